Background: an optimization exercise with open tools, aiming at small area, a short achievable clock period and few clock cycles. Do not read the settings as production practice. In this exercise RTL edits were held to simulation tests only and were not proved equivalent to the original. Runs are listed by start time; runs that overlapped did not see each other's results, and the first one shown may already differ from the original design. Some runs may be left out. An edit can pass the tests and still lose a function that they never use.

==> flow/run.sh <==
#!/bin/bash
# synth_recipe.tcl (not shown) runs the flow's synth.tcl, then flattens the netlist and writes it again
# the make line also repeats each setting of config.mk as NAME=value (left out here)
make -C /OpenROAD-flow-scripts/flow DESIGN_CONFIG=/design/flow/config.mk WORK_HOME=/design/flow/orfs CLKGATE_MAP_FILE= SYNTH_SCRIPT=/design/flow/synth_recipe.tcl finish
==> flow/config.mk <==
export PLATFORM = sky130hd
export DESIGN_NAME = epcb
export DESIGN_NICKNAME = epcb
export VERILOG_FILES = /design/flow/design.v
export SDC_FILE = /design/flow/constraint.sdc
export NUM_CORES = 4
export LEC_CHECK = 0
export CAP_MARGIN = 20
export CORE_MARGIN = 2
export CORE_UTILIZATION = 30
export PLACE_DENSITY = 0.45
export SLEW_MARGIN = 20
==> flow/constraint.sdc <==
create_clock -name core_clock -period 10.0 [get_ports {clk}]
set_input_delay 2.0000 -clock core_clock [delete_from_list [all_inputs] [get_ports {clk}]]
set_output_delay 2.0000 -clock core_clock [all_outputs]
set_load 0.01 [all_outputs]
==> flow/design.v <==
module epcb (
  input  wire        clk,
  input  wire        rst,           
  input  wire        bus_valid,
  input  wire        bus_we,
  input  wire [15:0] bus_addr,
  input  wire [31:0] bus_wdata,
  output reg  [31:0] bus_rdata,
  output reg         bus_err,
  output wire        irq
);
  localparam integer BUF_BYTES = 256;
  localparam [3:0] ERR_NONE   = 4'd0,
                   ERR_OPCODE = 4'd1,
                   ERR_NOKEY  = 4'd2,
                   ERR_LENGTH = 4'd3,
                   ERR_BOUNDS = 4'd4;
  localparam [3:0] OPC_CRC16  = 4'd1,
                   OPC_CRC16A = 4'd2,
                   OPC_CRC32  = 4'd3,
                   OPC_CRC32A = 4'd4,
                   OPC_CBC1   = 4'd5,
                   OPC_CBCN   = 4'd6,
                   OPC_DERIVE = 4'd7;
  localparam [2:0] S_IDLE  = 3'd0,
                   S_CHECK = 3'd1,
                   S_CRC   = 3'd2,
                   S_APP   = 3'd3,
                   S_LOAD  = 3'd4,
                   S_CALC  = 3'd5,
                   S_STORE = 3'd6;
  function [15:0] crc16_upd(input [15:0] crc, input [7:0] b);
    integer i;
    reg [15:0] c;
    begin
      c = crc ^ {8'h00, b};
      for (i = 0; i < 8; i = i + 1)
        c = c[0] ? ((c >> 1) ^ 16'h8408) : (c >> 1);
      crc16_upd = c;
    end
  endfunction
  function [31:0] crc32_upd(input [31:0] crc, input [7:0] b);
    integer i;
    reg [31:0] c;
    begin
      c = crc ^ {24'h000000, b};
      for (i = 0; i < 8; i = i + 1)
        c = c[0] ? ((c >> 1) ^ 32'hEDB88320) : (c >> 1);
      crc32_upd = c;
    end
  endfunction
  function [127:0] toy_e(input [127:0] k, input [127:0] x, input bs16);
    integer i;
    reg [127:0] y;
    begin
      y = 128'd0;
      for (i = 0; i < 16; i = i + 1) begin
        if (bs16)
          y[8*i +: 8] = x[8*((i + 1) % 16) +: 8] ^ k[8*i +: 8];
        else if (i < 8)
          y[8*i +: 8] = x[8*((i + 1) % 8) +: 8] ^ k[8*i +: 8];
      end
      toy_e = y;
    end
  endfunction
  function [127:0] toy_d(input [127:0] k, input [127:0] y, input bs16);
    integer j;
    reg [127:0] x;
    begin
      x = 128'd0;
      for (j = 0; j < 16; j = j + 1) begin
        if (bs16)
          x[8*j +: 8] = y[8*((j + 15) % 16) +: 8] ^ k[8*((j + 15) % 16) +: 8];
        else if (j < 8)
          x[8*j +: 8] = y[8*((j + 7) % 8) +: 8] ^ k[8*((j + 7) % 8) +: 8];
      end
      toy_d = x;
    end
  endfunction
  function [127:0] cipher(input [1:0] typ, input [191:0] key, input dec, input [127:0] x);
    reg [127:0] k1, k2, k3, ka;
    begin
      k1 = {64'd0, key[63:0]};
      k2 = {64'd0, key[127:64]};
      k3 = {64'd0, key[191:128]};
      ka = key[127:0];
      case (typ)
        2'd0: cipher = dec ? toy_d(k1, x, 1'b0) : toy_e(k1, x, 1'b0);
        2'd1: cipher = dec ? toy_d(k1, toy_e(k2, toy_d(k1, x, 1'b0), 1'b0), 1'b0)
                           : toy_e(k1, toy_d(k2, toy_e(k1, x, 1'b0), 1'b0), 1'b0);
        2'd2: cipher = dec ? toy_d(k1, toy_e(k2, toy_d(k3, x, 1'b0), 1'b0), 1'b0)
                           : toy_e(k3, toy_d(k2, toy_e(k1, x, 1'b0), 1'b0), 1'b0);
        default: cipher = dec ? toy_d(ka, x, 1'b1) : toy_e(ka, x, 1'b1);
      endcase
    end
  endfunction
  function [127:0] dbl(input [127:0] x, input bs16);
    integer i;
    reg [127:0] v, w, r;
    begin
      v = 128'd0;
      r = 128'd0;
      if (bs16) begin
        for (i = 0; i < 16; i = i + 1) v[8*(15 - i) +: 8] = x[8*i +: 8];
        w = v << 1;
        if (v[127]) w = w ^ 128'h87;
        for (i = 0; i < 16; i = i + 1) r[8*i +: 8] = w[8*(15 - i) +: 8];
      end else begin
        for (i = 0; i < 8; i = i + 1) v[8*(7 - i) +: 8] = x[8*i +: 8];
        w = {64'd0, v[62:0], 1'b0};
        if (v[63]) w = w ^ 128'h1B;
        for (i = 0; i < 8; i = i + 1) r[8*i +: 8] = w[8*(7 - i) +: 8];
      end
      dbl = r;
    end
  endfunction
  reg         ctrl_ie, ctrl_gen;
  reg         st_busy, st_done, st_cz, st_ovr;
  reg  [3:0]  st_err;
  reg  [15:0] off_r, len_r;
  reg  [31:0] crcr;
  reg  [31:0] pend;
  reg  [1:0]   ktype   [0:1];
  reg          kvalid  [0:1];
  reg          skvalid [0:1];
  reg  [191:0] key     [0:1];
  reg  [127:0] iv      [0:1];
  reg  [127:0] k1      [0:1];
  reg  [127:0] k2      [0:1];
  reg  [8*BUF_BYTES-1:0] bufm;
  assign irq = ctrl_ie & st_done;
  reg  [2:0]   state;
  reg  [8:0]   ptr;
  reg  [8:0]   cnt;
  reg  [31:0]  crc;
  reg  [3:0]   bi;
  reg  [127:0] blk;
  reg  [127:0] civ;
  wire [3:0] opc    = pend[3:0];
  wire       f_ctx  = pend[4];
  wire       f_dir  = pend[5];
  wire       f_op   = pend[6];
  wire       is_crc  = (opc >= OPC_CRC16) && (opc <= OPC_CRC32A);
  wire       is_c16  = (opc == OPC_CRC16) || (opc == OPC_CRC16A);
  wire       is_app  = (opc == OPC_CRC16A) || (opc == OPC_CRC32A);
  wire       reserved = (|pend[31:7]) ||
                        (opc == 4'd0) || (opc >= 4'd8) ||
                        (is_crc && (pend[6:4] != 3'd0)) ||
                        ((opc == OPC_DERIVE) && (pend[6:5] != 2'd0));
  wire [1:0]   c_type  = ktype[f_ctx];
  wire         c_kv    = kvalid[f_ctx];
  wire [191:0] c_key   = key[f_ctx];
  wire         c_bs16  = (c_type == 2'd3);
  wire [4:0]   c_bs    = c_bs16 ? 5'd16 : 5'd8;
  wire [17:0] a_ext   = {2'b00, off_r};
  wire [17:0] n_ext   = {2'b00, len_r};
  wire [17:0] crc_end = a_ext + n_ext + (opc == OPC_CRC16A ? 18'd2 :
                                         opc == OPC_CRC32A ? 18'd4 : 18'd0);
  wire [17:0] cbc1_end = a_ext + {13'd0, c_bs};
  wire [17:0] cbcn_end = a_ext + n_ext;
  wire        len_bad  = c_bs16 ? (len_r[3:0] != 4'd0) : (len_r[2:0] != 3'd0);
  reg  [3:0] chk_err;
  always @(*) begin
    chk_err = ERR_NONE;
    if (reserved)
      chk_err = ERR_OPCODE;
    else if (is_crc) begin
      if (crc_end > BUF_BYTES) chk_err = ERR_BOUNDS;
    end else if (opc == OPC_CBC1) begin
      if (!c_kv) chk_err = ERR_NOKEY;
      else if (cbc1_end > BUF_BYTES) chk_err = ERR_BOUNDS;
    end else if (opc == OPC_CBCN) begin
      if (!c_kv) chk_err = ERR_NOKEY;
      else if (len_bad) chk_err = ERR_LENGTH;
      else if (cbcn_end > BUF_BYTES) chk_err = ERR_BOUNDS;
    end else begin  
      if (!c_kv) chk_err = ERR_NOKEY;
    end
  end
  wire [7:0] eng_raddr = ptr[7:0] + {4'd0, bi};
  wire [7:0] eng_rbyte = bufm[8*eng_raddr +: 8];
  reg        eng_we;
  reg  [7:0] eng_waddr;
  reg  [7:0] eng_wbyte;
  always @(*) begin
    eng_we    = 1'b0;
    eng_waddr = ptr[7:0] + {4'd0, bi};
    eng_wbyte = 8'd0;
    if (state == S_APP) begin
      eng_we    = 1'b1;
      eng_wbyte = crc[8*bi[1:0] +: 8];
    end else if (state == S_STORE) begin
      eng_we    = 1'b1;
      eng_wbyte = blk[8*bi +: 8];
    end
  end
  wire [127:0] cbc_in  = f_dir ? blk : (blk ^ civ);
  wire [127:0] cbc_ci  = cipher(c_type, c_key, f_op, cbc_in);
  wire [127:0] cbc_y   = f_dir ? (cbc_ci ^ civ) : cbc_ci;
  wire [127:0] cbc_niv = f_dir ? blk : cbc_ci;
  wire [127:0] drv_l  = cipher(c_type, c_key, 1'b0, 128'd0);
  wire [127:0] drv_s1 = dbl(drv_l, c_bs16);
  wire [127:0] drv_s2 = dbl(drv_s1, c_bs16);
  wire [31:0] crc_res = is_c16 ? {16'd0, crc[15:0]} : crc;
  wire        aligned = (bus_addr[1:0] == 2'b00);
  wire        h_wr    = bus_valid & bus_we & aligned;
  wire        h_rd    = bus_valid & ~bus_we & aligned;
  wire        a_glob  = (bus_addr[15:5] == 11'd0);
  wire        a_ctx   = ((bus_addr[15:8] == 8'h01) || (bus_addr[15:8] == 8'h02)) &&
                        (bus_addr[7] == 1'b0);
  wire        a_cidx  = bus_addr[9];
  wire [6:0]  a_coff  = bus_addr[6:0];
  wire        a_buf   = (bus_addr[15:8] == 8'h80);
  wire [5:0]  a_bword = bus_addr[7:2];
  wire a_keycfg = a_ctx && (a_coff == 7'h00);
  wire a_key    = a_ctx && (a_coff >= 7'h20) && (a_coff <= 7'h34);
  wire a_iv     = a_ctx && (a_coff >= 7'h40) && (a_coff <= 7'h4C);
  wire a_k1     = a_ctx && (a_coff >= 7'h60) && (a_coff <= 7'h6C);
  wire a_k2     = a_ctx && (a_coff >= 7'h70) && (a_coff <= 7'h7C);
  wire [2:0] a_keyw = a_coff[4:2];         
  wire [1:0] a_ivw  = a_coff[3:2];
  wire [31:0] status_word = {24'd0, st_err, st_ovr, st_cz, st_done, st_busy};
  reg  [31:0] rd_val;
  always @(*) begin
    rd_val = 32'd0;
    if (a_glob) begin
      case (bus_addr[4:2])
        3'd0: rd_val = 32'h45504231;
        3'd1: rd_val = {30'd0, ctrl_gen, ctrl_ie};
        3'd2: rd_val = status_word;
        3'd3: rd_val = 32'd0;
        3'd4: rd_val = {16'd0, off_r};
        3'd5: rd_val = {16'd0, len_r};
        3'd6: rd_val = crcr;
        default: rd_val = BUF_BYTES;
      endcase
    end else if (a_keycfg)
      rd_val = {22'd0, skvalid[a_cidx], kvalid[a_cidx], 6'd0, ktype[a_cidx]};
    else if (a_iv)
      rd_val = iv[a_cidx][32*a_ivw +: 32];
    else if (a_k1)
      rd_val = k1[a_cidx][32*a_ivw +: 32];
    else if (a_k2)
      rd_val = k2[a_cidx][32*a_ivw +: 32];
    else if (a_buf)
      rd_val = bufm[32*a_bword +: 32];
  end
  always @(posedge clk) begin
    if (rst) begin
      bus_rdata <= 32'd0;
      bus_err   <= 1'b0;
    end else begin
      bus_rdata <= h_rd ? rd_val : 32'd0;
      bus_err   <= bus_valid & ~aligned;
    end
  end
  wire h_wr_idle   = h_wr & ~st_busy;
  wire h_wr_status = h_wr && a_glob && (bus_addr[4:2] == 3'd2);
  wire h_wr_cmd    = h_wr_idle && a_glob && (bus_addr[4:2] == 3'd3);
  genvar gb;
  generate
    for (gb = 0; gb < BUF_BYTES; gb = gb + 1) begin : g_buf
      always @(posedge clk) begin
        if (h_wr_idle && a_buf && (a_bword == gb / 4))
          bufm[8*gb +: 8] <= bus_wdata[8*(gb % 4) +: 8];
        else if (eng_we && (eng_waddr == gb))
          bufm[8*gb +: 8] <= eng_wbyte;
      end
    end
  endgenerate
  integer c;
  always @(posedge clk) begin
    if (rst) begin
      ctrl_ie  <= 1'b0;
      ctrl_gen <= 1'b0;
      st_busy  <= 1'b0;
      st_done  <= 1'b0;
      st_cz    <= 1'b0;
      st_ovr   <= 1'b0;
      st_err   <= ERR_NONE;
      off_r    <= 16'd0;
      len_r    <= 16'd0;
      crcr     <= 32'd0;
      state    <= S_IDLE;
      for (c = 0; c < 2; c = c + 1) begin
        ktype[c]   <= 2'd0;
        kvalid[c]  <= 1'b0;
        skvalid[c] <= 1'b0;
        key[c]     <= 192'd0;
        iv[c]      <= 128'd0;
        k1[c]      <= 128'd0;
        k2[c]      <= 128'd0;
      end
    end else begin
      if (h_wr_status) begin
        if (bus_wdata[1]) st_done <= 1'b0;
        if (bus_wdata[3]) st_ovr  <= 1'b0;
      end
      if (h_wr && st_busy && !h_wr_status)
        st_ovr <= 1'b1;
      if (h_wr_idle) begin
        if (a_glob) begin
          case (bus_addr[4:2])
            3'd1: begin
              ctrl_ie  <= bus_wdata[0];
              ctrl_gen <= bus_wdata[1];
            end
            3'd3: begin
              pend    <= bus_wdata;
              st_busy <= 1'b1;
              st_done <= 1'b0;
              st_err  <= ERR_NONE;
              state   <= S_CHECK;
            end
            3'd4: off_r <= bus_wdata[15:0];
            3'd5: len_r <= bus_wdata[15:0];
            default: ;
          endcase
        end
        if (a_keycfg) begin
          ktype[a_cidx]   <= bus_wdata[1:0];
          kvalid[a_cidx]  <= 1'b1;
          skvalid[a_cidx] <= 1'b0;
          k1[a_cidx]      <= 128'd0;
          k2[a_cidx]      <= 128'd0;
        end
        if (a_key) begin
          key[a_cidx][32*a_keyw +: 32] <= bus_wdata;
          kvalid[a_cidx]  <= 1'b0;
          skvalid[a_cidx] <= 1'b0;
          k1[a_cidx]      <= 128'd0;
          k2[a_cidx]      <= 128'd0;
        end
        if (a_iv)
          iv[a_cidx][32*a_ivw +: 32] <= bus_wdata;
      end
      case (state)
        S_CHECK: begin
          bi <= 4'd0;
          if (chk_err != ERR_NONE) begin
            st_err  <= chk_err;
            st_busy <= 1'b0;
            st_done <= 1'b1;
            state   <= S_IDLE;
          end else if (is_crc) begin
            ptr   <= off_r[8:0];
            cnt   <= len_r[8:0];
            crc   <= is_c16 ? 32'h00006363 : 32'hFFFFFFFF;
            state <= S_CRC;
          end else if (opc == OPC_DERIVE) begin
            k1[f_ctx]      <= drv_s1;
            k2[f_ctx]      <= drv_s2;
            skvalid[f_ctx] <= 1'b1;
            st_busy        <= 1'b0;
            st_done        <= 1'b1;
            state          <= S_IDLE;
          end else begin
            ptr <= off_r[8:0];
            if (opc == OPC_CBC1) begin
              cnt   <= {4'd0, c_bs};
              civ   <= iv[f_ctx];
              state <= S_LOAD;
            end else begin
              cnt <= len_r[8:0];
              if (f_ctx && !ctrl_gen) begin
                iv[1] <= 128'd0;
                civ   <= 128'd0;
              end else
                civ <= iv[f_ctx];
              if (len_r == 16'd0) begin
                st_busy <= 1'b0;
                st_done <= 1'b1;
                state   <= S_IDLE;
              end else
                state <= S_LOAD;
            end
          end
        end
        S_CRC: begin
          if (cnt == 9'd0) begin
            if (is_app) begin
              bi    <= 4'd0;
              state <= S_APP;
            end else begin
              crcr    <= crc_res;
              st_cz   <= (crc_res == 32'd0);
              st_busy <= 1'b0;
              st_done <= 1'b1;
              state   <= S_IDLE;
            end
          end else begin
            if (is_c16)
              crc <= {16'd0, crc16_upd(crc[15:0], eng_rbyte)};
            else
              crc <= crc32_upd(crc, eng_rbyte);
            ptr <= ptr + 9'd1;
            cnt <= cnt - 9'd1;
          end
        end
        S_APP: begin
          bi <= bi + 4'd1;
          if (bi == (is_c16 ? 4'd1 : 4'd3)) begin
            crcr    <= crc_res;
            st_cz   <= (crc_res == 32'd0);
            st_busy <= 1'b0;
            st_done <= 1'b1;
            state   <= S_IDLE;
          end
        end
        S_LOAD: begin
          blk[8*bi +: 8] <= eng_rbyte;
          bi <= bi + 4'd1;
          if (bi == c_bs[3:0] - 4'd1)
            state <= S_CALC;
        end
        S_CALC: begin
          blk   <= cbc_y;
          civ   <= cbc_niv;
          bi    <= 4'd0;
          state <= S_STORE;
        end
        S_STORE: begin
          bi <= bi + 4'd1;
          if (bi == c_bs[3:0] - 4'd1) begin
            bi  <= 4'd0;
            ptr <= ptr + {4'd0, c_bs};
            cnt <= cnt - {4'd0, c_bs};
            if (cnt == {4'd0, c_bs}) begin
              if (c_bs16)
                iv[f_ctx] <= civ;
              else
                iv[f_ctx][63:0] <= civ[63:0];
              st_busy <= 1'b0;
              st_done <= 1'b1;
              state   <= S_IDLE;
            end else
              state <= S_LOAD;
          end
        end
        default: ;
      endcase
    end
  end
endmodule
==> run summary, run 1 <==
first-pass GRT wire length 1280 mm; largest net degree at the start of global routing 156; number of global-route vias before repair 138096; hold path cells 2; GRT Total Usage 27.9%; Fill cells 64360; post-synth design cell area 0.198 mm^2; Worst EP required 10.79 ns; Port Buffers 85; dpl hpwl 643 mm; initial antenna violation count 136; cells after synthesis 15159; starting density of the core 30.1%; H-tree levels 5; Synth Flop Type edfxtp_1; die span in x 816 um; outcome complete, no violations; Mapped Nets 15257; postcts setup bufs 0; post-cts sizing count 0; Synth async-reset ratio 0%; Crit path max-delay family simple AND/OR/NAND/NOR gates; Worst Skew 0.0913 ns; final-stage net count 14780; R2R cell count 16; HP Class flop to flop; global route overflow 0; DRC 0; drt wl/cell 40.4 um; Yosys warning total 1; sequential-to-total area share from yosys stat 51.4%; clock latency (worst-skew pair) 1.10 ns; Max-slew headroom 10.7%; fmax 0.132 GHz; setup violators final 0; Worst setup EP type flop; Area Growth Syn to Fin 12.5%; RSZ-0062 raised after global routing no; Critical Path Start Type flop; via-per-instance ratio 6.15; CP Buf/Inv Count 2; clk sink count 3420; Worst Max-Slew Pin Slew 1.33 ns; final wirelength 960 mm; Worst Path Arrival 8.36 ns; syn avg cell area 13.0 um^2; CP cell instances ha_1 > or2_4 > and2_4 > xnor2_4 > buf_4 > buf_4 > mux4_2 > o22ai_1 > o21ai_0 > and4_2 > xnor2_4 > xnor2_1 > xnor2_1 > a22oi_1 > o22ai_1 > a21oi_1; Critical Path Stages 16; FP Rows 298; initial detailed-routing violation count 22967; Final period util 75.7%; die area 0.665 mm^2; max_cap viols 0; #FFs+latches synth 3420; Period minus WS final 7.57 ns; core area 0.657 mm^2; CTS tree built; Hold-fix buffers, CTS 0; via count 146199; number of synthesized flops with an enable pin 3307; deepest clock path buffer count 4; gp weighted congestion 0.956; Critical Path Fanout Max 21; Worst Path Class, Setup flop to flop; Pins Over Slew Limit 0; CP max stage delay 1.12 ns; CTS buffer count 392; total negative setup slack 0 ns; Yosys cell types 93; Clock transition at path regs 0.07 ns; post-route ant nets 0; share of layout cells above drive strength 1 19.9%; DIE HEIGHT 816 um; first drt pass iteration count 8; final hold vios 0; R2R Setup Slk 2.43 ns; CP max-delay cell and4_2; clock root cell clkbuf_16; Top Ports 86
[per-stage QoR]
| stage | utilization, % | setup slack, ns | hold WS [ns] | instance area [um^2] | instances |
|---|---|---|---|---|---|
| 6_report | 33.8 | 2.43 | 0.447 | 222000 | 23767 |
| 5_1_grt | 33.8 | 2.45 | 0.462 | 222000 | 23721 |
| 4_1_cts | 33.8 | 2.61 | 0.445 | 222000 | 23703 |
| 3_5_place_dp | 31.8 | 2.58 | 0.435 | 209000 | 22984 |
| 3_3_place_gp | 31.8 | 2.56 | 0.435 | 209000 | 22980 |
| 2_1_floorplan | - | 0.190 | 0.418 | 198000 | 15159 |
[worst min-delay path, stage by stage (launching register included)]
cell	delay [ns]
dfxtp_1	0.31
nand2_1	0.05
nand2_1	0.04
[cell type report]
cell class,instances,area [um^2],area share (%)
clock inverters,251,2620,1.18
inverters,45,171,0.0771
diodes,60,150,0.0675
repair buffers,649,5650,2.54
multi-input cells,10174,90900,40.9
flip-flops and latches,3420,102000,45.7
clock buffers,468,10300,4.64
well taps,8700,10900,4.90
[final timing paths]
| path | endpoint | startpoint |
|---|---|---|
| max | crc[2] | bi[2] |
| min | skvalid[1] | skvalid[1] |
| max reg2reg | crc[2] | bi[2] |
| min reg2reg | skvalid[1] | skvalid[1] |
[cell families (layout without fill, tap and decap cells)]
group,Yosys count,count (layout),synth area share [%]
AO/OA/AOI/OAI,3850,3850,13.5
XOR/XNOR,1060,1060,4.83
adder cells (fa/ha/maj),47,47,0.315
buffers and inverters,1565,1413,3.26
flip-flops,3420,3420,51.4
multiplexers,1966,1966,19.4
other,0,60,0
AND/OR/NAND/NOR,3251,3251,7.30
[Yosys cell counts, drive strengths merged (10+ instances only)]
master  instances  share of area [%]
a211oi         22              0.086
a21o           14              0.053
a21oi         459                1.2
a221oi        139               0.62
a22o          199               0.88
a22oi          62               0.24
a31oi          26              0.093
a32oi          10              0.044
and2          432                1.4
and3           28              0.089
and4           10              0.044
buf           306               0.87
clkbuf       1214                2.3
dfxtp         113                1.1
edfxtp       3307                 50
ha             41               0.26
inv            45              0.085
mux2           13              0.074
mux2i         471                2.4
mux4         1482                 17
nand2        1451                2.8
nand2b         39               0.12
nand3          89               0.23
nand4          20              0.063
nor2          881                1.7
nor2b         152               0.48
nor3           47               0.12
nor4           33               0.11
o211ai         97               0.37
o21a         1954                7.4
o21ai         519                1.3
o22ai         211               0.67
o31ai          68               0.26
o32ai          24               0.11
or2            30              0.096
or3            10              0.032
or4            14              0.053
xnor2         598                2.8
xor2          462                2.1
[registers in the layout (all words and copies together) (netlist names), 32 cells and up, named ones only]
signal and count:
civ 128, pend 32, bufm 2048, iv 256, crc 32, bus_rdata 32
key 384, blk 128, k1 256, crcr 32
[cell usage in the layout, fill, tap and decap left out, drive strengths merged, types with 97 or more instances in the layout]
cell type,n
clkbuf,470
mux4,1482
xnor2,598
a21oi,459
mux2i,471
o21ai,519
a22o,199
o21a,1954
o211ai,97
xor2,462
dfxtp,113
nor2b,152
buf,602
a221oi,139
and2,432
edfxtp,3307
clkinv,169
nor2,881
o22ai,211
nand2,1451
[per-layer routing]
metal	routed length, um	track usage (%)	vias up	share of wire (%)
met2	407000	40.6	9456	42
met3	115000	8.88	2036	12
met5	627	0.135	-	0.065
met1	380000	37.5	77017	40
met4	57100	13.6	68	5.9
li1	-	-	57622	-
Testbench counts, summed over its fixed seeds: cycles 39,561.
Power of run 1 is not shown: the default activity estimate is doubtful for this run.
==> inputs of run 2 (changes only) <==
==> flow/design.v (replaced) <==
module epcb (
  input  wire        clk,
  input  wire        rst,           
  input  wire        bus_valid,
  input  wire        bus_we,
  input  wire [15:0] bus_addr,
  input  wire [31:0] bus_wdata,
  output reg  [31:0] bus_rdata,
  output reg         bus_err,
  output wire        irq
);
  localparam [3:0] ERR_NONE   = 4'd0,
                   ERR_OPCODE = 4'd1,
                   ERR_NOKEY  = 4'd2,
                   ERR_LENGTH = 4'd3,
                   ERR_BOUNDS = 4'd4;
  localparam [1:0] S_IDLE = 2'd0,
                   S_RUN  = 2'd1,
                   S_APP  = 2'd2;
  function [15:0] crc16_upd(input [15:0] crc, input [7:0] b);
    integer i;
    reg [15:0] c;
    begin
      c = crc ^ {8'h00, b};
      for (i = 0; i < 8; i = i + 1)
        c = c[0] ? ((c >> 1) ^ 16'h8408) : (c >> 1);
      crc16_upd = c;
    end
  endfunction
  function [31:0] crc32_upd(input [31:0] crc, input [7:0] b);
    integer i;
    reg [31:0] c;
    begin
      c = crc ^ {24'h000000, b};
      for (i = 0; i < 8; i = i + 1)
        c = c[0] ? ((c >> 1) ^ 32'hEDB88320) : (c >> 1);
      crc32_upd = c;
    end
  endfunction
  function [15:0] crc16_w(input [31:0] v);
    begin
      crc16_w = crc16_upd(crc16_upd(crc16_upd(crc16_upd(16'd0, v[7:0]), v[15:8]),
                                    v[23:16]), v[31:24]);
    end
  endfunction
  function [31:0] crc32_w(input [31:0] v);
    begin
      crc32_w = crc32_upd(crc32_upd(crc32_upd(crc32_upd(32'd0, v[7:0]), v[15:8]),
                                    v[23:16]), v[31:24]);
    end
  endfunction
  function [31:0] rotl8(input [31:0] x, input [1:0] n);
    begin
      case (n)
        2'd0: rotl8 = x;
        2'd1: rotl8 = {x[23:0], x[31:24]};
        2'd2: rotl8 = {x[15:0], x[31:16]};
        default: rotl8 = {x[7:0],  x[31:8]};
      endcase
    end
  endfunction
  reg         ctrl_ie, ctrl_gen;
  reg         st_busy, st_done, st_cz, st_ovr;
  reg  [3:0]  st_err;
  reg  [15:0] off_r, len_r;
  reg  [31:0] crcr;             
  reg         crcv;             
  reg  [1:0]   ktype0, ktype1;
  reg          kv0, kv1, skv0, skv1;
  reg  [191:0] key0, key1;
  reg  [127:0] iv0, iv1;
  reg  [2047:0] bufm;
  assign irq = ctrl_ie & st_done;
  reg  [3:0]  p_err;
  reg         p_crc, p_c16, p_app, p_cbc, p_drv;
  reg         p_ctx, p_dir, p_op, p_bs16;
  reg  [1:0]  p_o;              
  reg  [1:0]  state;
  reg         first;
  reg  [5:0]  rr;               
  reg  [1:0]  rg;               
  reg         bub;              
  reg  [5:0]  wb;               
  reg  [1:0]  g;                
  reg  [5:0]  nb;               
  reg  [8:0]  rem;              
  reg         last;             
  reg  [7:0]  uw;               
  wire [1:0] s = off_r[1:0];
  wire        aligned = (bus_addr[1:0] == 2'b00);
  wire        h_wr    = bus_valid & bus_we & aligned;
  wire        h_rd    = bus_valid & ~bus_we & aligned;
  wire        a_glob  = (bus_addr[15:5] == 11'd0);
  wire        a_ctx   = ((bus_addr[15:8] == 8'h01) || (bus_addr[15:8] == 8'h02)) &&
                        (bus_addr[7] == 1'b0);
  wire        a_cidx  = bus_addr[9];
  wire [6:0]  a_coff  = bus_addr[6:0];
  wire        a_buf   = (bus_addr[15:8] == 8'h80);
  wire a_keycfg = a_ctx && (a_coff == 7'h00);
  wire a_key    = a_ctx && (a_coff >= 7'h20) && (a_coff <= 7'h34);
  wire a_iv     = a_ctx && (a_coff >= 7'h40) && (a_coff <= 7'h4C);
  wire a_k1     = a_ctx && (a_coff >= 7'h60) && (a_coff <= 7'h6C);
  wire a_k2     = a_ctx && (a_coff >= 7'h70) && (a_coff <= 7'h7C);
  wire [2:0] a_keyw = a_coff[4:2];
  wire [1:0] a_ivw  = a_coff[3:2];
  wire h_wr_idle   = h_wr & ~st_busy;
  wire h_wr_status = h_wr && a_glob && (bus_addr[4:2] == 3'd2);
  wire h_wr_cmd    = h_wr_idle && a_glob && (bus_addr[4:2] == 3'd3);
  wire [1:0]  kg     = a_ivw;
  wire [1:0]  k_type = a_cidx ? ktype1 : ktype0;
  wire        k_skv  = a_cidx ? skv1 : skv0;
  wire        k_bs16 = (k_type == 2'd3);
  function [31:0] kword(input [1:0] w, input [191:0] key, input [1:0] t);
    reg [31:0] a, b, d;
    begin
      a = key[32*w +: 32];
      b = key[32*(2 + w[0]) +: 32];
      d = key[32*(4 + w[0]) +: 32];
      if (t == 2'd3)
        kword = a;
      else if (w[1])
        kword = 32'd0;
      else if (t == 2'd1)
        kword = b;
      else if (t == 2'd2)
        kword = a ^ b ^ d;
      else
        kword = a;
    end
  endfunction
  wire         ks_c   = st_busy ? p_ctx : (bus_we ? bus_wdata[4] : a_cidx);
  wire [1:0]   ks_g   = st_busy ? rg : (bus_we ? 2'd0 : a_ivw);
  wire [1:0]   ks_t   = ks_c ? ktype1 : ktype0;
  wire [191:0] ks_key = ks_c ? key1 : key0;
  wire [31:0]  k_w    = kword(ks_g, ks_key, ks_t);
  wire [31:0]  k_wn   = kword(ks_g + 2'd1, ks_key, ks_t);   
  wire [31:0]  k_w0   = kword(2'd0, ks_key, ks_t);          
  wire [31:0]  k_wp   = kword((ks_t == 2'd3) ? ks_g - 2'd1 : {1'b0, ~ks_g[0]}, ks_key, ks_t);
  reg  [31:0]  ekq;
  reg  [7:0]   ekpq;
  always @(posedge clk) begin
    ekq  <= k_w;
    ekpq <= k_wp[31:24];
  end
  wire [31:0] h_iv   = a_cidx ? iv1[32*kg +: 32] : iv0[32*kg +: 32];
  wire [127:0] e_iv   = p_ctx ? iv1 : iv0;
  wire [31:0]  iv_w   = e_iv[32*g +: 32];
  wire [1:0]   gn     = g + 2'd1;
  wire [1:0]   gp     = g - 2'd1;
  wire [7:0]   iv_nb  = e_iv[32*gn +: 8];
  wire [7:0]   iv_pb  = e_iv[32*gp + 24 +: 8];
  wire        k_m0   = k_w0[7];                        
  wire        k_m1   = k_w0[6];
  wire        k_lastw = k_bs16 ? (kg == 2'd3) : (kg == 2'd1);
  wire [7:0]  k_nxt  = (k_lastw || kg == 2'd3) ? 8'd0 : k_wn[7:0];
  wire [31:0] k1_raw, k2_raw;
  genvar gi;
  generate
    for (gi = 0; gi < 4; gi = gi + 1) begin : g_dbl
      wire [7:0] b0 = k_w[8*gi +: 8];
      wire [7:0] b1 = (gi == 3) ? k_nxt : k_w[8*gi + 8 +: 8];
      assign k1_raw[8*gi +: 8] = {b0[6:0], b1[7]};
      assign k2_raw[8*gi +: 8] = {b0[5:0], b1[7:6]};
    end
  endgenerate
  wire [7:0]  k_red  = k_bs16 ? 8'h87 : 8'h1B;
  wire [31:0] k1_w   = k_lastw ? (k1_raw ^ {(k_m0 ? k_red : 8'd0), 24'd0}) : k1_raw;
  wire [31:0] k2_w   = k_lastw
                       ? (k2_raw ^ {(k_m1 ? k_red : 8'd0), 24'd0}
                                 ^ {(k_m0 ? {k_red[6:0], 1'b0} : 8'd0), 24'd0}
                                 ^ {8'd0, (k_m0 ? {7'd0, k_red[7]} : 8'd0), 16'd0})
                       : k2_raw;
  wire [31:0] bank_e [0:31];
  wire [31:0] bank_o [0:31];
  generate
    for (gi = 0; gi < 32; gi = gi + 1) begin : g_bank
      assign bank_e[gi] = bufm[64*gi +: 32];
      assign bank_o[gi] = bufm[64*gi + 32 +: 32];
    end
  endgenerate
  wire [5:0]  pre   = off_r[7:2];
  wire [5:0]  rbase = st_busy ? rr : (bus_we ? pre : bus_addr[7:2]);
  wire [4:0]  r_ei  = st_busy ? (rr[5:1] + {4'd0, rr[0]})
                              : (bus_we ? (pre[5:1] + {4'd0, pre[0]}) : bus_addr[7:3]);
  wire [4:0]  r_oi  = rbase[5:1];
  wire [31:0] r_e   = bank_e[r_ei];
  wire [31:0] r_o   = bank_o[r_oi];
  wire [31:0] r_lo  = rbase[0] ? r_o : r_e;
  wire [31:0] r_hi  = rbase[0] ? r_e : r_o;
  reg  [63:0] rdq;
  always @(posedge clk) rdq <= {r_hi, r_lo};
  wire [39:0] r_win = rdq >> {p_o, 3'b000};             
  reg  [5:0]  e_wbase;
  reg  [7:0]  e_mask8;
  reg  [31:0] e_wdata;
  wire [5:0]  wbase = st_busy ? e_wbase : bus_addr[7:2];
  wire [7:0]  wm8   = st_busy ? e_mask8 : ((h_wr_idle && a_buf) ? 8'h0F : 8'h00);
  wire [31:0] wdata = st_busy ? e_wdata : bus_wdata;
  wire [4:0]  w_ei  = st_busy ? (e_wbase[5:1] + {4'd0, e_wbase[0]}) : bus_addr[7:3];
  wire [4:0]  w_oi  = wbase[5:1];
  wire [3:0]  w_em  = wbase[0] ? wm8[7:4] : wm8[3:0];
  wire [3:0]  w_om  = wbase[0] ? wm8[3:0] : wm8[7:4];
  genvar gb;
  generate
    for (gb = 0; gb < 256; gb = gb + 1) begin : g_buf
      wire we_b = ((gb / 4) % 2 == 0) ? (w_em[gb % 4] && (w_ei == gb / 8))
                                      : (w_om[gb % 4] && (w_oi == gb / 8));
      always @(posedge clk) begin
        if (we_b)
          bufm[8*gb +: 8] <= wdata[8*(gb % 4) +: 8];
      end
    end
  endgenerate
  wire [1:0]  pad   = last ? (2'd0 - rem[1:0]) : 2'd0;    
  wire [2:0]  nby   = 3'd4 - {1'b0, pad};
  wire [31:0] c_in  = first ? (p_c16 ? 32'h00006363 : 32'hFFFFFFFF) : crcr;
  wire [31:0] c_v   = (r_win[31:0] ^ c_in) << {pad, 3'b000};
  wire [31:0] c_sh  = nby[2] ? 32'd0 : (c_in >> {nby[1:0], 3'b000});
  wire [31:0] crc_n = (p_c16 ? {16'd0, crc16_w(c_v)} : crc32_w(c_v)) ^ c_sh;
  wire [8:0]  end9  = off_r[8:0] + len_r[8:0];
  wire        cbc_go = (state == S_RUN) && p_cbc && (p_err == ERR_NONE) && (nb != 6'd0) && !bub;
  wire        g_lst  = p_bs16 ? (g == 2'd3) : (g == 2'd1);
  wire        wrap   = p_op ? (g == 2'd0) : g_lst;
  wire [31:0] xa     = p_op ? r_win[39:8] : r_win[31:0];
  wire [31:0] xs0    = p_op ? r_win[31:0] : r_win[39:8];
  wire [31:0] ivs    = p_op ? {iv_w[23:0], iv_pb} : {iv_nb, iv_w[31:8]};
  wire [31:0] us0    = p_dir ? xs0 : (xs0 ^ ivs);
  wire [31:0] us     = !wrap ? us0 : (p_op ? {us0[31:8], uw} : {uw, us0[23:0]});
  wire [31:0] kk     = p_op ? {ekq[23:0], ekpq} : ekq;
  wire [31:0] y      = us ^ kk ^ (p_dir ? iv_w : 32'd0);
  wire [31:0] niv    = p_dir ? xa : y;
  wire [31:0] ua     = p_dir ? xa : (xa ^ iv_w);
  always @(*) begin
    e_wbase = wb;
    e_mask8 = 8'h00;
    e_wdata = rotl8(y, s);
    if (state == S_APP) begin
      e_wbase = end9[7:2];
      e_mask8 = (p_c16 ? 8'h03 : 8'h0F) << end9[1:0];
      e_wdata = rotl8(crcr, end9[1:0]);
    end else if (cbc_go) begin
      e_mask8 = 8'h0F << s;
    end
  end
  wire [31:0] status_word = {24'd0, st_err, st_ovr,
                             (st_busy ? st_cz : (crcv && crcr == 32'd0)),
                             st_done, st_busy};
  reg  [31:0] rd_val;
  always @(*) begin
    rd_val = 32'd0;
    if (a_glob) begin
      case (bus_addr[4:2])
        3'd0: rd_val = 32'h45504231;
        3'd1: rd_val = {30'd0, ctrl_gen, ctrl_ie};
        3'd2: rd_val = status_word;
        3'd3: rd_val = 32'd0;
        3'd4: rd_val = {16'd0, off_r};
        3'd5: rd_val = {16'd0, len_r};
        3'd6: rd_val = crcr;
        default: rd_val = 32'd256;
      endcase
    end else if (a_keycfg)
      rd_val = {22'd0, k_skv, (a_cidx ? kv1 : kv0), 6'd0, k_type};
    else if (a_iv)
      rd_val = h_iv;
    else if (a_k1)
      rd_val = k_skv ? k1_w : 32'd0;
    else if (a_k2)
      rd_val = k_skv ? k2_w : 32'd0;
    else if (a_buf)
      rd_val = r_lo;
  end
  always @(posedge clk) begin
    if (rst) begin
      bus_rdata <= 32'd0;
      bus_err   <= 1'b0;
    end else begin
      bus_rdata <= h_rd ? rd_val : 32'd0;
      bus_err   <= bus_valid & ~aligned;
    end
  end
  wire [3:0]  w_opc  = bus_wdata[3:0];
  wire        w_ctx  = bus_wdata[4];
  wire        w_op   = bus_wdata[6];
  wire        w_crc  = (w_opc >= 4'd1) && (w_opc <= 4'd4);
  wire        w_c16  = (w_opc == 4'd1) || (w_opc == 4'd2);
  wire        w_app  = (w_opc == 4'd2) || (w_opc == 4'd4);
  wire        w_cbc1 = (w_opc == 4'd5);
  wire        w_cbcn = (w_opc == 4'd6);
  wire        w_rsv  = (|bus_wdata[31:7]) || (w_opc == 4'd0) || (w_opc >= 4'd8) ||
                       (w_crc && (bus_wdata[6:4] != 3'd0)) ||
                       ((w_opc == 4'd7) && (bus_wdata[6:5] != 2'd0));
  wire        w_kv   = w_ctx ? kv1 : kv0;
  wire        w_bs16 = (w_ctx ? ktype1 : ktype0) == 2'd3;
  wire [17:0] a_ext    = {2'b00, off_r};
  wire [17:0] n_ext    = {2'b00, len_r};
  wire [17:0] cbcn_end = a_ext + n_ext;
  wire        crc_bad  = (cbcn_end + (w_app ? (w_c16 ? 18'd2 : 18'd4) : 18'd0)) > 18'd256;
  wire        cbc1_bad = (a_ext + (w_bs16 ? 18'd16 : 18'd8)) > 18'd256;
  wire        len_bad  = w_bs16 ? (len_r[3:0] != 4'd0) : (len_r[2:0] != 3'd0);
  reg  [3:0] w_err;
  always @(*) begin
    w_err = ERR_NONE;
    if (w_rsv)
      w_err = ERR_OPCODE;
    else if (w_crc) begin
      if (crc_bad) w_err = ERR_BOUNDS;
    end else if (!w_kv)
      w_err = ERR_NOKEY;
    else if (w_cbc1) begin
      if (cbc1_bad) w_err = ERR_BOUNDS;
    end else if (w_cbcn) begin
      if (len_bad) w_err = ERR_LENGTH;
      else if (cbcn_end > 18'd256) w_err = ERR_BOUNDS;
    end
  end
  wire        w_zero = h_wr_cmd && (w_err == ERR_NONE) && w_cbcn && w_ctx && !ctrl_gen;
  wire [31:0] kd = rst ? 32'd0 : bus_wdata;
  wire [31:0] vd = (rst || w_zero) ? 32'd0 : (st_busy ? niv : bus_wdata);
  genvar gw;
  generate
    for (gw = 0; gw < 6; gw = gw + 1) begin : g_key
      always @(posedge clk) begin
        if (rst || (h_wr_idle && a_key && !a_cidx && a_keyw == gw)) key0[32*gw +: 32] <= kd;
        if (rst || (h_wr_idle && a_key &&  a_cidx && a_keyw == gw)) key1[32*gw +: 32] <= kd;
      end
    end
    for (gw = 0; gw < 4; gw = gw + 1) begin : g_iv
      always @(posedge clk) begin
        if (rst || (h_wr_idle && a_iv && !a_cidx && a_ivw == gw) ||
            (cbc_go && !p_ctx && g == gw))
          iv0[32*gw +: 32] <= vd;
        if (rst || w_zero || (h_wr_idle && a_iv && a_cidx && a_ivw == gw) ||
            (cbc_go && p_ctx && g == gw && (p_bs16 || gw < 2)))
          iv1[32*gw +: 32] <= vd;
      end
    end
  endgenerate
  wire [8:0] rem_n = rem - 9'd4;
  always @(posedge clk) begin
    if (rst) begin
      ctrl_ie  <= 1'b0;
      ctrl_gen <= 1'b0;
      st_busy  <= 1'b0;
      st_done  <= 1'b0;
      st_cz    <= 1'b0;
      st_ovr   <= 1'b0;
      st_err   <= ERR_NONE;
      off_r    <= 16'd0;
      len_r    <= 16'd0;
      crcr     <= 32'd0;
      crcv     <= 1'b0;
      state    <= S_IDLE;
      ktype0 <= 2'd0; ktype1 <= 2'd0;
      kv0 <= 1'b0; kv1 <= 1'b0; skv0 <= 1'b0; skv1 <= 1'b0;
    end else begin
      if (!st_busy) st_cz <= crcv && (crcr == 32'd0);
      if (h_wr_status) begin
        if (bus_wdata[1]) st_done <= 1'b0;
        if (bus_wdata[3]) st_ovr  <= 1'b0;
      end
      if (h_wr && st_busy && !h_wr_status)
        st_ovr <= 1'b1;
      if (h_wr_idle) begin
        if (a_glob) begin
          case (bus_addr[4:2])
            3'd1: begin
              ctrl_ie  <= bus_wdata[0];
              ctrl_gen <= bus_wdata[1];
            end
            3'd3: begin
              st_busy <= 1'b1;
              st_done <= 1'b0;
              st_err  <= ERR_NONE;
              state   <= S_RUN;
            end
            3'd4: off_r <= bus_wdata[15:0];
            3'd5: len_r <= bus_wdata[15:0];
            default: ;
          endcase
        end
        if (a_keycfg) begin
          if (a_cidx) begin ktype1 <= bus_wdata[1:0]; kv1 <= 1'b1; skv1 <= 1'b0; end
          else        begin ktype0 <= bus_wdata[1:0]; kv0 <= 1'b1; skv0 <= 1'b0; end
        end
        if (a_key) begin
          if (a_cidx) begin kv1 <= 1'b0; skv1 <= 1'b0; end
          else        begin kv0 <= 1'b0; skv0 <= 1'b0; end
        end
      end
      if (state == S_RUN) begin
        first <= 1'b0;
        if (first && p_err != ERR_NONE) begin
          st_err  <= p_err;
          st_busy <= 1'b0;
          st_done <= 1'b1;
          state   <= S_IDLE;
        end else if (p_drv) begin
          if (p_ctx) skv1 <= 1'b1; else skv0 <= 1'b1;
          st_busy <= 1'b0;
          st_done <= 1'b1;
          state   <= S_IDLE;
        end else if (p_crc) begin
          crcv <= 1'b1;
          crcr <= (len_r == 16'd0) ? c_in : crc_n;
          rr   <= rr + 6'd1;
          rem  <= rem_n;
          last <= (rem_n <= 9'd4);
          if (last || len_r == 16'd0) begin
            if (p_app)
              state <= S_APP;
            else begin
              st_busy <= 1'b0;
              st_done <= 1'b1;
              state   <= S_IDLE;
            end
          end
        end else begin
          if (!p_op) begin
            rr <= rr + 6'd1;
            rg <= ((p_bs16 ? 2'd3 : 2'd1) == rg) ? 2'd0 : rg + 2'd1;
          end else if (rg == 2'd0) begin
            rg <= p_bs16 ? 2'd3 : 2'd1;
            rr <= rr + (p_bs16 ? 6'd7 : 6'd3);
          end else begin
            rg <= rg - 2'd1;
            rr <= rr - 6'd1;
          end
          bub <= 1'b0;
          if (!bub) begin
            if (p_op ? g_lst : (g == 2'd0))
              uw <= p_op ? ua[31:24] : ua[7:0];
            if (p_op ? (g == 2'd0) : g_lst) begin
              nb <= nb - 6'd1;
              if (p_op) begin
                g  <= p_bs16 ? 2'd3 : 2'd1;
                wb <= wb + (p_bs16 ? 6'd7 : 6'd3);
              end else begin
                g  <= 2'd0;
                wb <= wb + 6'd1;
              end
            end else if (p_op) begin
              g  <= g - 2'd1;
              wb <= wb - 6'd1;
            end else begin
              g  <= g + 2'd1;
              wb <= wb + 6'd1;
            end
            if (nb == 6'd0 || ((p_op ? (g == 2'd0) : g_lst) && nb == 6'd1)) begin
              st_busy <= 1'b0;
              st_done <= 1'b1;
              state   <= S_IDLE;
            end
          end
        end
      end else if (state == S_APP) begin
        st_busy <= 1'b0;
        st_done <= 1'b1;
        state   <= S_IDLE;
      end
      if (h_wr_cmd) begin
        first  <= 1'b1;
        p_err  <= w_err;
        p_crc  <= w_crc;
        p_c16  <= w_c16;
        p_app  <= w_app;
        p_cbc  <= w_cbc1 || w_cbcn;
        p_drv  <= (w_opc == 4'd7);
        p_ctx  <= w_ctx;
        p_dir  <= bus_wdata[5];
        p_op   <= w_op;
        p_bs16 <= w_bs16;
        p_o    <= ((w_cbc1 || w_cbcn) && w_op) ? s - 2'd1 : s;
        rem    <= len_r[8:0];
        last   <= (len_r[8:0] <= 9'd4);
        nb     <= w_cbc1 ? 6'd1 : (w_bs16 ? {1'b0, len_r[8:4]} : len_r[8:3]);
        if ((w_cbc1 || w_cbcn) && w_op) begin
          bub <= 1'b1;
          g   <= w_bs16 ? 2'd3 : 2'd1;
          rg  <= w_bs16 ? 2'd3 : 2'd1;
          wb  <= off_r[7:2] + (w_bs16 ? 6'd3 : 6'd1);
          rr  <= off_r[7:2] + (w_bs16 ? 6'd3 : 6'd1) - ((s == 2'd0) ? 6'd1 : 6'd0);
        end else begin
          bub <= 1'b0;
          g   <= 2'd0;
          rg  <= 2'd1;
          wb  <= off_r[7:2];
          rr  <= off_r[7:2] + 6'd1;
        end
      end
    end
  end
endmodule
--- a/flow/config.mk
+++ b/flow/config.mk
@@ -9,4 +9,4 @@
 export CORE_MARGIN = 2
-export CORE_UTILIZATION = 30
-export PLACE_DENSITY = 0.45
+export CORE_UTILIZATION = 50
+export PLACE_DENSITY = 0.65
 export SLEW_MARGIN = 20
==> run 2 against run 1 <==
  * Flip-flop and latch count down 454
  * Via count decreased by 36%
  * Design area shrank 33%
  * Maximum frequency grew 2.2%
  * Global-route usage grew 9.0 points
  * Largest cell class unchanged
  * Highest routed layer unchanged
==> run summary, run 2 <==
outcome complete, no violations; top cell type's share of synthesized area 62.3%; Max-slew headroom 12.1%; Worst Path Arrival 8.21 ns; post-synth design cell area 0.132 mm^2; initial antenna violation count 39; share of layout cells above drive strength 1 15.5%; die span in x 518 um; final-stage net count 9771; most frequent cells in the layout 2744 x edfxtp_1, 771 x nand2_1, 665 x nor2_1; HP Class flop to flop; Worst Path Class, Setup input port to flop; first-pass GRT wire length 698 mm; Critical Path Start Type input port; postcts setup bufs 0; FP Rows 188; global route overflow 0; via-per-instance ratio 6.99; initial detailed-routing violation count 17508; DRC 0; commonest non-fill, non-tap cell in the layout edfxtp_1; clk sink count 2966; GRT Total Usage 36.9%; cell taking the most area after synthesis edfxtp_1; gp weighted congestion 1.06; Mapped Nets 9585; Biggest register bufm; #FFs+latches synth 2966; Synth async-reset ratio 0%; post-cts sizing count 0; Final period util 74.0%; setup violators final 0; Yosys cell types 96; final wirelength 509 mm; Hold-fix buffers, CTS 0; Clock transition at path regs 0.06 ns; fmax 0.135 GHz; largest net degree at the start of global routing 114; Worst Skew 0.0652 ns; Design Area, Final 0.150 mm^2; total negative setup slack 0 ns; cells after synthesis 9474; dpl hpwl 340 mm; Yosys warning total 1; Worst Max-Slew Pin Slew 1.31 ns; sequential-to-total area share from yosys stat 65.6%; post-route ant nets 0; Critical Path Fanout Max 15; Largest regs bufm: 2048 flops, key0: 192 flops, key1: 192 flops; drt wl/cell 37.9 um; via count 94055; Top Ports 86; Worst setup EP type flop; Period minus WS final 7.40 ns; number of synthesized flops with an enable pin 2744; clock root cell clkbuf_16; Synth top cells by count 2744 x edfxtp_1, 798 x nor2_1, 772 x nand2_1; max_cap viols 0; Worst EP required 10.80 ns; clock latency (worst-skew pair) 0.92 ns; first drt pass iteration count 8; top cells by area, synth edfxtp_1 62%, mux4_2 5.2%, dfxtp_1 3.4%; H-tree levels 5; Synth Flop Type edfxtp_1; die area 0.269 mm^2; syn avg cell area 14.0 um^2; Pins Over Slew Limit 0; CTS buffer count 319; number of global-route vias before repair 87407; DIE HEIGHT 518 um; top-count cell post-synth edfxtp_1; Largest register FFs 2048; RSZ-0062 raised after global routing no; CTS tree built; Area Growth Syn to Fin 13.2%; core area 0.263 mm^2; deepest clock path buffer count 4; DP Area 0.139 mm^2; starting density of the core 50.4%; final hold vios 0; Port Buffers 85
==> run 2: through the flow <==
stage | hold WS (ns) | util, % | setup WS, ns | cells
6_report | 0.471 | 57.0 | 2.60 | 13450
5_1_grt | 0.481 | 57.0 | 2.45 | 13435
4_1_cts | 0.470 | 56.9 | 2.60 | 13420
3_5_place_dp | 0.457 | 53.1 | 2.09 | 12844
3_3_place_gp | 0.447 | 53.0 | 2.07 | 12837
2_1_floorplan | 0.432 | - | 2.60 | 9474
==> run 2: layout make-up <==
class	count	area (um^2)
clock inverter	179	1490
sequential	2966	86800
multi-input combinational	5798	44000
tap	3515	4400
clock buffer	397	8640
fill	20439	113000
timing repair buffer	470	3950
inverter	105	397
antenna	20	50.0
==> run 2: worst paths after layout <==
check,from,to,slack (ns),depth (start not counted)
max reg2reg,p_o[0],crcr[18],2.85,18
min reg2reg,crcv,crcv,0.47,2
max,bus_we,bus_rdata[16],2.60,17
min,crcv,crcv,0.47,2
==> run 2: critical path, stage by stage <==
cell and delay [ns]:
clkdlybuf4s50_1 0.66, buf_4 0.40, mux2i_1 0.34, o21ai_1 0.30, nor2_1 0.63, nand2_1 0.40
nor2_2 0.97, buf_4 0.47, a221oi_1 0.16, nand4_1 0.17, nor3_1 0.12, a21oi_1 0.27
mux2_2 0.30, nand2_1 0.33, a221oi_1 0.39, a21oi_1 0.13, nor2_1 0.12
==> run 2: metal layers <==
metal / track usage, % / share of wire (%) / vias up
met5: 0 / 0.040 / -
met4: 20.2 / 6.8 / 24
met3: 11.2 / 15 / 1565
met2: 53.4 / 43 / 7712
met1: 50.0 / 36 / 46978
li1: - / - / 37776
==> run 2: kinds of logic after synthesis <==
kind of cell / share of synthesized area, %
DFF: 65.6
AOI/OAI and AO/OA: 12.3
and+or+nand+nor: 7.48
buffers and inverters: 2.07
muxes: 7.87
xor gates and xnor gates: 4.09
adders and majority gates: 0.581
Testbench counts for the RTL of run 2, summed over its fixed seeds: cycles 14,651.
Power of run 2 is not shown: the default activity estimate is doubtful for this run.
==> inputs of run 3 (changes only) <==
--- a/flow/design.v
+++ b/flow/design.v
@@ -82,2 +82,5 @@
   reg         bub;              
+  reg         p_len0;           
+  reg  [1:0]  p_t;              
+  reg  [7:0]  p_m8;             
   reg  [5:0]  wb;               
@@ -131,4 +134,4 @@
   wire         ks_c   = st_busy ? p_ctx : (bus_we ? bus_wdata[4] : a_cidx);
-  wire [1:0]   ks_g   = st_busy ? rg : (bus_we ? 2'd0 : a_ivw);
   wire [1:0]   ks_t   = ks_c ? ktype1 : ktype0;
+  wire [1:0]   ks_g   = st_busy ? rg : (bus_we ? 2'd0 : a_ivw);
   wire [191:0] ks_key = ks_c ? key1 : key0;
@@ -151,6 +154,13 @@
   wire [7:0]   iv_pb  = e_iv[32*gp + 24 +: 8];
-  wire        k_m0   = k_w0[7];                        
-  wire        k_m1   = k_w0[6];
-  wire        k_lastw = k_bs16 ? (kg == 2'd3) : (kg == 2'd1);
-  wire [7:0]  k_nxt  = (k_lastw || kg == 2'd3) ? 8'd0 : k_wn[7:0];
+  wire        k_lastw_n = k_bs16 ? (kg == 2'd3) : (kg == 2'd1);
+  wire [1:0]  k_nxt_n   = (k_lastw_n || kg == 2'd3) ? 2'd0 : k_wn[7:6];
+  reg         k_m0, k_m1, k_lastw, k_bs16q;
+  reg  [1:0]  k_nxt;
+  always @(posedge clk) begin
+    k_m0    <= k_w0[7];                                 
+    k_m1    <= k_w0[6];
+    k_lastw <= k_lastw_n;
+    k_nxt   <= k_nxt_n;
+    k_bs16q <= k_bs16;
+  end
   wire [31:0] k1_raw, k2_raw;
@@ -159,9 +169,9 @@
     for (gi = 0; gi < 4; gi = gi + 1) begin : g_dbl
-      wire [7:0] b0 = k_w[8*gi +: 8];
-      wire [7:0] b1 = (gi == 3) ? k_nxt : k_w[8*gi + 8 +: 8];
-      assign k1_raw[8*gi +: 8] = {b0[6:0], b1[7]};
-      assign k2_raw[8*gi +: 8] = {b0[5:0], b1[7:6]};
+      wire [7:0] b0 = ekq[8*gi +: 8];
+      wire [1:0] b1 = (gi == 3) ? k_nxt : ekq[8*gi + 14 +: 2];
+      assign k1_raw[8*gi +: 8] = {b0[6:0], b1[1]};
+      assign k2_raw[8*gi +: 8] = {b0[5:0], b1};
     end
   endgenerate
-  wire [7:0]  k_red  = k_bs16 ? 8'h87 : 8'h1B;
+  wire [7:0]  k_red  = k_bs16q ? 8'h87 : 8'h1B;
   wire [31:0] k1_w   = k_lastw ? (k1_raw ^ {(k_m0 ? k_red : 8'd0), 24'd0}) : k1_raw;
@@ -180,6 +190,31 @@
   endgenerate
-  wire [5:0]  pre   = off_r[7:2];
+  wire [15:0] off_nx = rst ? 16'd0 :
+                       (h_wr_idle && a_glob && bus_addr[4:2] == 3'd4) ? bus_wdata[15:0] : off_r;
+  wire [15:0] len_nx = rst ? 16'd0 :
+                       (h_wr_idle && a_glob && bus_addr[4:2] == 3'd5) ? bus_wdata[15:0] : len_r;
+  reg  [5:0]  pre;
+  reg  [4:0]  pre_e;
+  always @(posedge clk) begin
+    pre   <= off_nx[7:2];
+    pre_e <= off_nx[7:3] + {4'd0, off_nx[2]};
+  end
+  wire [16:0] sum_nx = {1'b0, off_nx} + {1'b0, len_nx};
+  wire [8:0]  end_nx = off_nx[8:0] + len_nx[8:0];
+  reg         q_crc0, q_crc2, q_crc4, q_c1b8, q_c1b16, q_lb8, q_lb16, q_le4, q_len0;
+  reg  [8:0]  q_end;
+  always @(posedge clk) begin
+    q_crc0  <= (sum_nx > 17'd256);
+    q_crc2  <= (sum_nx > 17'd254);
+    q_crc4  <= (sum_nx > 17'd252);
+    q_c1b8  <= (off_nx > 16'd248);
+    q_c1b16 <= (off_nx > 16'd240);
+    q_lb8   <= (len_nx[2:0] != 3'd0);
+    q_lb16  <= (len_nx[3:0] != 4'd0);
+    q_le4   <= (len_nx <= 16'd4);
+    q_len0  <= (len_nx == 16'd0);
+    q_end   <= end_nx;
+  end
   wire [5:0]  rbase = st_busy ? rr : (bus_we ? pre : bus_addr[7:2]);
   wire [4:0]  r_ei  = st_busy ? (rr[5:1] + {4'd0, rr[0]})
-                              : (bus_we ? (pre[5:1] + {4'd0, pre[0]}) : bus_addr[7:3]);
+                              : (bus_we ? pre_e : bus_addr[7:3]);
   wire [4:0]  r_oi  = rbase[5:1];
@@ -187,7 +222,11 @@
   wire [31:0] r_o   = bank_o[r_oi];
-  wire [31:0] r_lo  = rbase[0] ? r_o : r_e;
-  wire [31:0] r_hi  = rbase[0] ? r_e : r_o;
-  reg  [63:0] rdq;
-  always @(posedge clk) rdq <= {r_hi, r_lo};
-  wire [39:0] r_win = rdq >> {p_o, 3'b000};             
+  reg  [63:0] rdq;              
+  reg         rsw;              
+  always @(posedge clk) begin
+    rdq <= {r_o, r_e};
+    rsw <= rbase[0];
+  end
+  wire [31:0] e_lo  = rsw ? rdq[63:32] : rdq[31:0];
+  wire [31:0] e_hi  = rsw ? rdq[31:0] : rdq[63:32];
+  wire [39:0] r_win = {e_hi, e_lo} >> {p_o, 3'b000};    
   reg  [5:0]  e_wbase;
@@ -213,10 +252,24 @@
   endgenerate
-  wire [1:0]  pad   = last ? (2'd0 - rem[1:0]) : 2'd0;    
-  wire [2:0]  nby   = 3'd4 - {1'b0, pad};
-  wire [31:0] c_in  = first ? (p_c16 ? 32'h00006363 : 32'hFFFFFFFF) : crcr;
-  wire [31:0] c_v   = (r_win[31:0] ^ c_in) << {pad, 3'b000};
-  wire [31:0] c_sh  = nby[2] ? 32'd0 : (c_in >> {nby[1:0], 3'b000});
+  reg  [1:0]  pad;                                     
+  reg  [2:0]  csel;
+  reg  [3:0]  czm;                                     
+  reg  [31:0] c_d;
+  integer cl;
+  always @(*) begin
+    for (cl = 0; cl < 4; cl = cl + 1)
+      c_d[8*cl +: 8] = czm[cl] ? rdq[8*((csel + cl) % 8) +: 8] : 8'd0;
+  end
+  wire [31:0] c_v   = c_d ^ (crcr << {pad, 3'b000});
+  wire [31:0] c_sh  = (pad == 2'd0) ? 32'd0 : (crcr >> {3'd4 - {1'b0, pad}, 3'b000});
   wire [31:0] crc_n = (p_c16 ? {16'd0, crc16_w(c_v)} : crc32_w(c_v)) ^ c_sh;
-  wire [8:0]  end9  = off_r[8:0] + len_r[8:0];
+  function [6:0] csel_of(input r0, input [1:0] o, input [1:0] pd);
+    begin
+      csel_of[6:4] = {r0, 2'b00} + {1'b0, o} - {1'b0, pd};
+      csel_of[3:0] = 4'hF << pd;
+    end
+  endfunction
+  wire [8:0]  end9  = q_end;
   wire        cbc_go = (state == S_RUN) && p_cbc && (p_err == ERR_NONE) && (nb != 6'd0) && !bub;
+  wire        crc_fin = last || p_len0;
+  wire        app_go = (state == S_APP);
   wire        g_lst  = p_bs16 ? (g == 2'd3) : (g == 2'd1);
@@ -234,11 +287,4 @@
     e_wbase = wb;
-    e_mask8 = 8'h00;
-    e_wdata = rotl8(y, s);
-    if (state == S_APP) begin
-      e_wbase = end9[7:2];
-      e_mask8 = (p_c16 ? 8'h03 : 8'h0F) << end9[1:0];
-      e_wdata = rotl8(crcr, end9[1:0]);
-    end else if (cbc_go) begin
-      e_mask8 = 8'h0F << s;
-    end
+    e_mask8 = (cbc_go || app_go) ? p_m8 : 8'h00;
+    e_wdata = rotl8(p_crc ? crcr : y, p_t);
   end
@@ -265,17 +311,27 @@
       rd_val = h_iv;
-    else if (a_k1)
-      rd_val = k_skv ? k1_w : 32'd0;
-    else if (a_k2)
-      rd_val = k_skv ? k2_w : 32'd0;
-    else if (a_buf)
-      rd_val = r_lo;
   end
+  localparam [1:0] R_Q = 2'd0, R_BUF = 2'd1, R_K1 = 2'd2, R_K2 = 2'd3;
+  reg  [31:0] rq;
+  reg  [1:0]  rsel;
+  reg         ra2;
   always @(posedge clk) begin
     if (rst) begin
-      bus_rdata <= 32'd0;
-      bus_err   <= 1'b0;
+      rq      <= 32'd0;
+      rsel    <= R_Q;
+      bus_err <= 1'b0;
     end else begin
-      bus_rdata <= h_rd ? rd_val : 32'd0;
-      bus_err   <= bus_valid & ~aligned;
+      rq      <= h_rd ? rd_val : 32'd0;
+      rsel    <= !h_rd ? R_Q : a_buf ? R_BUF : (a_k1 && k_skv) ? R_K1 :
+                 (a_k2 && k_skv) ? R_K2 : R_Q;
+      bus_err <= bus_valid & ~aligned;
     end
+    ra2 <= bus_addr[2];
+  end
+  always @(*) begin
+    case (rsel)
+      R_BUF:   bus_rdata = ra2 ? rdq[63:32] : rdq[31:0];
+      R_K1:    bus_rdata = k1_w;
+      R_K2:    bus_rdata = k2_w;
+      default: bus_rdata = rq;
+    endcase
   end
@@ -294,8 +350,5 @@
   wire        w_bs16 = (w_ctx ? ktype1 : ktype0) == 2'd3;
-  wire [17:0] a_ext    = {2'b00, off_r};
-  wire [17:0] n_ext    = {2'b00, len_r};
-  wire [17:0] cbcn_end = a_ext + n_ext;
-  wire        crc_bad  = (cbcn_end + (w_app ? (w_c16 ? 18'd2 : 18'd4) : 18'd0)) > 18'd256;
-  wire        cbc1_bad = (a_ext + (w_bs16 ? 18'd16 : 18'd8)) > 18'd256;
-  wire        len_bad  = w_bs16 ? (len_r[3:0] != 4'd0) : (len_r[2:0] != 3'd0);
+  wire        crc_bad  = w_app ? (w_c16 ? q_crc2 : q_crc4) : q_crc0;
+  wire        cbc1_bad = w_bs16 ? q_c1b16 : q_c1b8;
+  wire        len_bad  = w_bs16 ? q_lb16 : q_lb8;
   reg  [3:0] w_err;
@@ -313,3 +366,3 @@
       if (len_bad) w_err = ERR_LENGTH;
-      else if (cbcn_end > 18'd256) w_err = ERR_BOUNDS;
+      else if (q_crc0) w_err = ERR_BOUNDS;
     end
@@ -403,4 +456,4 @@
         end else if (p_crc) begin
-          crcv <= 1'b1;
-          crcr <= (len_r == 16'd0) ? c_in : crc_n;
+          if (!p_len0)
+            crcr <= crc_n;
           rr   <= rr + 6'd1;
@@ -408,3 +461,5 @@
           last <= (rem_n <= 9'd4);
-          if (last || len_r == 16'd0) begin
+          pad  <= (rem_n <= 9'd4) ? 2'd0 - rem[1:0] : 2'd0;
+          {csel, czm} <= csel_of(rr[0], s, (rem_n <= 9'd4) ? 2'd0 - rem[1:0] : 2'd0);
+          if (crc_fin) begin
             if (p_app)
@@ -462,2 +517,9 @@
         first  <= 1'b1;
+        p_len0 <= q_len0;
+        pad    <= q_le4 ? 2'd0 - len_r[1:0] : 2'd0;
+        {csel, czm} <= csel_of(pre[0], s, q_le4 ? 2'd0 - len_r[1:0] : 2'd0);
+        if (w_crc && w_err == ERR_NONE) begin
+          crcv <= 1'b1;
+          crcr <= w_c16 ? 32'h00006363 : 32'hFFFFFFFF;
+        end
         p_err  <= w_err;
@@ -474,4 +536,6 @@
         rem    <= len_r[8:0];
-        last   <= (len_r[8:0] <= 9'd4);
+        last   <= q_le4;
         nb     <= w_cbc1 ? 6'd1 : (w_bs16 ? {1'b0, len_r[8:4]} : len_r[8:3]);
+        p_t    <= w_crc ? end9[1:0] : s;
+        p_m8   <= w_crc ? ((w_c16 ? 8'h03 : 8'h0F) << end9[1:0]) : (8'h0F << s);
         if ((w_cbc1 || w_cbcn) && w_op) begin
@@ -486,3 +550,3 @@
           rg  <= 2'd1;
-          wb  <= off_r[7:2];
+          wb  <= w_crc ? end9[7:2] : off_r[7:2];
           rr  <= off_r[7:2] + 6'd1;
==> flow/flow/run.sh (new file) <==
#!/bin/bash
# Layout: the standard flow (standard.sh, unchanged synthesis and steps),
# except that the port buffers ORFS inserts before global placement are
# sky130_fd_sc_hd__buf_4 cells rather than the delay cells buffer_ports picks
# by default. Every input and output port still gets its buffer.
set -euo pipefail
export BUFFER_PORTS_ARGS="-buffer_cell sky130_fd_sc_hd__buf_4"
bash standard.sh > standard.log 2>&1
==> flow/standard.sh (new file) <==
#!/bin/bash
# synth_recipe.tcl (not shown) runs the flow's synth.tcl, then flattens the netlist and writes it again
# the make line also repeats each setting of config.mk as NAME=value (left out here)
make -C /OpenROAD-flow-scripts/flow DESIGN_CONFIG=/design/flow/config.mk WORK_HOME=/design/flow/orfs CLKGATE_MAP_FILE= SYNTH_SCRIPT=/design/flow/synth_recipe.tcl "${@:-finish}"
--- a/flow/config.mk
+++ b/flow/config.mk
@@ -10,3 +10,6 @@
 export CORE_UTILIZATION = 50
+export CTS_CLUSTER_DIAMETER = 70
+export CTS_CLUSTER_SIZE = 24
 export PLACE_DENSITY = 0.65
+export SETUP_SLACK_MARGIN = 5
 export SLEW_MARGIN = 20
removed: flow/run.sh
==> run 3 against run 2 <==
  * Flip-flop and latch count grew 56
  * Non-clock buffer count grew 139
  * Count of clock-buffer cells in the layout shrank 161
  * Critical endpoint is now iv0[91]
  * Global-route usage shrank 1.7 points
  * Design area grew 1.2%
==> run summary, run 3 <==
placed insts 13171; sequential-to-total area share from yosys stat 65.3%; top cells by area, synth edfxtp_1 61%, mux4_2 4.0%, dfxtp_1 3.9%; R2R Setup Slk 4.95 ns; Worst Path Class, Setup input port to flop; area share of xor/xnor cells in the synthesized design 4.68%; deepest clock path buffer count 3; fmax 0.190 GHz; Critical Path Start Type input port; Worst EP required 10.54 ns; Synth top cells by count 2762 x edfxtp_1, 988 x nand2_1, 671 x nor2_1; Worst Skew 0.0958 ns; final wirelength 495 mm; clock latency (worst-skew pair) 0.93 ns; syn avg cell area 13.7 um^2; post-synth design cell area 0.135 mm^2; Yosys cell types 85; first drt pass iteration count 9; final worst slack 4.74 ns; top-count cell post-synth edfxtp_1; Mapped Nets 9980; post-synthesis adder-cell area fraction 0.560%; initial antenna violation count 19; HP Class flop to flop; RSZ-0062 raised after global routing yes; Worst setup EP type flop; number of global-route vias before repair 88024; CP cell instances buf_4 > nor4_1 > nand3_1 > nor4_1 > nand4_1 > or2_2 > nor3_1 > nor4_4 > or2_4 > a211oi_1; Hold-fix buffers, CTS 0; pre-CTS worst setup slack 3.16 ns; Pins Over Slew Limit 0; Clock transition at path regs 0.10 ns; largest family of logic cells by synthesized area compound AO/OA/AOI/OAI gates; CP max stage delay 0.89 ns; Fill cells 21094; Synth async-reset ratio 0%; number of synthesized flops with an enable pin 2762; total negative setup slack 0 ns; Port Buffers 85; #FFs+latches synth 3022; GRT Total Usage 35.2%; cell taking the most area after synthesis edfxtp_1; DRC 0; Max-slew headroom 19.5%; via-per-instance ratio 6.90; Critical Path Fanout Max 16; Largest register FFs 2048; CP Buf/Inv Count 1; FP Rows 190; CTS buffer count 171; outcome complete, no violations; Worst Max-Slew Pin Slew 1.20 ns; CP max-delay cell a211oi_1; commonest non-fill, non-tap cell in the layout edfxtp_1; global route overflow 0; die span in x 524 um; compound-cell area share of the yosys netlist 11.6%; via count 94432; max_cap viols 0; drt wl/cell 36.1 um; hold slack 0.466 ns; most frequent CP cell nor4_1; Yosys warning total 1; most frequent cells in the layout 2762 x edfxtp_1, 975 x nand2_1, 557 x nor2_1; clk sink count 3022; initial detailed-routing violation count 15746; Largest regs bufm: 2048 flops, key0: 192 flops, key1: 192 flops; DIE HEIGHT 524 um; post-route insts no fill 13688; multiplexer area fraction after synthesis 7.76%; CTS tree built; Crit path max-delay family simple AND/OR/NAND/NOR gates; setup violators final 0; core area 0.268 mm^2; Final period util 52.6%; Synth Flop Type edfxtp_1; dpl hpwl 315 mm; top cell type's share of synthesized area 61.4%; die area 0.274 mm^2; post-route ant nets 0; starting density of the core 50.3%; Top Ports 86; Worst Path Arrival 5.81 ns; share of layout cells above drive strength 1 17.4%; gp weighted congestion 1.00; H-tree levels 4; cells after synthesis 9870; first-pass GRT wire length 680 mm; Area Growth Syn to Fin 12.3%; final hold vios 0; clock root cell clkbuf_16; Period minus WS final 5.26 ns; largest net degree at the start of global routing 168; simple-gate share of the synthesized area 8.01%; final-stage net count 10093; Biggest register bufm
==> run 3: timing repair <==
| action | 4_1_cts | 5_1_grt |
|---|---|---|
| gates cloned | 3 | 5 |
| gates resized for setup | 148 | 197 |
| endpoints found under the setup margin | 2805 | 2158 |
| setup buffers | 89 | 88 |
| pin swaps | 49 | 76 |
==> run 3: cell type report <==
cell class | instances | area [um^2] | share of cell area (%)
Multi-Input combinational cell | 6107 | 47500 | 31.3
Sequential cell | 3022 | 88200 | 58.2
Timing Repair Buffer | 609 | 5340 | 3.52
Clock inverter | 84 | 1250 | 0.827
Tap cell | 3552 | 4440 | 2.93
Antenna cell | 6 | 15.0 | 0.00990
Inverter | 72 | 312 | 0.206
Clock buffer | 236 | 4560 | 3.01
==> run 3: worst paths after layout <==
kind,to,start,cells past startpoint
max,iv0[91],bus_wdata[3],10
min,rdq[32],bufm[32],1
max reg2reg,crcr[19],csel[0],18
min reg2reg,rdq[32],bufm[32],1
==> run 3: stage by stage <==
stage	instance area (um^2)	utilization, %
detailed placement	142000	52.9
finish	152000	56.5
floorplan	136000	-
CTS	150000	55.7
global placement	142000	52.9
global route	152000	56.5
==> run 3: cell families after synthesis <==
logic type,after synthesis
adder cells (fa/ha/maj),58
multiplexers,737
flip-flops,3022
AO/OA/AOI/OAI,2279
buffers and inverters,744
XOR/XNOR,553
AND/OR/NAND/NOR,2477
==> run 3: per-layer routing <==
metal	wire [um]	global-route usage (%)	vias to the layer above	share of wire, %
met3	64100	8.61	1459	13
met4	34400	19.6	16	7.0
met1	178000	47.1	47135	36
met5	343	0	-	0.069
li1	-	-	38494	-
met2	218000	53.0	7328	44
==> run 3: worst register-to-register path: cells and delay by family (launching register included) <==
| kind | cells | cell delay [ns] |
|---|---|---|
| xor+xnor | 9 | 2.66 |
| fa+ha+maj | 1 | 0.29 |
| mux | 2 | 0.77 |
| compound gates | 1 | 0.08 |
| flops | 1 | 0.43 |
| simple gates | 1 | 0.17 |
| buf+inv | 4 | 0.54 |
Testbench counts for the RTL of run 3, summed over its fixed seeds: cycles 14,651.
Power of run 3 is not shown: the default activity estimate is doubtful for this run.
==> inputs of run 4 (changes only) <==
--- a/flow/design.v
+++ b/flow/design.v
@@ -83,2 +83,4 @@
   reg         p_len0;           
+  reg         p_zero;           
+  wire        zero_now = p_zero && first && (state == S_RUN);
   reg  [1:0]  p_t;              
@@ -149,7 +151,7 @@
   wire [127:0] e_iv   = p_ctx ? iv1 : iv0;
-  wire [31:0]  iv_w   = e_iv[32*g +: 32];
+  wire [31:0]  iv_w   = zero_now ? 32'd0 : e_iv[32*g +: 32];
   wire [1:0]   gn     = g + 2'd1;
   wire [1:0]   gp     = g - 2'd1;
-  wire [7:0]   iv_nb  = e_iv[32*gn +: 8];
-  wire [7:0]   iv_pb  = e_iv[32*gp + 24 +: 8];
+  wire [7:0]   iv_nb  = zero_now ? 8'd0 : e_iv[32*gn +: 8];
+  wire [7:0]   iv_pb  = zero_now ? 8'd0 : e_iv[32*gp + 24 +: 8];
   wire        k_lastw_n = k_bs16 ? (kg == 2'd3) : (kg == 2'd1);
@@ -200,4 +202,5 @@
   end
-  wire [16:0] sum_nx = {1'b0, off_nx} + {1'b0, len_nx};
-  wire [8:0]  end_nx = off_nx[8:0] + len_nx[8:0];
+  wire        hi_nx  = (|off_nx[15:9]) || (|len_nx[15:9]);
+  wire [9:0]  s9_nx  = {1'b0, off_nx[8:0]} + {1'b0, len_nx[8:0]};
+  wire [8:0]  end_nx = s9_nx[8:0];
   reg         q_crc0, q_crc2, q_crc4, q_c1b8, q_c1b16, q_lb8, q_lb16, q_le4, q_len0;
@@ -205,5 +208,5 @@
   always @(posedge clk) begin
-    q_crc0  <= (sum_nx > 17'd256);
-    q_crc2  <= (sum_nx > 17'd254);
-    q_crc4  <= (sum_nx > 17'd252);
+    q_crc0  <= hi_nx || (s9_nx > 10'd256);
+    q_crc2  <= hi_nx || (s9_nx > 10'd254);
+    q_crc4  <= hi_nx || (s9_nx > 10'd252);
     q_c1b8  <= (off_nx > 16'd248);
@@ -369,5 +372,5 @@
   end
-  wire        w_zero = h_wr_cmd && (w_err == ERR_NONE) && w_cbcn && w_ctx && !ctrl_gen;
+  wire        w_zero = (w_err == ERR_NONE) && w_cbcn && w_ctx && !ctrl_gen;
   wire [31:0] kd = rst ? 32'd0 : bus_wdata;
-  wire [31:0] vd = (rst || w_zero) ? 32'd0 : (st_busy ? niv : bus_wdata);
+  wire [31:0] vd = rst ? 32'd0 : (st_busy ? niv : bus_wdata);
   genvar gw;
@@ -385,5 +388,5 @@
           iv0[32*gw +: 32] <= vd;
-        if (rst || w_zero || (h_wr_idle && a_iv && a_cidx && a_ivw == gw) ||
+        if (rst || zero_now || (h_wr_idle && a_iv && a_cidx && a_ivw == gw) ||
             (cbc_go && p_ctx && g == gw && (p_bs16 || gw < 2)))
-          iv1[32*gw +: 32] <= vd;
+          iv1[32*gw +: 32] <= (zero_now && !(cbc_go && g == gw)) ? 32'd0 : vd;
       end
@@ -518,2 +521,3 @@
         p_len0 <= q_len0;
+        p_zero <= w_zero;
         pad    <= q_le4 ? 2'd0 - len_r[1:0] : 2'd0;
--- a/flow/config.mk
+++ b/flow/config.mk
@@ -9,6 +9,6 @@
 export CORE_MARGIN = 2
-export CORE_UTILIZATION = 50
+export CORE_UTILIZATION = 60
 export CTS_CLUSTER_DIAMETER = 70
 export CTS_CLUSTER_SIZE = 24
-export PLACE_DENSITY = 0.65
+export PLACE_DENSITY = 0.75
 export SETUP_SLACK_MARGIN = 5
==> run 4 against run 3 <==
  * Still clean on timing, DRC and antenna
  * Area after synthesis barely moved
  * Critical path depth rose by 5
  * Hold slack got worse by 0.054 ns
  * Design area decreased by 0.91%
  * Via count is 1.5% higher
  * Critical path type is now flop to flop
==> run summary, run 4 <==
Port Buffers 85; FP Rows 174; Synth top cells by count 2763 x edfxtp_1, 919 x nor2_1, 831 x nand2_1; dpl hpwl 315 mm; Yosys warning total 1; final wirelength 498 mm; Critical Path Start Type flop; Largest regs bufm: 2048 flops, key0: 192 flops, key1: 192 flops; via count 95863; Worst setup EP type flop; Critical Path Fanout Max 6; syn avg cell area 13.7 um^2; Worst Skew 0.0744 ns; Worst Path Arrival 6.04 ns; initial detailed-routing violation count 17356; number of global-route vias before repair 89173; DRC 0; Final period util 52.6%; cells after synthesis 9855; DIE HEIGHT 479 um; Period minus WS final 5.26 ns; top-count cell post-synth edfxtp_1; setup violators final 0; fmax 0.190 GHz; clock root cell clkbuf_16; gp weighted congestion 1.04; Worst Path Class, Setup flop to flop; clock latency (worst-skew pair) 0.89 ns; #FFs+latches synth 3023; post-synth design cell area 0.135 mm^2; Synth async-reset ratio 0%; top cell type's share of synthesized area 61.4%; core area 0.224 mm^2; CTS buffer count 165; drt wl/cell 37.9 um; global route overflow 0; final hold vios 0; cell taking the most area after synthesis edfxtp_1; first-pass GRT wire length 682 mm; hold path cells 0; most frequent cells in the layout 2763 x edfxtp_1, 808 x nand2_1, 762 x nor2_1; top cells by area, synth edfxtp_1 61%, dfxtp_1 3.9%, mux2i_1 3.6%; Clock transition at path regs 0.09 ns; post-route ant nets 0; Area Growth Syn to Fin 11.2%; H-tree levels 4; die span in x 479 um; Biggest register bufm; Worst EP required 10.78 ns; outcome complete, no violations; sequential-to-total area share from yosys stat 65.2%; R2R cell count 15; HP Class flop to flop; Mapped Nets 9958; first drt pass iteration count 9; Synth Flop Type edfxtp_1; Largest register FFs 2048; final-stage net count 10077; clk sink count 3023; Fill cells 15349; Pins Over Slew Limit 0; RSZ-0062 raised after global routing yes; Yosys cell types 87; number of synthesized flops with an enable pin 2763; share of layout cells above drive strength 1 16.4%; Hold-fix buffers, CTS 0; die area 0.229 mm^2; Design Area, Final 0.150 mm^2; Worst Max-Slew Pin Slew 1.35 ns; commonest non-fill, non-tap cell in the layout edfxtp_1; deepest clock path buffer count 3; Top Ports 86; CTS tree built; Max-slew headroom 9.60%; via-per-instance ratio 7.30; starting density of the core 60.2%; largest net degree at the start of global routing 168; max_cap viols 0; DP Area 0.141 mm^2; GRT Total Usage 42.5%; total negative setup slack 0 ns; initial antenna violation count 30
## run 4: cell count changes after synthesis, sizes merged, moves of 46 or more
| cell | previous run | this run |
|---|---|---|
| a21oi | 489 | 434 |
| a22oi | 436 | 375 |
| mux2i | 407 | 486 |
| nand2 | 988 | 831 |
| nor2 | 673 | 919 |
| nor2b | 60 | 107 |
| nor3 | 218 | 82 |
| o21ai | 387 | 341 |
## run 4: critical path: stages (launching register included)
cell and delay, ns:
dfxtp_1 0.88, mux2i_1 0.23, o22ai_1 0.37, o21ai_4 0.18, xnor2_4 0.33, xnor3_2 0.60, xnor3_2 0.45, buf_4 0.17
xor2_4 0.23, xor2_4 0.23, xnor2_4 0.19, xnor3_1 0.47, xor2_1 0.18, a211o_1 0.28, a31o_1 0.22, a21oi_2 0.12
## run 4: what timing repair did
| item | CTS | global route |
|---|---|---|
| setup buffers | 125 | 68 |
| cloned | 12 | 6 |
| pin swaps | 77 | 77 |
| resized for setup | 234 | 141 |
| endpoints found under the setup margin | 2360 | 2095 |
## run 4: final cells by class
type / count / area (um^2) / share of cell area, %
flip-flops and latches: 3023 / 88200 / 58.7
repair buffers: 590 / 5120 / 3.41
multi-input cells: 6102 / 47300 / 31.5
diodes: 25 / 62.6 / 0.0416
clock inverters: 63 / 876 / 0.583
well taps: 2992 / 3740 / 2.49
repair inverters: 1 / 8.76 / 0.00583
inverters: 91 / 362 / 0.241
clock buffers: 249 / 4530 / 3.02
## run 4: logic make-up (layout without fill, tap and decap cells)
kind of cell,count (synthesis),after routing,synth area share (%)
compound gates,2189,2197,11.4
xor+xnor,594,594,4.93
fa+ha+maj,51,51,0.494
buf+inv,741,994,2.14
flops,3023,3023,65.2
mux,787,787,7.83
other cells,0,25,0
simple gates,2470,2473,7.95
## run 4: layer usage
metal,GRT usage (%),up-vias,wire [um]
li1,-,38317,-
met1,55.6,47143,166000
met2,61.3,8557,212000
met3,13.8,1820,78400
met4,27.9,26,40800
met5,0,-,220
## run 4: through the flow
stage	hold slack, ns	instances	setup slack, ns	utilization [%]
6_report	0.412	13136	4.74	66.9
5_1_grt	0.420	13119	4.66	66.9
4_1_cts	0.410	13034	4.85	66.3
3_5_place_dp	0.389	12585	2.85	62.7
3_3_place_gp	0.389	12575	2.93	62.6
2_1_floorplan	0.386	9855	4.43	-
## run 4: worst paths after layout
path / start / end / slack [ns]
setup / recovery: rdq[42] / crcr[22] / 4.74
hold / removal: q_len0 / p_len0 / 0.41
setup reg to reg: rdq[42] / crcr[22] / 4.74
hold reg to reg: q_len0 / p_len0 / 0.41
Testbench counts for the RTL of run 4, summed over its fixed seeds: cycles 14,651.
Power of run 4 is not shown: the default activity estimate is doubtful for this run.
==> inputs of run 5 (changes only) <==
--- a/flow/config.mk
+++ b/flow/config.mk
@@ -9,6 +9,6 @@
 export CORE_MARGIN = 2
-export CORE_UTILIZATION = 60
+export CORE_UTILIZATION = 50
 export CTS_CLUSTER_DIAMETER = 70
 export CTS_CLUSTER_SIZE = 24
-export PLACE_DENSITY = 0.75
+export PLACE_DENSITY = 0.65
 export SETUP_SLACK_MARGIN = 5
==> run 5 against run 4 <==
  * Still clean on timing, DRC and antenna
  * Area after synthesis did not move
  * Final cell count is 5.4% higher
  * Clock skew grew 0.016 ns
  * Via count increased by 0.15%
  * Non-clock buffer count increased by 120
  * Utilization fell by 10 points
  * Die area rose by 20%
  * Count of clock-buffer cells in the layout decreased by 10
  * Maximum frequency grew 1.6%
  * Global-route usage is 5.2 points lower
  * Synthesized cell count is the same
==> run summary, run 5 <==
top cells by area, synth edfxtp_1 61%, dfxtp_1 3.9%, mux2i_1 3.6%; Biggest register bufm; R2R Setup Slk 4.82 ns; first drt pass iteration count 9; Max-slew headroom 7.20%; #FFs+latches synth 3023; Mapped Nets 9958; DRC 0; Hold-fix buffers, CTS 0; clk sink count 3023; fmax 0.193 GHz; GRT Total Usage 37.3%; Area Growth Syn to Fin 13.0%; Final period util 51.8%; top cell type's share of synthesized area 61.4%; Top Ports 86; total negative setup slack 0 ns; initial detailed-routing violation count 17264; worst r2r dst crcr[22]; Setup crit end crcr[22]; max_cap viols 0; Clock transition at path regs 0.08 ns; DP Area 0.142 mm^2; FP Rows 190; sequential-to-total area share from yosys stat 65.2%; dpl hpwl 336 mm; Largest register FFs 2048; clock root cell clkbuf_16; core area 0.268 mm^2; top-count cell post-synth edfxtp_1; cell taking the most area after synthesis edfxtp_1; Worst Path Arrival 5.96 ns; Critical Path Fanout Max 6; CTS buffer count 183; cells after synthesis 9855; share of layout cells above drive strength 1 17.8%; Worst Skew 0.0908 ns; final-stage net count 10217; hold path cells 0; Yosys warning total 1; R2R cell count 22; clock latency (worst-skew pair) 0.92 ns; Worst setup EP type flop; Synth Flop Type edfxtp_1; final hold vios 0; global route overflow 0; post-route ant nets 0; Worst Path Class, Setup flop to flop; Final Core Density 56.9%; initial antenna violation count 51; Synth async-reset ratio 0%; Period minus WS final 5.18 ns; deepest clock path buffer count 4; most frequent cells in the layout 2763 x edfxtp_1, 816 x nand2_1, 770 x nor2_1; RSZ-0062 raised after global routing yes; HP Class flop to flop; starting density of the core 50.3%; largest net degree at the start of global routing 184; Largest regs bufm: 2048 flops, key0: 192 flops, key1: 192 flops; H-tree levels 4; Fill cells 21037; worst r2r src csel[0]; die span in x 524 um; gp weighted congestion 1.04; Worst EP required 10.77 ns; Design Area, Final 0.153 mm^2; syn avg cell area 13.7 um^2; Yosys cell types 87; DIE HEIGHT 524 um; number of synthesized flops with an enable pin 2763; number of global-route vias before repair 87266; outcome complete, no violations; first-pass GRT wire length 708 mm; via-per-instance ratio 6.94; commonest non-fill, non-tap cell in the layout edfxtp_1; Critical Path Start Type flop; Worst setup startpoint csel[0]; Pins Over Slew Limit 0; drt wl/cell 38.2 um; die area 0.274 mm^2; Worst Max-Slew Pin Slew 1.39 ns; CTS tree built; via count 96010; Port Buffers 85; Synth top cells by count 2763 x edfxtp_1, 919 x nor2_1, 831 x nand2_1; final wirelength 528 mm; post-synth design cell area 0.135 mm^2; hold slack 0.438 ns; setup violators final 0
-- run 5: cell counts after synthesis --
No cell type changed its count.
-- run 5: worst max-delay path: stages (launching register included) --
cell	delay, ns
edfxtp_1	0.44
buf_12	0.18
buf_8	0.12
ha_4	0.19
xor2_4	0.18
buf_6	0.15
buf_4	0.14
a31oi_4	0.14
nand4_1	0.31
xnor2_4	0.24
buf_12	0.15
buf_4	0.15
xnor2_4	0.13
xnor3_2	0.53
xor2_4	0.27
xor2_2	0.20
buf_6	0.18
xnor2_4	0.14
xnor3_1	0.44
xor2_1	0.17
a211o_1	0.29
a31o_1	0.21
a21oi_1	0.12
-- run 5: routing by layer --
| metal | track usage [%] | routed length [um] |
|---|---|---|
| met4 | 20.0 | 34600 |
| met2 | 54.1 | 226000 |
| met3 | 11.8 | 77200 |
| met1 | 50.0 | 190000 |
| met5 | 0.797 | 539 |
-- run 5: cells by family (layout without fill, tap and decap cells) --
kind of cell / count (synthesis) / count (layout) / synth area share [%]
DFF: 3023 / 3023 / 65.2
and+or+nand+nor: 2470 / 2472 / 7.95
AOI/OAI and AO/OA: 2189 / 2197 / 11.4
muxes: 787 / 790 / 7.83
xor gates and xnor gates: 594 / 594 / 4.93
other: 0 / 40 / 0
adders and majority gates: 51 / 51 / 0.494
buffers and inverters: 741 / 1123 / 2.14
-- run 5: worst min-delay path by stage --
stage	start	end	slack [ns]
2_1_floorplan	q_len0	p_len0	0.39
3_3_place_gp	q_len0	p_len0	0.42
3_5_place_dp	q_len0	p_len0	0.41
4_1_cts	q_len0	p_len0	0.43
5_1_grt	q_len0	p_len0	0.43
6_report	q_len0	p_len0	0.44
-- run 5: area by class of cell --
class | count | area [um^2] | area share, %
timing repair inverter | 1 | 8.76 | 0.00574
timing repair buffer | 710 | 6230 | 4.08
inverter | 91 | 363 | 0.238
clock buffer | 239 | 4890 | 3.21
antenna | 40 | 100 | 0.0656
multi-input combinational | 6104 | 47400 | 31.0
tap | 3552 | 4440 | 2.91
sequential | 3023 | 88200 | 57.8
clock inverter | 82 | 1050 | 0.687
-- run 5: timing repair --
item / CTS / global route
setup buffers: 148 / 118
gates cloned: 14 / 6
setup endpoints to repair: 2120 / 1652
gates resized for setup: 197 / 214
pin swaps: 96 / 116
-- run 5: through the flow --
| stage | instances | setup WS, ns |
|---|---|---|
| 2_1_floorplan | 9855 | 4.43 |
| 3_3_place_gp | 13176 | 3.23 |
| 3_5_place_dp | 13184 | 3.18 |
| 4_1_cts | 13667 | 4.91 |
| 5_1_grt | 13815 | 4.68 |
| 6_report | 13842 | 4.82 |
Power of run 5 is not shown: the default activity estimate is doubtful for this run.

==> separate check: timing with driven ports <==
In the flow no input, the clock included, has a driving cell. The finished layouts below were timed again as built, in two steps. Step 1, drivers: a clkbuf_16 drives clk and a buf_2 each remaining input, both assumed. Step 2 times the ports against the registers' clock, not the clock port: input delays grow and output delays shrink by t, the midpoint of the rising clock arrivals with the driver on. a / b / c = no drivers / after step 1 / after step 2; a / b = the first two.
run	t (ns)	setup slack, ns	clock arrival spread, ns	pins driven straight from the clock port
run 1	1.205	2.431 / 2.431 / 2.287	0.092 / 0.091	1
run 2	0.988	2.596 / 2.497 / 1.510	0.069 / 0.069	1
run 3	0.977	4.739 / 4.793 / 3.816	0.096 / 0.096	1
run 4	0.957	4.736 / 4.736 / 3.918	0.083 / 0.083	1
run 5	0.982	4.819 / 4.819 / 3.943	0.092 / 0.091	1
After both steps setup and hold are still met in every run listed. The setup slack of run 2, which loses most, moves by -0.099 ns with the drivers and by -1.086 ns with both steps.
